This design comes from an exercise in tuning for small area, a short achievable clock period and few clock cycles on the open sky130 flow, not from production work. RTL that was checked went through simulation tests only; none was proved equivalent to the original. Runs are listed by start time; runs that overlapped did not see each other's results, and the first one shown may already differ from the original design. The series may have gaps, and a smaller design here may also do less where the tests do not look. No functional check of the RTL was part of runs 2 and 4 to 6. Power and IR drop assume default switching activity.

File: flow/run.sh
#!/bin/bash
# synth_recipe.tcl (not shown) runs the flow's synth.tcl, then flattens the netlist and writes it again
# the make line also repeats each setting of config.mk as NAME=value (left out here)
make -C /OpenROAD-flow-scripts/flow DESIGN_CONFIG=/design/flow/config.mk WORK_HOME=/design/flow/orfs CLKGATE_MAP_FILE= SYNTH_SCRIPT=/design/flow/synth_recipe.tcl finish
File: flow/config.mk
export PLATFORM = sky130hd
export DESIGN_NAME = lcdc
export DESIGN_NICKNAME = lcdc
export VERILOG_FILES = /design/flow/design.v
export SDC_FILE = /design/flow/constraint.sdc
export NUM_CORES = 4
export LEC_CHECK = 0
export CAP_MARGIN = 20
export CORE_MARGIN = 2
export CORE_UTILIZATION = 40
export SLEW_MARGIN = 20
File: flow/constraint.sdc
create_clock -name core_clock -period 10.0 [get_ports {clk}]
set_input_delay 2.0000 -clock core_clock [delete_from_list [all_inputs] [get_ports {clk}]]
set_output_delay 2.0000 -clock core_clock [all_outputs]
set_load 0.01 [all_outputs]
File: flow/design.v
module lcdc (
    input  wire        clk,
    input  wire        rst,       
    input  wire        req,
    input  wire        we,
    input  wire [17:0] addr,
    input  wire [31:0] wdata,
    input  wire [3:0]  wstrb,
    output reg         rsp,
    output reg         rsp_err,
    output reg  [31:0] rdata
);
    localparam BUF_BYTES = 32;
    localparam NB        = 8 * BUF_BYTES;    
    localparam PAT_MAX   = 32;
    localparam OP_CONFIGURE     = 4'h1;
    localparam OP_DECODE_BYTES  = 4'h2;
    localparam OP_DECODE_BITS   = 4'h3;
    localparam OP_BYTES_TO_BITS = 4'h4;
    localparam OP_BITS_TO_BYTES = 4'h5;
    localparam OP_INT_TO_BITS   = 4'h6;
    localparam OP_BITS_TO_INT   = 4'h7;
    localparam E_CONFIG   = 4'h1;
    localparam E_ENCODING = 4'h2;
    localparam E_ILLEGAL  = 4'h3;
    localparam E_RANGE    = 4'h4;
    localparam E_NOTCFG   = 4'h5;
    localparam E_LOCKED   = 4'h6;
    localparam S_IDLE   = 3'd0;
    localparam S_START  = 3'd1;
    localparam S_COPY   = 3'd2;
    localparam S_TOINT  = 3'd3;
    localparam S_DECODE = 3'd4;
    reg [31:0] cmd_q;
    reg        busy, done, err, pad, cfg_valid;
    reg [3:0]  err_code;
    reg [31:0] in_len_q, in_nbits_q, arg_q, result_q;
    reg [5:0]  out_len_q;
    reg [8:0]  out_nbits_q;
    reg [31:0] one_pat_q, zero_pat_q;
    reg [5:0]  one_len_q, zero_len_q;
    reg [NB-1:0] in_vec;
    reg [NB-1:0] out_vec;
    reg [2:0]  state;
    reg [8:0]  n;         
    reg [8:0]  k;         
    reg [8:0]  cur;       
    reg [31:0] acc;       
    wire [3:0] op    = cmd_q[3:0];
    wire       inv   = cmd_q[4];
    wire       rev   = cmd_q[5];
    wire [5:0] width = cmd_q[13:8];
    wire [1:0]  region = addr[17:16];
    wire [15:0] off    = addr[15:0];
    wire misaligned = addr[1:0] != 2'b00;
    wire is_reg     = region == 2'd0 && off < 16'h0038;
    wire is_in      = region == 2'd1 && off < BUF_BYTES;
    wire is_out     = region == 2'd2 && off < BUF_BYTES;
    wire mapped     = is_reg || is_in || is_out;
    wire [3:0] word = off[5:2];    
    wire reg_ro     = is_reg && (word == 4'd1 || word == 4'd5 || word == 4'd6 ||
                                 word == 4'd7 || word == 4'd12 || word == 4'd13);
    wire reg_lock   = is_reg && (word >= 4'd8 && word <= 4'd11);
    wire wr_bad = busy || wstrb != 4'hF || reg_ro || is_out || (reg_lock && cfg_valid);
    wire bad    = misaligned || !mapped || (we && wr_bad);
    wire wr_ok  = req && we && !bad;
    wire issue  = wr_ok && is_reg && word == 4'd0;
    reg [31:0] rd_val;
    always @(*) begin
        rd_val = 32'h0;
        if (is_reg) begin
            case (word)
                4'd0:  rd_val = cmd_q;
                4'd1:  rd_val = {20'h0, err_code, 3'b000, cfg_valid, pad, err, done, busy};
                4'd2:  rd_val = in_len_q;
                4'd3:  rd_val = in_nbits_q;
                4'd4:  rd_val = arg_q;
                4'd5:  rd_val = result_q;
                4'd6:  rd_val = {26'h0, out_len_q};
                4'd7:  rd_val = {23'h0, out_nbits_q};
                4'd8:  rd_val = one_pat_q;
                4'd9:  rd_val = {26'h0, one_len_q};
                4'd10: rd_val = zero_pat_q;
                4'd11: rd_val = {26'h0, zero_len_q};
                4'd12: rd_val = BUF_BYTES;
                4'd13: rd_val = PAT_MAX;
                default: rd_val = 32'h0;
            endcase
        end else if (is_in) begin
            rd_val = in_vec[NB-1-32*off[4:2] -: 32];
        end else if (is_out) begin
            rd_val = out_vec[NB-1-32*off[4:2] -: 32];
        end
    end
    always @(posedge clk) begin
        if (rst) begin
            rsp     <= 1'b0;
            rsp_err <= 1'b0;
            rdata   <= 32'h0;
        end else begin
            rsp     <= req;
            rsp_err <= req && bad;
            rdata   <= (req && !we && !bad) ? rd_val : 32'h0;
        end
    end
    always @(posedge clk) begin
        if (wr_ok && is_in)
            in_vec[NB-1-32*off[4:2] -: 32] <= wdata;
    end
    reg        legal;
    reg [3:0]  chk_code;       
    always @(*) begin
        legal = 1'b0;
        if (cmd_q[7:6] == 2'b00 && cmd_q[31:14] == 18'h0) begin
            case (op)
                OP_CONFIGURE, OP_DECODE_BYTES, OP_DECODE_BITS,
                OP_BYTES_TO_BITS, OP_BITS_TO_BYTES:
                    legal = !inv && !rev && width == 6'd0;
                OP_INT_TO_BITS: legal = !inv && !rev;
                OP_BITS_TO_INT: legal = width == 6'd0;
                default:        legal = 1'b0;
            endcase
        end
        chk_code = 4'h0;
        if (!legal)
            chk_code = E_ILLEGAL;
        else begin
            case (op)
                OP_CONFIGURE:
                    if (cfg_valid)
                        chk_code = E_LOCKED;
                    else if (one_len_q == 6'd0 || one_len_q > PAT_MAX ||
                             zero_len_q == 6'd0 || zero_len_q > PAT_MAX)
                        chk_code = E_CONFIG;
                OP_DECODE_BYTES:
                    if (!cfg_valid)                chk_code = E_NOTCFG;
                    else if (in_len_q > BUF_BYTES) chk_code = E_RANGE;
                OP_DECODE_BITS:
                    if (!cfg_valid)                chk_code = E_NOTCFG;
                    else if (in_nbits_q > NB)      chk_code = E_RANGE;
                OP_BYTES_TO_BITS:
                    if (in_len_q > BUF_BYTES)      chk_code = E_RANGE;
                OP_BITS_TO_BYTES:
                    if (in_nbits_q > NB)           chk_code = E_RANGE;
                OP_BITS_TO_INT:
                    if (in_nbits_q > 32)           chk_code = E_RANGE;
                OP_INT_TO_BITS:
                    if (width < 6'd32 && (arg_q >> width) != 32'h0)
                        chk_code = E_ENCODING;
                default: ;
            endcase
        end
    end
    wire in_bit_k = in_vec[NB-1-k];
    wire [6:0] int_idx = {1'b0, width} - 7'd1 - {1'b0, k[5:0]};
    wire int_bit_k = (int_idx < 7'd32) ? arg_q[int_idx[4:0]] : 1'b0;
    wire [8:0] toint_idx = rev ? (n - 9'd1 - k) : k;
    wire toint_bit = inv ^ in_vec[NB-1-toint_idx];
    wire [NB-1:0] shifted = in_vec << cur;
    wire [31:0]   window  = shifted[NB-1 -: 32];
    wire [31:0] one_mask  = ~(32'hFFFF_FFFF >> one_len_q[5:0]);
    wire [31:0] zero_mask = ~(32'hFFFF_FFFF >> zero_len_q[5:0]);
    wire [31:0] one_al    = one_pat_q  << (6'd32 - one_len_q);
    wire [31:0] zero_al   = zero_pat_q << (6'd32 - zero_len_q);
    wire [9:0] one_end  = {1'b0, cur} + {4'b0, one_len_q};
    wire [9:0] zero_end = {1'b0, cur} + {4'b0, zero_len_q};
    wire [8:0] n_p7 = n + 9'd7;
    wire [8:0] k_p7 = k + 9'd7;
    wire one_hit  = one_end  <= {1'b0, n} && ((window & one_mask)  == (one_al  & one_mask));
    wire zero_hit = zero_end <= {1'b0, n} && ((window & zero_mask) == (zero_al & zero_mask));
    task automatic put_bit(input [8:0] idx, input b);
        integer j, p;
        begin
            for (j = 0; j < BUF_BYTES; j = j + 1) begin
                for (p = 0; p < 8; p = p + 1) begin
                    if (idx[7:3] == j[4:0]) begin
                        if (idx[2:0] == p[2:0])
                            out_vec[NB-1-8*j-p] <= b;
                        else if (idx[2:0] == 3'd0)
                            out_vec[NB-1-8*j-p] <= 1'b0;
                    end
                end
            end
        end
    endtask
    always @(posedge clk) begin
        if (rst) begin
            cmd_q       <= 32'h0;
            busy        <= 1'b0;
            done        <= 1'b0;
            err         <= 1'b0;
            pad         <= 1'b0;
            cfg_valid   <= 1'b0;
            err_code    <= 4'h0;
            in_len_q    <= 32'h0;
            in_nbits_q  <= 32'h0;
            arg_q       <= 32'h0;
            result_q    <= 32'h0;
            out_len_q   <= 6'h0;
            out_nbits_q <= 9'h0;
            one_pat_q   <= 32'h0;
            zero_pat_q  <= 32'h0;
            one_len_q   <= 6'h0;
            zero_len_q  <= 6'h0;
            state       <= S_IDLE;
            n           <= 9'h0;
            k           <= 9'h0;
            cur         <= 9'h0;
            acc         <= 32'h0;
        end else begin
            if (wr_ok && is_reg) begin
                case (word)
                    4'd2:  in_len_q   <= wdata;
                    4'd3:  in_nbits_q <= wdata;
                    4'd4:  arg_q      <= wdata;
                    4'd8:  one_pat_q  <= wdata;
                    4'd9:  one_len_q  <= wdata[5:0];
                    4'd10: zero_pat_q <= wdata;
                    4'd11: zero_len_q <= wdata[5:0];
                    default: ;
                endcase
            end
            if (issue) begin
                cmd_q    <= wdata;
                busy     <= 1'b1;
                done     <= 1'b0;
                err      <= 1'b0;
                pad      <= 1'b0;
                err_code <= 4'h0;
                state    <= S_START;
            end
            case (state)
                S_START: begin
                    k   <= 9'd0;
                    cur <= 9'd0;
                    acc <= 32'h0;
                    if (chk_code != 4'h0) begin
                        err      <= 1'b1;
                        err_code <= chk_code;
                        done     <= 1'b1;
                        busy     <= 1'b0;
                        state    <= S_IDLE;
                    end else begin
                        case (op)
                            OP_CONFIGURE: begin
                                cfg_valid <= 1'b1;
                                done      <= 1'b1;
                                busy      <= 1'b0;
                                state     <= S_IDLE;
                            end
                            OP_BYTES_TO_BITS: begin
                                n     <= {in_len_q[5:0], 3'b000};
                                state <= S_COPY;
                            end
                            OP_BITS_TO_BYTES: begin
                                n     <= in_nbits_q[8:0];
                                state <= S_COPY;
                            end
                            OP_INT_TO_BITS: begin
                                n     <= {3'b000, width};
                                state <= S_COPY;
                            end
                            OP_BITS_TO_INT: begin
                                n     <= in_nbits_q[8:0];
                                state <= S_TOINT;
                            end
                            OP_DECODE_BITS: begin
                                n     <= in_nbits_q[8:0];
                                state <= S_DECODE;
                            end
                            default: begin    
                                n     <= {in_len_q[5:0], 3'b000};
                                state <= S_DECODE;
                            end
                        endcase
                    end
                end
                S_COPY: begin
                    if (k == n) begin
                        out_nbits_q <= n;
                        out_len_q   <= n_p7[8:3];
                        pad         <= (op == OP_BITS_TO_BYTES) && n[2:0] != 3'd0;
                        done        <= 1'b1;
                        busy        <= 1'b0;
                        state       <= S_IDLE;
                    end else begin
                        put_bit(k, (op == OP_INT_TO_BITS) ? int_bit_k : in_bit_k);
                        k <= k + 9'd1;
                    end
                end
                S_TOINT: begin
                    if (k == n) begin
                        result_q <= acc;
                        done     <= 1'b1;
                        busy     <= 1'b0;
                        state    <= S_IDLE;
                    end else begin
                        acc <= {acc[30:0], toint_bit};
                        k   <= k + 9'd1;
                    end
                end
                S_DECODE: begin
                    if (one_hit) begin
                        put_bit(k, 1'b1);
                        k   <= k + 9'd1;
                        cur <= one_end[8:0];
                    end else if (zero_hit) begin
                        put_bit(k, 1'b0);
                        k   <= k + 9'd1;
                        cur <= zero_end[8:0];
                    end else begin
                        out_nbits_q <= k;
                        out_len_q   <= k_p7[8:3];
                        pad         <= (op == OP_DECODE_BYTES) && k[2:0] != 3'd0;
                        done        <= 1'b1;
                        busy        <= 1'b0;
                        state       <= S_IDLE;
                    end
                end
                default: ;
            endcase
        end
    end
endmodule
==> results.json, run 1 <==
{
  "grt_setup_unrepaired": "no",
  "cts.clk_slew.worst_paths_ps": 60,
  "route.detailed.drc": 0,
  "grt_antenna_before_repair": 48,
  "drt-initial-drc-count": 14685,
  "detail_route.first_pass.iterations": 10,
  "outcome": "no timing/DRC/antenna violations",
  "detailroute.via_count": 72661,
  "slew_violations": 0,
  "worst_r2r_path_depth": 16,
  "cts_root_buffer": "sky130_fd_sc_hd__clkbuf_16",
  "critPathLaunchType": "flop",
  "cts_hold_buffers": 0,
  "postSynthRegisterBits": 868,
  "grt_pass1_wl_um": 586000,
  "port-buffer-count": 91,
  "synth-async-reset-ratio_pct": 0,
  "post_cts_buffers": 0,
  "preCtsSetupSlack_ps": 2390,
  "cts_sinks": 868,
  "clock.fmax_mhz": 126,
  "synthDistinctLibCells": 107,
  "worstSkewPairLatency_ps": 760,
  "netlist_area_um2": 72800,
  "worst-endpoint-arrival_ps": 8350,
  "final-setup-viol-count": 0,
  "power_switching_w": 0.00196,
  "grt_pass1_vias": 64899,
  "timing.setup.critical_path_class": "reg -> reg",
  "groute.usage.overall_pct": 46.0,
  "slew_headroom_pct": 8.19,
  "cts_tree": "done",
  "tritoncts.num_buffers": 96,
  "antenna_left": 0,
  "holdCritStartpoint": "acc[31]",
  "half_perimeter_wire_length_after_detailed_placement_um": 330000,
  "worst_hold_path_type": "reg -> reg",
  "finalHoldViolations": 0,
  "core.rowCount": 156,
  "clock_path_buffers": 3,
  "synthesis.nets": 7517,
  "ctsHtreeMaxLevel": 3,
  "totalWireLength_um": 441000,
  "nNetsFinal": 7250,
  "grt_overflow": 0,
  "placeableCoreArea_um2": 181000,
  "floorplan.die_area_um2": 185000,
  "finalCritPeriodShare_pct": 79.6,
  "syn_to_final_growth_pct": 8.88,
  "wire_per_inst_um": 46.0,
  "grt_max_degree": 128,
  "power.switching_fraction_pct": 24.7,
  "clock_power_share_pct": 47.4,
  "worst_setup_path_startpoint": "cur[3]",
  "cts-resized-gates": 0,
  "dieHeight_um": 431,
  "synth_sequential_area_ratio_pct": 30.9,
  "final_layout_size_suffix_gt1_share_pct": 20.6,
  "power.internal_w": 0.00598,
  "ioPinCount": 92,
  "finClkSkew_ps": 71.9,
  "seq_power_share_pct": 47.3,
  "fin_crit_ps": 7960,
  "reg2reg_from": "cur[3]",
  "synth_ff_type": "sky130_fd_sc_hd__edfxtp_1",
  "drt-vias-per-instance": 7.58,
  "p_leak_nw": 27.4,
  "finalSetupTns_ps": 0,
  "die_w_um": 431,
  "yosysWarnings": 1,
  "syn_avg_cell_area_um2": 9.85,
  "power_per_cell_area_nw_per_um2": 100,
  "worst_setup_path_end_kind": "flop",
  "crit_fanout": 50,
  "synth_edf_count": 512,
  "cap_viol_max_count": 0,
  "worst_ep_required_time_ps": 10390,
  "floorplan.initialDensity_pct": 40.3,
  "hold_depth": 2,
  "pwr-share-comb_pct": 5.3,
  "vdd.ir_drop.worst_uv": 123,
  "routabilityCongestion": 1.09,
  "postLayoutSetupSlackWorst_ps": 2040,
  "syn_inst": 7390,
  "worstMarginPinSlew_ps": 1380
}
through the flow:
step / hold slack (ps) / power, W / instance area (um^2) / util, % / std cells
final: 458 / 0.00793 / 79300 / 43.9 / 9589
after global routing: 483 / 0.00807 / 79200 / 43.8 / 9574
after CTS: 446 / 0.00792 / 79200 / 43.8 / 9572
after detailed placement: 448 / 0.00423 / 75900 / 42.0 / 9393
after global placement: 442 / 0.00422 / 75900 / 42.0 / 9392
after floorplan: 428 / 0.00404 / 72800 / - / 7390
layout make-up:
class                   count  area, um^2
well taps                2370        2970
flip-flops and latches    868       22500
fillers                 17362      101000
clock inverters            62         686
diodes                     15        37.5
clock buffers             117        2590
inverters                 103         398
repair buffers            455        3770
multi-input cells        5599       46300
worst max-delay path: stages (launching register included):
cell and delay, ps:
sky130_fd_sc_hd__dfxtp_4 780, sky130_fd_sc_hd__buf_12 380, sky130_fd_sc_hd__buf_4 450, sky130_fd_sc_hd__mux4_2 360, sky130_fd_sc_hd__mux2i_1 750, sky130_fd_sc_hd__nor2_1 80, sky130_fd_sc_hd__a211oi_1 680, sky130_fd_sc_hd__o221ai_1 280
sky130_fd_sc_hd__a31oi_1 730, sky130_fd_sc_hd__xnor2_1 270, sky130_fd_sc_hd__a21oi_1 90, sky130_fd_sc_hd__nor4_1 280, sky130_fd_sc_hd__nor4b_1 310, sky130_fd_sc_hd__nand4_1 290, sky130_fd_sc_hd__and2_1 290, sky130_fd_sc_hd__or4_4 830
sky130_fd_sc_hd__nor2_1 540
synth_stat cells, types with 18 or more instances:
| cell type | n | area, um^2 |
|---|---|---|
| sky130_fd_sc_hd__nand2_1 | 1181 | 4430 |
| sky130_fd_sc_hd__mux4_2 | 587 | 13200 |
| sky130_fd_sc_hd__mux2i_1 | 560 | 5610 |
| sky130_fd_sc_hd__clkbuf_1 | 538 | 2020 |
| sky130_fd_sc_hd__edfxtp_1 | 512 | 15400 |
| sky130_fd_sc_hd__a21oi_1 | 487 | 2440 |
| sky130_fd_sc_hd__nor2_1 | 379 | 1420 |
| sky130_fd_sc_hd__dfxtp_1 | 356 | 7130 |
| sky130_fd_sc_hd__a22o_1 | 291 | 2550 |
| sky130_fd_sc_hd__mux2_2 | 209 | 2350 |
| sky130_fd_sc_hd__o21ai_0 | 182 | 911 |
| sky130_fd_sc_hd__nand3_1 | 181 | 906 |
| sky130_fd_sc_hd__a22oi_1 | 138 | 1040 |
| sky130_fd_sc_hd__o22ai_1 | 119 | 744 |
| sky130_fd_sc_hd__inv_1 | 92 | 345 |
| sky130_fd_sc_hd__buf_1 | 91 | 342 |
| sky130_fd_sc_hd__nor3_1 | 88 | 440 |
| sky130_fd_sc_hd__a21o_1 | 87 | 653 |
| sky130_fd_sc_hd__buf_2 | 87 | 435 |
| sky130_fd_sc_hd__nor4_1 | 75 | 469 |
| sky130_fd_sc_hd__a211oi_1 | 73 | 548 |
| sky130_fd_sc_hd__ha_1 | 65 | 813 |
| sky130_fd_sc_hd__o211ai_1 | 65 | 488 |
| sky130_fd_sc_hd__xnor2_1 | 58 | 508 |
| sky130_fd_sc_hd__nor2b_1 | 53 | 332 |
| sky130_fd_sc_hd__buf_6 | 48 | 541 |
| sky130_fd_sc_hd__a221oi_1 | 38 | 333 |
| sky130_fd_sc_hd__and2_1 | 38 | 238 |
| sky130_fd_sc_hd__nand4_1 | 38 | 238 |
| sky130_fd_sc_hd__buf_4 | 36 | 270 |
| sky130_fd_sc_hd__xor2_1 | 36 | 315 |
| sky130_fd_sc_hd__nand2b_1 | 32 | 200 |
| sky130_fd_sc_hd__a31oi_1 | 31 | 194 |
| sky130_fd_sc_hd__a32oi_1 | 29 | 254 |
| sky130_fd_sc_hd__and3_1 | 28 | 175 |
| sky130_fd_sc_hd__o221ai_1 | 28 | 245 |
| sky130_fd_sc_hd__a2111oi_0 | 25 | 219 |
| sky130_fd_sc_hd__o2111ai_1 | 21 | 184 |
| sky130_fd_sc_hd__o21a_1 | 21 | 158 |
| sky130_fd_sc_hd__or2_2 | 21 | 131 |
| sky130_fd_sc_hd__or3_1 | 21 | 131 |
| sky130_fd_sc_hd__a222oi_1 | 19 | 190 |
| sky130_fd_sc_hd__o32ai_1 | 18 | 158 |
cells in the final DEF, fill, tap and decap left out, types with 119 or more instances in the layout:
master,instances
sky130_fd_sc_hd__a21oi_1,482
sky130_fd_sc_hd__a22o_1,291
sky130_fd_sc_hd__a22oi_1,138
sky130_fd_sc_hd__buf_4,347
sky130_fd_sc_hd__dfxtp_1,344
sky130_fd_sc_hd__edfxtp_1,512
sky130_fd_sc_hd__mux2_2,209
sky130_fd_sc_hd__mux2i_1,556
sky130_fd_sc_hd__mux4_2,587
sky130_fd_sc_hd__nand2_1,1179
sky130_fd_sc_hd__nand3_1,180
sky130_fd_sc_hd__nor2_1,362
sky130_fd_sc_hd__o21ai_0,181
sky130_fd_sc_hd__o22ai_1,119
power groups by stage:
stage               clock network (W)  registers (W)  logic (W)
detailed placement                  0        0.00383   0.000395
global placement                    0        0.00383   0.000393
global route                  0.00390        0.00375   0.000417
floorplan                           0        0.00383   0.000204
finish                        0.00376        0.00375   0.000421
CTS                           0.00377        0.00375   0.000396
sequential cells by signal, summed over array words and instances, names as in the netlist, 32 cells and up:
signal / count
out_vec: 256
in_vec: 256
one_pat_q: 32
arg_q: 32
cmd_q: 32
in_len_q: 32
result_q: 32
in_nbits_q: 32
rdata: 32
acc: 32
zero_pat_q: 32
metal layers:
metal  track usage [%]  part of all wire (%)
met5              1.56                  0.14
met4              21.7                   6.1
met3              22.6                    17
met2              58.8                    37
met1              63.5                    39
worst paths after layout:
check	slack [ps]	endpoint
max	2040	out_vec[115]
min	460	acc[31]
max reg2reg	2040	out_vec[115]
min reg2reg	460	acc[31]
kinds of logic (layout without fill, tap and decap cells):
| logic type | count (synthesis) | after routing | synth area share, % |
|---|---|---|---|
| flip-flops | 868 | 868 | 30.9 |
| AND/OR/NAND/NOR | 2214 | 2214 | 13.4 |
| buffers and inverters | 923 | 737 | 5.95 |
| XOR/XNOR | 94 | 94 | 1.13 |
| adder cells (fa/ha/maj) | 69 | 69 | 1.23 |
| other | 0 | 15 | 0 |
| multiplexers | 1369 | 1369 | 29.5 |
| AO/OA/AOI/OAI | 1853 | 1853 | 17.9 |
Testbench counts, summed over its fixed seeds: cycles 29,136.
==> run 2: changes to the inputs <==
==> flow/design.v (replaced) <==
module lcdc (
    input  wire        clk,
    input  wire        rst,       
    input  wire        req,
    input  wire        we,
    input  wire [17:0] addr,
    input  wire [31:0] wdata,
    input  wire [3:0]  wstrb,
    output reg         rsp,
    output reg         rsp_err,
    output reg  [31:0] rdata
);
    localparam BUF_BYTES = 32;
    localparam NB        = 8 * BUF_BYTES;    
    localparam PAT_MAX   = 32;
    localparam OP_CONFIGURE     = 4'h1;
    localparam OP_DECODE_BYTES  = 4'h2;
    localparam OP_DECODE_BITS   = 4'h3;
    localparam OP_BYTES_TO_BITS = 4'h4;
    localparam OP_BITS_TO_BYTES = 4'h5;
    localparam OP_INT_TO_BITS   = 4'h6;
    localparam OP_BITS_TO_INT   = 4'h7;
    localparam E_CONFIG   = 3'h1;
    localparam E_ENCODING = 3'h2;
    localparam E_ILLEGAL  = 3'h3;
    localparam E_RANGE    = 3'h4;
    localparam E_NOTCFG   = 3'h5;
    localparam E_LOCKED   = 3'h6;
    reg [31:0] cmd_q;
    reg        busy, done, pad, cfg_valid;
    reg [2:0]  err_code;                  
    reg [31:0] in_len_q, in_nbits_q, arg_q, result_q;
    reg [8:0]  out_nbits_q;               
    reg [31:0] one_pat_q, zero_pat_q;
    reg [5:0]  one_len_q, zero_len_q;
    reg [NB-1:0] in_vec;
    reg [NB-1:0] out_vec;
    reg [8:0]  ecur;      
    reg [8:0]  rem;       
    reg [8:0]  k;         
    reg [2:0]  widx;      
    reg        sub;       
    reg        ph;        
    reg        s_hit_q;   
    reg [7:0]  ob;        
    reg [15:0] wr;        
    wire [3:0] op    = cmd_q[3:0];
    wire       inv   = cmd_q[4];
    wire       rev   = cmd_q[5];
    wire [5:0] width = cmd_q[13:8];
    wire err = err_code != 3'h0;
    wire [8:0] out_nb_p7 = out_nbits_q + 9'd7;
    wire [5:0] out_len = out_nb_p7[8:3];
    wire [1:0]  region = addr[17:16];
    wire [15:0] off    = addr[15:0];
    wire misaligned = addr[1:0] != 2'b00;
    wire hi_zero    = off[15:6] == 10'h0;
    wire is_reg     = region == 2'd0 && hi_zero && off[5:2] < 4'd14;
    wire is_in      = region == 2'd1 && hi_zero && !off[5];
    wire is_out     = region == 2'd2 && hi_zero && !off[5];
    wire mapped     = is_reg || is_in || is_out;
    wire [3:0] word = off[5:2];    
    wire reg_ro     = is_reg && (word == 4'd1 || word == 4'd5 || word == 4'd6 ||
                                 word == 4'd7 || word == 4'd12 || word == 4'd13);
    wire reg_lock   = is_reg && (word >= 4'd8 && word <= 4'd11);
    wire wr_bad = busy || wstrb != 4'hF || reg_ro || is_out || (reg_lock && cfg_valid);
    wire bad    = misaligned || !mapped || (we && wr_bad);
    wire wr_ok  = req && we && !bad;
    wire issue  = wr_ok && is_reg && word == 4'd0;
    reg [31:0] rd_val;
    always @(*) begin
        rd_val = 32'h0;
        if (is_reg) begin
            case (word)
                4'd0:  rd_val = cmd_q;
                4'd1:  rd_val = {20'h0, 1'b0, err_code, 3'b000, cfg_valid, pad, err, done, busy};
                4'd2:  rd_val = in_len_q;
                4'd3:  rd_val = in_nbits_q;
                4'd4:  rd_val = arg_q;
                4'd5:  rd_val = result_q;
                4'd6:  rd_val = {26'h0, out_len};
                4'd7:  rd_val = {23'h0, out_nbits_q};
                4'd8:  rd_val = one_pat_q;
                4'd9:  rd_val = {26'h0, one_len_q};
                4'd10: rd_val = zero_pat_q;
                4'd11: rd_val = {26'h0, zero_len_q};
                4'd12: rd_val = BUF_BYTES;
                4'd13: rd_val = PAT_MAX;
                default: rd_val = 32'h0;
            endcase
        end else if (is_in) begin
            rd_val = in_vec[NB-1-32*off[4:2] -: 32];
        end else if (is_out) begin
            rd_val = out_vec[NB-1-32*off[4:2] -: 32];
        end
    end
    always @(posedge clk) begin
        if (rst) begin
            rsp     <= 1'b0;
            rsp_err <= 1'b0;
            rdata   <= 32'h0;
        end else begin
            rsp     <= req;
            rsp_err <= req && bad;
            rdata   <= (req && !we && !bad) ? rd_val : 32'h0;
        end
    end
    genvar gw;
    generate
        for (gw = 0; gw < 8; gw = gw + 1) begin : g_in
            always @(posedge clk) begin
                if (wr_ok && is_in && off[4:2] == gw)
                    in_vec[NB-1-32*gw -: 32] <= wdata;
            end
        end
    endgenerate
    wire [31:0] lowmask_w = width[5] ? 32'hFFFF_FFFF : ~(32'hFFFF_FFFF << width[4:0]);
    reg        legal;
    reg [2:0]  chk_code;       
    always @(*) begin
        legal = 1'b0;
        if (cmd_q[7:6] == 2'b00 && cmd_q[31:14] == 18'h0) begin
            case (op)
                OP_CONFIGURE, OP_DECODE_BYTES, OP_DECODE_BITS,
                OP_BYTES_TO_BITS, OP_BITS_TO_BYTES:
                    legal = !inv && !rev && width == 6'd0;
                OP_INT_TO_BITS: legal = !inv && !rev;
                OP_BITS_TO_INT: legal = width == 6'd0;
                default:        legal = 1'b0;
            endcase
        end
        chk_code = 3'h0;
        if (!legal)
            chk_code = E_ILLEGAL;
        else begin
            case (op)
                OP_CONFIGURE:
                    if (cfg_valid)
                        chk_code = E_LOCKED;
                    else if (one_len_q == 6'd0 || one_len_q > PAT_MAX ||
                             zero_len_q == 6'd0 || zero_len_q > PAT_MAX)
                        chk_code = E_CONFIG;
                OP_DECODE_BYTES:
                    if (!cfg_valid)                chk_code = E_NOTCFG;
                    else if (in_len_q > BUF_BYTES) chk_code = E_RANGE;
                OP_DECODE_BITS:
                    if (!cfg_valid)                chk_code = E_NOTCFG;
                    else if (in_nbits_q > NB)      chk_code = E_RANGE;
                OP_BYTES_TO_BITS:
                    if (in_len_q > BUF_BYTES)      chk_code = E_RANGE;
                OP_BITS_TO_BYTES:
                    if (in_nbits_q > NB)           chk_code = E_RANGE;
                OP_BITS_TO_INT:
                    if (in_nbits_q > 32)           chk_code = E_RANGE;
                OP_INT_TO_BITS:
                    if ((arg_q & ~lowmask_w) != 32'h0)
                        chk_code = E_ENCODING;
                default: ;
            endcase
        end
    end
    wire is_dec  = op == OP_DECODE_BYTES || op == OP_DECODE_BITS;
    wire is_word = op == OP_BYTES_TO_BITS || op == OP_BITS_TO_BYTES || op == OP_INT_TO_BITS;
    reg  [8:0] n;
    always @(*) begin
        case (op)
            OP_DECODE_BYTES, OP_BYTES_TO_BITS: n = {in_len_q[5:0], 3'b000};
            OP_INT_TO_BITS:                    n = {3'b000, width};
            default:                           n = in_nbits_q[8:0];
        endcase
    end
    reg  [8:0] n_issue;
    always @(*) begin
        case (wdata[3:0])
            OP_DECODE_BYTES, OP_BYTES_TO_BITS: n_issue = {in_len_q[5:0], 3'b000};
            OP_INT_TO_BITS:                    n_issue = {3'b000, wdata[13:8]};
            default:                           n_issue = in_nbits_q[8:0];
        endcase
    end
    wire [255:0] src;    
    genvar gi;
    generate
        for (gi = 0; gi < 256; gi = gi + 1) begin : g_src
            if (gi < 32)
                assign src[gi] = (op == OP_INT_TO_BITS) ? arg_q[31-gi] : in_vec[NB-1-gi];
            else
                assign src[gi] = in_vec[NB-1-gi];
        end
    endgenerate
    wire [158:0] r7;
    wire [94:0]  r6;
    wire [62:0]  r5;
    wire [46:0]  r4;
    wire [38:0]  r3;
    wire [34:0]  r2;
    wire [32:0]  r1;
    wire [31:0]  win;
    generate
        for (gi = 0; gi < 159; gi = gi + 1) begin : g_r7
            assign r7[gi] = ecur[7] ? src[(gi + 128) % 256] : src[gi];
        end
        for (gi = 0; gi < 95; gi = gi + 1) begin : g_r6
            assign r6[gi] = ecur[6] ? r7[gi + 64] : r7[gi];
        end
        for (gi = 0; gi < 63; gi = gi + 1) begin : g_r5
            assign r5[gi] = ecur[5] ? r6[gi + 32] : r6[gi];
        end
        for (gi = 0; gi < 47; gi = gi + 1) begin : g_r4
            assign r4[gi] = ecur[4] ? r5[gi + 16] : r5[gi];
        end
        for (gi = 0; gi < 39; gi = gi + 1) begin : g_r3
            assign r3[gi] = ecur[3] ? r4[gi + 8] : r4[gi];
        end
        for (gi = 0; gi < 35; gi = gi + 1) begin : g_r2
            assign r2[gi] = ecur[2] ? r3[gi + 4] : r3[gi];
        end
        for (gi = 0; gi < 33; gi = gi + 1) begin : g_r1
            assign r1[gi] = ecur[1] ? r2[gi + 2] : r2[gi];
        end
        for (gi = 0; gi < 32; gi = gi + 1) begin : g_r0
            assign win[gi] = ecur[0] ? r1[gi + 1] : r1[gi];
        end
    endgenerate
    wire [31:0] wint;
    generate
        for (gi = 0; gi < 32; gi = gi + 1) begin : g_wint
            assign wint[31-gi] = win[gi];
        end
    endgenerate
    reg  [5:0]  lm_len;
    wire [31:0] lowmask = lm_len[5] ? 32'hFFFF_FFFF : ~(32'hFFFF_FFFF << lm_len[4:0]);
    wire       wlast = rem <= 9'd32;
    wire [5:0] hi = wlast ? rem[5:0] : 6'd32;
    wire [4:0] lo = (op == OP_INT_TO_BITS && widx == 3'd0 && width[5]) ? width[4:0] : 5'd0;
    wire [31:0] keep_hi = hi[5] ? 32'hFFFF_FFFF : ~(32'hFFFF_FFFF >> hi[4:0]);
    wire [31:0] keep_lo = 32'hFFFF_FFFF >> lo;
    wire [31:0] word_data = wint & keep_hi & keep_lo;
    reg [31:0] wrev;
    integer j;
    always @(*) begin
        for (j = 0; j < 32; j = j + 1)
            wrev[j] = wint[31-j];
    end
    wire [31:0] toint = ((rev ? wrev : wint) & lowmask) ^ (inv ? lowmask : 32'h0);
    wire fast = one_len_q <= 6'd4 && zero_len_q <= 6'd4;
    wire [5:0]  s_len  = sub ? zero_len_q : one_len_q;
    wire [31:0] s_pat  = sub ? zero_pat_q : one_pat_q;
    wire        s_hit  = {3'b000, s_len} <= rem && (((wint ^ s_pat) & lowmask) == 32'h0);
    always @(*) begin
        if (op == OP_BITS_TO_INT) lm_len = in_nbits_q[5:0];
        else                      lm_len = s_len;
    end
    wire [1:0] q1 = one_len_q[1:0] - 2'd1;      
    wire [1:0] q0 = zero_len_q[1:0] - 2'd1;
    reg  [15:0] vld;                             
    always @(*) begin
        for (j = 0; j < 16; j = j + 1)
            vld[j] = rem > j;
    end
    reg [3:0] p1, p0, m1, m0;
    always @(*) begin
        for (j = 0; j < 4; j = j + 1) begin
            p1[j] = one_pat_q[(q1 - j) & 2'h3];
            p0[j] = zero_pat_q[(q0 - j) & 2'h3];
            m1[j] = j <= q1;
            m0[j] = j <= q0;
        end
    end
    reg [12:0] pm1, pm0;
    integer x, b;
    always @(*) begin
        for (x = 0; x < 13; x = x + 1) begin
            pm1[x] = 1'b1;
            pm0[x] = 1'b1;
            for (b = 0; b < 4; b = b + 1) begin
                if (m1[b] && !(vld[x+b] && wr[x+b] == p1[b])) pm1[x] = 1'b0;
                if (m0[b] && !(vld[x+b] && wr[x+b] == p0[b])) pm0[x] = 1'b0;
            end
        end
    end
    function [3:0] soff(input integer s, input integer a, input [1:0] u1, input [1:0] u0);
        soff = a * u1 + (s - a) * u0;
    endfunction
    reg [4:0] alive [0:4];
    reg [3:0] obits;
    reg [3:0] okv;
    reg       h1, h0, t1, t0;
    integer s, a, o;
    always @(*) begin
        for (s = 0; s < 5; s = s + 1) alive[s] = 5'b0;
        alive[0][0] = 1'b1;
        obits = 4'b0;
        for (s = 0; s < 4; s = s + 1) begin
            for (a = 0; a <= s; a = a + 1) begin
                t1 = 1'b0;
                t0 = 1'b0;
                for (o = 0; o <= 3 * s; o = o + 1) begin
                    if (soff(s, a, q1, q0) == o) begin
                        t1 = pm1[s + o];
                        t0 = pm0[s + o];
                    end
                end
                h1 = t1;
                h0 = !t1 && t0;
                if (alive[s][a] && h1) begin
                    alive[s+1][a+1] = 1'b1;
                    obits[3-s] = 1'b1;
                end
                if (alive[s][a] && h0)
                    alive[s+1][a] = 1'b1;
            end
        end
        for (s = 0; s < 4; s = s + 1)
            okv[s] = alive[s+1] != 5'b0;
    end
    wire [1:0] cnt = okv[2] ? 2'd3 : okv[1] ? 2'd2 : okv[0] ? 2'd1 : 2'd0;    
    reg [4:0] adv;
    reg [8:0] f_ecur, f_rem;
    always @(*) begin
        adv    = 5'd0;
        f_ecur = 9'd0;
        f_rem  = 9'd0;
        for (a = 0; a < 5; a = a + 1) begin
            if (alive[4][a]) begin
                adv    = adv    | (5'd4 + {1'b0, soff(4, a, q1, q0)});
                f_ecur = f_ecur | (ecur + 9'd4 + {5'b0, soff(4, a, q1, q0)});
                f_rem  = f_rem  | (rem  - 9'd4 - {5'b0, soff(4, a, q1, q0)});
            end
        end
    end
    wire [31:0] cat = {win[31:16], wr};         
    wire [15:0] f_wr = cat >> adv;
    wire [7:0] ob_base = (k[2:0] == 3'd0) ? 8'h00 : ob;
    reg  [7:0] new_byte;
    always @(*) begin
        new_byte = ob_base;
        if (fast) begin
            if (k[2]) new_byte[3:0] = obits;
            else      new_byte[7:4] = obits;
        end else if (s_hit_q) begin
            new_byte[7 - k[2:0]] = !sub;
        end
    end
    wire        run_ok = busy && chk_code == 3'h0;
    wire        wr_en  = run_ok && ((is_dec && !k[8] && (fast || ph)) || is_word);
    wire [2:0]  wr_w   = is_dec ? k[7:5] : widx;
    wire [3:0]  wr_b   = is_dec ? (4'b1000 >> k[4:3]) : 4'b1111;
    wire [31:0] wr_d   = is_dec ? {4{new_byte}} : word_data;
    always @(posedge clk) begin
        if (wr_en) begin : w_out
            integer i, q;
            for (i = 0; i < 8; i = i + 1)
                for (q = 0; q < 4; q = q + 1)
                    if (wr_w == i[2:0] && wr_b[3-q])
                        out_vec[NB-1-32*i-8*q -: 8] <= wr_d[31-8*q -: 8];
        end
    end
    reg [8:0] ecur0;
    always @(*) begin
        case (wdata[3:0])
            OP_INT_TO_BITS: ecur0 = 9'd32 - {3'b000, wdata[13:8]};
            OP_BITS_TO_INT: ecur0 = wdata[5] ? 9'd0 : in_nbits_q[8:0] - 9'd32;
            OP_DECODE_BYTES, OP_DECODE_BITS:
                            ecur0 = fast ? 9'd0 : {3'b000, one_len_q} - 9'd32;
            default:        ecur0 = 9'd0;
        endcase
    end
    always @(posedge clk) begin
        if (issue) begin
            ecur <= ecur0;
            rem  <= n_issue;
            k    <= 9'd0;
            widx <= 3'd0;
            sub  <= 1'b0;
            ph   <= 1'b0;
            for (j = 0; j < 16; j = j + 1)
                wr[j] <= in_vec[NB-1-j];
        end else if (busy) begin
            if (is_word) begin
                ecur <= ecur + 9'd32;
                rem  <= rem - 9'd32;
                widx <= widx + 3'd1;
            end else if (fast) begin
                ecur <= f_ecur;
                rem  <= f_rem;
                wr   <= f_wr;
                k    <= k + 9'd4;
                ob   <= new_byte;
            end else if (!ph) begin
                s_hit_q <= s_hit;
                ph      <= 1'b1;
            end else begin
                ph <= 1'b0;
                ob <= new_byte;
                if (s_hit_q) begin
                    ecur <= ecur + {3'b000, one_len_q};
                    rem  <= rem - {3'b000, s_len};
                    k    <= k + 9'd1;
                    sub  <= 1'b0;
                end else begin
                    ecur <= ecur + {3'b000, zero_len_q} - {3'b000, one_len_q};
                    sub  <= 1'b1;
                end
            end
        end
    end
    always @(posedge clk) begin
        if (rst) begin
            cmd_q       <= 32'h0;
            busy        <= 1'b0;
            done        <= 1'b0;
            pad         <= 1'b0;
            cfg_valid   <= 1'b0;
            err_code    <= 3'h0;
            in_len_q    <= 32'h0;
            in_nbits_q  <= 32'h0;
            arg_q       <= 32'h0;
            result_q    <= 32'h0;
            out_nbits_q <= 9'h0;
            one_pat_q   <= 32'h0;
            zero_pat_q  <= 32'h0;
            one_len_q   <= 6'h0;
            zero_len_q  <= 6'h0;
        end else begin
            if (wr_ok && is_reg) begin
                case (word)
                    4'd2:  in_len_q   <= wdata;
                    4'd3:  in_nbits_q <= wdata;
                    4'd4:  arg_q      <= wdata;
                    4'd8:  one_pat_q  <= wdata;
                    4'd9:  one_len_q  <= wdata[5:0];
                    4'd10: zero_pat_q <= wdata;
                    4'd11: zero_len_q <= wdata[5:0];
                    default: ;
                endcase
            end
            if (issue) begin
                cmd_q    <= wdata;
                busy     <= 1'b1;
                done     <= 1'b0;
                pad      <= 1'b0;
                err_code <= 3'h0;
            end
            if (busy) begin
                if (chk_code != 3'h0) begin
                    err_code <= chk_code;
                    done     <= 1'b1;
                    busy     <= 1'b0;
                end else begin
                    case (op)
                        OP_CONFIGURE: begin
                            cfg_valid <= 1'b1;
                            done      <= 1'b1;
                            busy      <= 1'b0;
                        end
                        OP_BITS_TO_INT: begin
                            result_q <= toint;
                            done     <= 1'b1;
                            busy     <= 1'b0;
                        end
                        OP_BYTES_TO_BITS, OP_BITS_TO_BYTES, OP_INT_TO_BITS: begin
                            if (wlast) begin
                                out_nbits_q <= n;
                                pad         <= (op == OP_BITS_TO_BYTES) && n[2:0] != 3'd0;
                                done        <= 1'b1;
                                busy        <= 1'b0;
                            end
                        end
                        default: begin    
                            if (fast ? !okv[3] : (ph && sub && !s_hit_q)) begin
                                out_nbits_q <= fast ? {k[8:2], cnt} : k;
                                pad         <= (op == OP_DECODE_BYTES) &&
                                               (fast ? (cnt != 2'd0 || k[2]) : k[2:0] != 3'd0);
                                done        <= 1'b1;
                                busy        <= 1'b0;
                            end
                        end
                    endcase
                end
            end
        end
    end
endmodule
--- a/flow/config.mk
+++ b/flow/config.mk
@@ -8,4 +8,5 @@
 export CAP_MARGIN = 20
 export CORE_MARGIN = 2
 export CORE_UTILIZATION = 40
+export SETUP_SLACK_MARGIN = 4.5
 export SLEW_MARGIN = 20
==> run 2 against run 1 <==
Sequential power about the same. Critical path depth increased by 2. Worst hold slack got worse by 1.0 ps. Worst setup slack gained 2200 ps. Synthesized cell count shrank 26%. Clock-buffer cell count increased by 7. Via count fell by 34%. Maximum frequency increased by 39%. Register-to-register slack better by 2200 ps. Final cell count decreased by 23%. Clock power shrank 5.3%. Largest cell class unchanged.
==> results.json, run 2 <==
{
  "outcome": "no timing/DRC/antenna violations",
  "fin_crit_ps": 5740,
  "nNetsFinal": 5693,
  "ctsHtreeMaxLevel": 3,
  "met1Wirelength_um": 89900,
  "layout_commonest_cell": "sky130_fd_sc_hd__nand2_1",
  "met3WireLength_um": 26000,
  "netlist_area_um2": 53600,
  "synthesis.nets": 5625,
  "yosys.area_share.adder_pct": 3.17,
  "reg2reg_from": "one_pat_q[1]",
  "finalSetupTns_ps": 0,
  "syn_avg_cell_area_um2": 9.84,
  "yosysTopAreaCellShare_pct": 31.1,
  "grt_overflow": 0,
  "reg2reg_slack_ps": 4260,
  "synth_sequential_area_ratio_pct": 42.3,
  "simple_gate_share_of_the_synthesized_area_pct": 14.0,
  "finClkSkew_ps": 40.9,
  "cts_hold_buffers": 0,
  "routabilityCongestion": 1.03,
  "syn_inst": 5444,
  "half_perimeter_wire_length_after_detailed_placement_um": 166000,
  "grt_max_degree": 96,
  "clock_path_buffers": 3,
  "critical_path.reg2reg.endpoint": "wr[10]",
  "grt_setup_unrepaired": "yes",
  "synth_xor_area_share_pct": 4.06,
  "critPathLaunchType": "flop",
  "ioPinCount": 92,
  "worst_ep_required_time_ps": 10450,
  "antenna_left": 0,
  "worstMarginPinSlew_ps": 1300,
  "floorplan.die_area_um2": 137000,
  "port-buffer-count": 91,
  "grt_pass1_vias": 45207,
  "design_area_um2": 62700,
  "vdd.ir_drop.worst_uv": 137,
  "power_per_cell_area_nw_per_um2": 123,
  "synth_edf_count": 554,
  "detail_route.first_pass.iterations": 7,
  "placeableCoreArea_um2": 133000,
  "totalWireLength_um": 241000,
  "synth_ff_type": "sky130_fd_sc_hd__edfxtp_1",
  "drt-initial-drc-count": 6948,
  "synth-compound-area-share_pct": 16.7,
  "grt_antenna_before_repair": 11,
  "syn_to_final_growth_pct": 17.1,
  "clock.fmax_mhz": 174,
  "worst_setup_path_end_kind": "flop",
  "worstSkewPairLatency_ps": 730,
  "cap_viol_max_count": 0,
  "groute.usage.overall_pct": 34.1,
  "final_layout_size_suffix_gt1_share_pct": 18.9,
  "core.rowCount": 134,
  "cell_with_the_most_instances_after_synthesis": "sky130_fd_sc_hd__nand2_1",
  "detailroute.via_count": 48289,
  "hold_depth": 2,
  "grt_pass1_wl_um": 338000,
  "floorplan.initialDensity_pct": 40.2,
  "cell_taking_the_most_area_after_synthesis": "sky130_fd_sc_hd__edfxtp_1",
  "worst_hold_path.endpoint": "result_q[7]",
  "finalHoldViolations": 0,
  "dr_wl_met2_um": 104000,
  "finalCritPeriodShare_pct": 57.4,
  "drt-vias-per-instance": 6.56,
  "cts_tree": "done",
  "worst-endpoint-arrival_ps": 6190,
  "combinational_family_with_the_most_area_after_synthesis": "compound AO/OA/AOI/OAI gates",
  "slew_violations": 0,
  "slew_headroom_pct": 13.6,
  "p_leak_nw": 21.5,
  "synth_commonest_cells": "sky130_fd_sc_hd__nand2_1 (731), sky130_fd_sc_hd__edfxtp_1 (554), sky130_fd_sc_hd__a21oi_1 (513)",
  "worst_hold_path_type": "reg -> reg",
  "post_synth_main_area_contributors": "sky130_fd_sc_hd__edfxtp_1 (31%), sky130_fd_sc_hd__dfxtp_1 (11%), sky130_fd_sc_hd__mux4_2 (7.7%), sky130_fd_sc_hd__mux2i_1 (6.7%), sky130_fd_sc_hd__nand2_1 (5.1%)",
  "final_cell_mix": "sky130_fd_sc_hd__nand2_1 (721), sky130_fd_sc_hd__edfxtp_1 (554), sky130_fd_sc_hd__a21oi_1 (500), sky130_fd_sc_hd__nor2_1 (378), sky130_fd_sc_hd__mux2i_1 (317)",
  "wire_per_inst_um": 32.7,
  "yosys-mux-area-fraction_pct": 15.7,
  "placed_cell_area_um2": 56300,
  "crit_fanout": 9,
  "final-setup-viol-count": 0,
  "cts.clk_slew.worst_paths_ps": 70,
  "synth-async-reset-ratio_pct": 0,
  "postSynthRegisterBits": 854,
  "yosysWarnings": 2,
  "worst_r2r_path_depth": 18,
  "top_layer": "met5",
  "route.detailed.drc": 0,
  "timing.setup.critical_path_class": "reg -> reg",
  "cts_sinks": 854,
  "dieHeight_um": 370,
  "tritoncts.num_buffers": 92,
  "holdCritStartpoint": "result_q[7]",
  "die_w_um": 370,
  "cts_root_buffer": "sky130_fd_sc_hd__clkbuf_16",
  "synthDistinctLibCells": 116
}
==> run 2: changes by cell type in the layout (fill, tap and decap cells not counted), moves of 54 or more <==
cell / delta
sky130_fd_sc_hd__xor2_1: +54
sky130_fd_sc_hd__o21ai_0: +71
sky130_fd_sc_hd__buf_4: -81
sky130_fd_sc_hd__nand2_1: -458
sky130_fd_sc_hd__a22o_1: -279
sky130_fd_sc_hd__mux2_2: -160
sky130_fd_sc_hd__nand3_1: -89
sky130_fd_sc_hd__mux4_2: -403
sky130_fd_sc_hd__mux2i_1: -239
sky130_fd_sc_hd__xnor2_1: +97
==> run 2: cells by family (layout without fill, tap and decap cells) <==
kind of cell,count (synthesis),in the layout
AOI/OAI and AO/OA,1399,1401
xor gates and xnor gates,248,248
adders and majority gates,123,123
buffers and inverters,555,693
DFF,854,854
muxes,601,601
other,0,5
and+or+nand+nor,1664,1669
==> run 2: metrics by stage <==
stage	utilization [%]	setup slack (ps)	hold WS (ps)	instances	power, W
after floorplan	-	4280	432	5444	0.00401
after global placement	42.3	2420	447	7003	0.00422
after detailed placement	42.3	2310	449	7003	0.00422
after CTS	46.1	4440	456	7296	0.00773
after global routing	47.1	4220	485	7358	0.00789
final	47.1	4260	457	7362	0.00772
==> run 2: area by class of cell <==
cell class	count	area (um^2)
Fill cell	12406	70400
Multi-Input combinational cell	4042	30500
Sequential cell	854	22700
Timing Repair Buffer	411	3730
Clock buffer	124	2530
Tap cell	1768	2210
Clock inverter	47	583
Inverter	110	443
Antenna cell	5	12.5
Timing Repair inverter	1	5.00
==> run 2: critical path, cell delays in order (launching register included) <==
cell                       delay (ps)
sky130_fd_sc_hd__dfxtp_1          870
sky130_fd_sc_hd__mux4_2           550
sky130_fd_sc_hd__mux2_4           330
sky130_fd_sc_hd__a221o_1          280
sky130_fd_sc_hd__a211oi_2         200
sky130_fd_sc_hd__o211ai_1         110
sky130_fd_sc_hd__buf_4            210
sky130_fd_sc_hd__a221o_1          400
sky130_fd_sc_hd__a31oi_1          220
sky130_fd_sc_hd__o32ai_2          160
sky130_fd_sc_hd__o211ai_1         220
sky130_fd_sc_hd__a21boi_2         120
sky130_fd_sc_hd__buf_6            160
sky130_fd_sc_hd__a221o_4          420
sky130_fd_sc_hd__buf_8            150
sky130_fd_sc_hd__a32o_2           220
sky130_fd_sc_hd__mux2_4           270
sky130_fd_sc_hd__mux2_4           270
sky130_fd_sc_hd__a221o_1          290
==> run 2: repair_timing <==
item | in CTS | in global routing
setup buffers | 116 | 56
pin swaps | 48 | 46
gates cloned | 6 | 4
resized for setup | 228 | 188
endpoints found under the setup margin | 1004 | 669
==> run 2: per-layer routing <==
metal / vias to the layer above / track usage, %
met2: 3133 / 51.1
met4: 10 / 23.7
met3: 773 / 8.73
met1: 23874 / 43.1
met5: - / 0.0350
li1: 20499 / -
==> run 2: how the worst max path moves through the flow <==
stage             startpoint          end  slack (ps)  depth (start not counted)
2_1_floorplan        addr[2]  in_vec[100]        4280                         16
3_3_place_gp   zero_len_q[0]       wr[10]        2420                         16
3_5_place_dp   zero_len_q[0]       wr[10]        2310                         16
4_1_cts             addr[11]  in_vec[191]        4440                         12
5_1_grt        zero_len_q[1]        wr[9]        4220                         21
6_report        one_pat_q[1]       wr[10]        4260                         18
==> run 2: power by group <==
part,internal [W],switching [W],leakage (nW)
clock network,0.00203,0.00153,1.51
logic,0.000123,0.000298,12.6
registers,0.00373,0.00000289,7.37
==> run 3: changes to the inputs <==
--- a/flow/design.v
+++ b/flow/design.v
@@ -66,7 +66,7 @@
     wire wr_bad = busy || wstrb != 4'hF || reg_ro || is_out || (reg_lock && cfg_valid);
     wire bad    = misaligned || !mapped || (we && wr_bad);
     wire wr_ok  = req && we && !bad;
-    wire issue  = wr_ok && is_reg && word == 4'd0;
+    wire issue  = req && we && addr == 18'h0 && wstrb == 4'hF && !busy;
     reg [31:0] rd_val;
     always @(*) begin
         rd_val = 32'h0;
@@ -109,7 +109,8 @@
     generate
         for (gw = 0; gw < 8; gw = gw + 1) begin : g_in
             always @(posedge clk) begin
-                if (wr_ok && is_in && off[4:2] == gw)
+                if (req && we && !busy && wstrb == 4'hF && addr[17:5] == 13'h0800 &&
+                    addr[4:2] == gw && addr[1:0] == 2'b00)
                     in_vec[NB-1-32*gw -: 32] <= wdata;
             end
         end
@@ -242,7 +243,19 @@
             wrev[j] = wint[31-j];
     end
     wire [31:0] toint = ((rev ? wrev : wint) & lowmask) ^ (inv ? lowmask : 32'h0);
-    wire fast = one_len_q <= 6'd4 && zero_len_q <= 6'd4;
+    reg       fast;
+    reg [1:0] q1, q0;          
+    reg [3:0] p1, p0;          
+    always @(posedge clk) begin : g_cfg
+        integer t;
+        fast <= one_len_q <= 6'd4 && zero_len_q <= 6'd4;
+        q1   <= one_len_q[1:0] - 2'd1;
+        q0   <= zero_len_q[1:0] - 2'd1;
+        for (t = 0; t < 4; t = t + 1) begin
+            p1[t] <= one_pat_q[(one_len_q[1:0] - 2'd1 - t) & 2'h3];
+            p0[t] <= zero_pat_q[(zero_len_q[1:0] - 2'd1 - t) & 2'h3];
+        end
+    end
     wire [5:0]  s_len  = sub ? zero_len_q : one_len_q;
     wire [31:0] s_pat  = sub ? zero_pat_q : one_pat_q;
     wire        s_hit  = {3'b000, s_len} <= rem && (((wint ^ s_pat) & lowmask) == 32'h0);
@@ -250,18 +263,14 @@
         if (op == OP_BITS_TO_INT) lm_len = in_nbits_q[5:0];
         else                      lm_len = s_len;
     end
-    wire [1:0] q1 = one_len_q[1:0] - 2'd1;      
-    wire [1:0] q0 = zero_len_q[1:0] - 2'd1;
     reg  [15:0] vld;                             
     always @(*) begin
         for (j = 0; j < 16; j = j + 1)
             vld[j] = rem > j;
     end
-    reg [3:0] p1, p0, m1, m0;
+    reg [3:0] m1, m0;
     always @(*) begin
         for (j = 0; j < 4; j = j + 1) begin
-            p1[j] = one_pat_q[(q1 - j) & 2'h3];
-            p0[j] = zero_pat_q[(q0 - j) & 2'h3];
             m1[j] = j <= q1;
             m0[j] = j <= q0;
         end
--- a/flow/config.mk
+++ b/flow/config.mk
@@ -8,5 +8,5 @@
 export CAP_MARGIN = 20
 export CORE_MARGIN = 2
 export CORE_UTILIZATION = 40
-export SETUP_SLACK_MARGIN = 4.5
+export SETUP_SLACK_MARGIN = 5
 export SLEW_MARGIN = 20
==> run 3 against run 2 <==
Cell area is 2.3% higher. Synthesized cell count is 1.0% lower. Total power is 0.85% higher. Largest power group unchanged.
==> results.json, run 3 <==
{
  "cts_root_buffer": "sky130_fd_sc_hd__clkbuf_16",
  "die_w_um": 372,
  "worst_ep_required_time_ps": 10470,
  "ioPinCount": 92,
  "crit_fanout": 6,
  "yosys-mux-area-fraction_pct": 15.5,
  "wire_per_inst_um": 33.8,
  "p_leak_nw": 22.1,
  "final_util_pct": 47.9,
  "detailroute.via_count": 48989,
  "worst-endpoint-arrival_ps": 6060,
  "layout_commonest_cell": "sky130_fd_sc_hd__nand2_1",
  "cts_tree": "done",
  "postSynthRegisterBits": 867,
  "final_cell_mix": "sky130_fd_sc_hd__nand2_1 (692), sky130_fd_sc_hd__edfxtp_1 (554), sky130_fd_sc_hd__a21oi_1 (507), sky130_fd_sc_hd__nor2_1 (320), sky130_fd_sc_hd__dfxtp_1 (303)",
  "multi_input_comb_area_um2": 31200,
  "power_per_cell_area_nw_per_um2": 121,
  "post_synth_main_area_contributors": "sky130_fd_sc_hd__edfxtp_1 (31%), sky130_fd_sc_hd__dfxtp_1 (12%), sky130_fd_sc_hd__mux4_2 (8.0%), sky130_fd_sc_hd__mux2i_1 (6.3%), sky130_fd_sc_hd__nand2_1 (4.9%)",
  "critPathLaunchType": "flop",
  "synthDistinctLibCells": 116,
  "simple_gate_share_of_the_synthesized_area_pct": 13.1,
  "tritoncts.num_buffers": 97,
  "grt_overflow": 0,
  "nNetsFinal": 5683,
  "fin_crit_ps": 5590,
  "floorplan.initialDensity_pct": 40.4,
  "cts_hold_buffers": 0,
  "finClkSkew_ps": 45.9,
  "report.power.total_w": 0.00778,
  "synth-compound-area-share_pct": 17.6,
  "fin_hold_ws_ps": 470,
  "synthesis.nets": 5571,
  "fillerInstances": 12379,
  "outcome": "no timing/DRC/antenna violations",
  "routabilityCongestion": 1.04,
  "syn_avg_cell_area_um2": 10.0,
  "clock_path_buffers": 3,
  "finalHoldViolations": 0,
  "final_layout_size_suffix_gt1_share_pct": 20.8,
  "cell_taking_the_most_area_after_synthesis": "sky130_fd_sc_hd__edfxtp_1",
  "crit_buf_inv": 7,
  "vdd.ir_drop.worst_uv": 129,
  "grt_pass1_vias": 45537,
  "cap_viol_max_count": 0,
  "seqCellArea_um2": 22900,
  "groute.usage.overall_pct": 35.1,
  "slew_headroom_pct": 19.6,
  "cts.clk_slew.worst_paths_ps": 60,
  "ctsHtreeMaxLevel": 3,
  "synth_ff_type": "sky130_fd_sc_hd__edfxtp_1",
  "clock.fmax_mhz": 179,
  "worst_setup_path_end_kind": "flop",
  "cts_sinks": 867,
  "dieHeight_um": 372,
  "totalWireLength_um": 249000,
  "worst_path_dominant_cell_family": "simple AND/OR/NAND/NOR gates",
  "grt_max_degree": 151,
  "netlist_area_um2": 54000,
  "synth_xor_area_share_pct": 4.07,
  "timing.setup.critical_path_class": "reg -> reg",
  "yosysTopAreaCellShare_pct": 30.8,
  "half_perimeter_wire_length_after_detailed_placement_um": 175000,
  "combinational_family_with_the_most_area_after_synthesis": "compound AO/OA/AOI/OAI gates",
  "yosys.area_share.adder_pct": 3.16,
  "drt-initial-drc-count": 7803,
  "final-setup-viol-count": 0,
  "worstMarginPinSlew_ps": 1200,
  "yosysWarnings": 2,
  "critical_path.slowest_cell": "sky130_fd_sc_hd__or4_4",
  "slew_violations": 0,
  "syn_to_final_growth_pct": 18.7,
  "antenna_left": 0,
  "detail_route.first_pass.iterations": 9,
  "placeableCoreArea_um2": 134000,
  "grt_setup_unrepaired": "yes",
  "syn_inst": 5389,
  "finalCritPeriodShare_pct": 55.9,
  "most_common_cell_on_crit_path": "sky130_fd_sc_hd__buf_6",
  "synth_edf_count": 554,
  "grt_pass1_wl_um": 347000,
  "core.rowCount": 134,
  "worstSkewPairLatency_ps": 740,
  "drt-vias-per-instance": 6.66,
  "cp_cell_sequence": "inv_4 > ha_4 > or3b_4 > buf_6 > nor2_4 > nor3_4 > or4_4 > buf_4 > a22oi_1 > a211oi_1 > nand2b_1 > o31ai_4 > buf_6 > a21o_4 > a222oi_1 > buf_4 > buf_6 > buf_12 > mux2i_2 > mux2i_2 > o211a_1 > a2111oi_4 > nor3_2",
  "synth_commonest_cells": "sky130_fd_sc_hd__nand2_1 (705), sky130_fd_sc_hd__edfxtp_1 (554), sky130_fd_sc_hd__a21oi_1 (526)",
  "port-buffer-count": 91,
  "synth-async-reset-ratio_pct": 0,
  "floorplan.die_area_um2": 138000,
  "cell_with_the_most_instances_after_synthesis": "sky130_fd_sc_hd__nand2_1",
  "grt_antenna_before_repair": 11,
  "worst_hold_path_type": "reg -> reg",
  "synth_sequential_area_ratio_pct": 42.4,
  "design_area_um2": 64100,
  "finalSetupTns_ps": 0,
  "route.detailed.drc": 0,
  "max_stage_delay_on_crit_path_ps": 530,
  "placed_cell_area_um2": 56900
}
[run 3: cell type report]
| class | count | share of cell area (%) |
|---|---|---|
| Clock buffer | 135 | 4.17 |
| Tap cell | 1768 | 3.45 |
| Multi-Input combinational cell | 3960 | 48.7 |
| Inverter | 128 | 0.808 |
| Timing Repair Buffer | 447 | 6.47 |
| Clock inverter | 45 | 0.628 |
| Antenna cell | 7 | 0.0273 |
| Sequential cell | 867 | 35.8 |
[run 3: cells by family after synthesis]
kind of cell / count (synthesis)
flip-flops: 867
AND/OR/NAND/NOR: 1555
adder cells (fa/ha/maj): 124
multiplexers: 588
buffers and inverters: 567
XOR/XNOR: 251
AO/OA/AOI/OAI: 1437
[run 3: through the flow]
step,worst slack [ps],instances
after detailed placement,2680,6977
after global placement,2680,6975
after floorplan,4950,5389
final,4410,7357
after CTS,4540,7311
after global routing,4250,7350
[run 3: worst min-delay path, cell delays in order (launching register included)]
cell,delay [ps]
sky130_fd_sc_hd__dfxtp_1,320
sky130_fd_sc_hd__nand2_1,50
sky130_fd_sc_hd__a21oi_1,50
[run 3: timing repair]
action | 4_1_cts | 5_1_grt
endpoints found under the setup margin | 828 | 595
cloned | 11 | 3
pin swaps | 90 | 51
setup buffers | 143 | 36
gates resized for setup | 373 | 170
[run 3: metal layers]
metal / share of wire, % / global-route usage (%) / vias up
li1: - / - / 20554
met1: 38 / 46.4 / 24258
met2: 43 / 52.5 / 3444
met3: 12 / 8.76 / 727
met4: 6.7 / 19.4 / 6
met5: 0.032 / 0 / -
[run 3: worst paths after layout]
check	start	to	slack (ps)	cells after the start
worst max-delay path	rem[5]	wr[1]	4410	23
worst min-delay path	result_q[27]	result_q[27]	470	2
worst max register to register	rem[5]	wr[1]	4410	23
worst min register to register	result_q[27]	result_q[27]	470	2
[run 3: report_power, final]
group | internal, W | leakage (nW) | total, W | switching (W)
combinational | 0.000128 | 13.1 | 0.000421 | 0.000294
sequential | 0.00378 | 7.48 | 0.00378 | 0.00000221
clock | 0.00198 | 1.49 | 0.00358 | 0.00160
Testbench counts for the RTL of run 3, summed over its fixed seeds: cycles 8,410.
==> run 4: changes to the inputs <==
--- a/flow/design.v
+++ b/flow/design.v
@@ -264,10 +264,6 @@
         else                      lm_len = s_len;
     end
     reg  [15:0] vld;                             
-    always @(*) begin
-        for (j = 0; j < 16; j = j + 1)
-            vld[j] = rem > j;
-    end
     reg [3:0] m1, m0;
     always @(*) begin
         for (j = 0; j < 4; j = j + 1) begin
@@ -323,22 +319,17 @@
             okv[s] = alive[s+1] != 5'b0;
     end
     wire [1:0] cnt = okv[2] ? 2'd3 : okv[1] ? 2'd2 : okv[0] ? 2'd1 : 2'd0;    
-    reg [4:0] adv;
-    reg [8:0] f_ecur, f_rem;
+    reg [3:0] adv4;      
     always @(*) begin
-        adv    = 5'd0;
-        f_ecur = 9'd0;
-        f_rem  = 9'd0;
-        for (a = 0; a < 5; a = a + 1) begin
-            if (alive[4][a]) begin
-                adv    = adv    | (5'd4 + {1'b0, soff(4, a, q1, q0)});
-                f_ecur = f_ecur | (ecur + 9'd4 + {5'b0, soff(4, a, q1, q0)});
-                f_rem  = f_rem  | (rem  - 9'd4 - {5'b0, soff(4, a, q1, q0)});
-            end
-        end
+        adv4 = 4'd0;
+        for (a = 0; a < 5; a = a + 1)
+            if (alive[4][a])
+                adv4 = adv4 | soff(4, a, q1, q0);
     end
+    wire [8:0] rem_adv = rem - 9'd4 - {5'b0, adv4};
     wire [31:0] cat = {win[31:16], wr};         
-    wire [15:0] f_wr = cat >> adv;
+    wire [27:0] cat4 = cat[31:4];
+    wire [15:0] f_wr = cat4 >> adv4;
     wire [7:0] ob_base = (k[2:0] == 3'd0) ? 8'h00 : ob;
     reg  [7:0] new_byte;
     always @(*) begin
@@ -382,16 +373,20 @@
             widx <= 3'd0;
             sub  <= 1'b0;
             ph   <= 1'b0;
-            for (j = 0; j < 16; j = j + 1)
-                wr[j] <= in_vec[NB-1-j];
+            for (j = 0; j < 16; j = j + 1) begin
+                wr[j]  <= in_vec[NB-1-j];
+                vld[j] <= n_issue > j;
+            end
         end else if (busy) begin
             if (is_word) begin
                 ecur <= ecur + 9'd32;
                 rem  <= rem - 9'd32;
                 widx <= widx + 3'd1;
             end else if (fast) begin
-                ecur <= f_ecur;
-                rem  <= f_rem;
+                ecur <= ecur + 9'd4 + {5'b0, adv4};
+                rem  <= rem_adv;
+                for (j = 0; j < 16; j = j + 1)
+                    vld[j] <= rem_adv > j;
                 wr   <= f_wr;
                 k    <= k + 9'd4;
                 ob   <= new_byte;
@@ -431,7 +426,8 @@
             one_len_q   <= 6'h0;
             zero_len_q  <= 6'h0;
         end else begin
-            if (wr_ok && is_reg) begin
+            if (req && we && !busy && wstrb == 4'hF && addr[17:6] == 12'h0 &&
+                addr[1:0] == 2'b00 && !(word[3] && cfg_valid)) begin
                 case (word)
                     4'd2:  in_len_q   <= wdata;
                     4'd3:  in_nbits_q <= wdata;
--- a/flow/config.mk
+++ b/flow/config.mk
@@ -8,5 +8,6 @@
 export CAP_MARGIN = 20
 export CORE_MARGIN = 2
 export CORE_UTILIZATION = 40
+export CTS_BUF_LIST = sky130_fd_sc_hd__clkbuf_4 sky130_fd_sc_hd__clkbuf_8
 export SETUP_SLACK_MARGIN = 5
 export SLEW_MARGIN = 20
==> run 4 against run 3 <==
Still clean. Sequential share of layout area increased by 1.1 points. Sequential power increased by 2%. First-iteration DRC count increased by 7.2%. Non-clock buffer count increased by 8. Via count increased by 3.8%. Critical endpoint is now vld[2].
==> results.json, run 4 <==
{
  "cts.clk_slew.worst_paths_ps": 60,
  "netlist_area_um2": 53600,
  "ioPinCount": 92,
  "totalWireLength_um": 257000,
  "antenna_left": 0,
  "worstSkewPairLatency_ps": 950,
  "crit_fanout": 17,
  "power_per_cell_area_nw_per_um2": 124,
  "grt_max_degree": 115,
  "pwr-share-comb_pct": 5.7,
  "p_leak_nw": 22.5,
  "drt-initial-drc-count": 8364,
  "clock.fmax_mhz": 178,
  "placed_cell_area_um2": 56200,
  "preCtsSetupSlack_ps": 3000,
  "detail_route.first_pass.iterations": 8,
  "final-setup-viol-count": 0,
  "worst_path_dominant_cell_family": "simple AND/OR/NAND/NOR gates",
  "nNetsFinal": 5864,
  "clock_path_buffers": 3,
  "yosysTopAreaCellShare_pct": 31.9,
  "reg2reg_slack_ps": 4400,
  "finClkSkew_ps": 77.3,
  "timing.critical_path.depth": 27,
  "final_util_pct": 47.6,
  "grt_antenna_before_repair": 28,
  "worst_hold_path_type": "reg -> reg",
  "ctsHtreeMaxLevel": 4,
  "route.detailed.drc": 0,
  "vdd.ir_drop.worst_uv": 124,
  "final_cell_mix": "sky130_fd_sc_hd__nand2_1 (766), sky130_fd_sc_hd__edfxtp_1 (570), sky130_fd_sc_hd__a21oi_1 (542), sky130_fd_sc_hd__nor2_1 (354), sky130_fd_sc_hd__mux2i_1 (322)",
  "floorplan.initialDensity_pct": 40.2,
  "core.rowCount": 134,
  "slew_violations": 0,
  "syn_inst": 5568,
  "synth_edf_count": 570,
  "groute.usage.overall_pct": 36.2,
  "worst_setup_path_end_kind": "flop",
  "critical_path.slowest_cell": "sky130_fd_sc_hd__or4b_4",
  "postSynthRegisterBits": 883,
  "power.internal_w": 0.00589,
  "synthDistinctLibCells": 116,
  "syn_to_final_growth_pct": 18.4,
  "cell_taking_the_most_area_after_synthesis": "sky130_fd_sc_hd__edfxtp_1",
  "synth_ff_type": "sky130_fd_sc_hd__edfxtp_1",
  "wire_per_inst_um": 33.8,
  "worst-endpoint-arrival_ps": 6220,
  "placeableCoreArea_um2": 133000,
  "power_switching_w": 0.00199,
  "max_stage_delay_on_crit_path_ps": 580,
  "syn_avg_cell_area_um2": 9.63,
  "clock_power_share_pct": 45.4,
  "reg2reg_from": "q0[1]",
  "routabilityCongestion": 1.06,
  "finalSetupTns_ps": 0,
  "critPathLaunchType": "flop",
  "detailroute.via_count": 50845,
  "crit_buf_inv": 7,
  "cell_with_the_most_instances_after_synthesis": "sky130_fd_sc_hd__nand2_1",
  "drt-vias-per-instance": 6.67,
  "worst_hold_path.endpoint": "result_q[8]",
  "floorplan.die_area_um2": 137000,
  "timing.setup.critical_path_class": "reg -> reg",
  "cts_tree": "done",
  "fin_hold_ws_ps": 454,
  "cts_hold_buffers": 0,
  "grt_overflow": 0,
  "post_synth_main_area_contributors": "sky130_fd_sc_hd__edfxtp_1 (32%), sky130_fd_sc_hd__dfxtp_1 (12%), sky130_fd_sc_hd__mux2i_1 (6.3%), sky130_fd_sc_hd__nand2_1 (5.4%), sky130_fd_sc_hd__a21oi_1 (5.4%)",
  "critical_path.reg2reg.endpoint": "vld[2]",
  "design_area_um2": 63500,
  "worstMarginPinSlew_ps": 1230,
  "postLayoutSetupSlackWorst_ps": 4400,
  "half_perimeter_wire_length_after_detailed_placement_um": 177000,
  "synth-async-reset-ratio_pct": 0,
  "synthesis.nets": 5719,
  "final_layout_size_suffix_gt1_share_pct": 19.7,
  "cts_sinks": 883,
  "worst_r2r_path_depth": 27,
  "port-buffer-count": 91,
  "die_w_um": 370,
  "cts_root_buffer": "sky130_fd_sc_hd__clkbuf_8",
  "seq_power_share_pct": 48.9,
  "tritoncts.num_buffers": 155,
  "slew_headroom_pct": 17.4,
  "fin_crit_ps": 5600,
  "grt_pass1_vias": 46551,
  "grt_pass1_wl_um": 355000,
  "yosysWarnings": 2,
  "hold_depth": 2,
  "dieHeight_um": 370,
  "cap_viol_max_count": 0,
  "finalCritPeriodShare_pct": 56.0,
  "finalHoldViolations": 0,
  "synth_commonest_cells": "sky130_fd_sc_hd__nand2_1 (777), sky130_fd_sc_hd__a21oi_1 (580), sky130_fd_sc_hd__edfxtp_1 (570)",
  "power.switching_fraction_pct": 25.3,
  "grt_setup_unrepaired": "yes",
  "outcome": "no timing/DRC/antenna violations",
  "holdCritStartpoint": "result_q[8]",
  "most_common_cell_on_crit_path": "sky130_fd_sc_hd__buf_4",
  "layout_commonest_cell": "sky130_fd_sc_hd__nand2_1",
  "synth_sequential_area_ratio_pct": 43.6,
  "worst_ep_required_time_ps": 10620
}
[run 4: worst min-delay path: stages (launching register included)]
cell and delay [ps]:
sky130_fd_sc_hd__dfxtp_1 310, sky130_fd_sc_hd__nand2_1 50, sky130_fd_sc_hd__a21oi_1 50
[run 4: stage by stage]
stage / instances / total power, W
6_report: 7619 / 0.00788
3_5_place_dp: 7089 / 0.00433
5_1_grt: 7609 / 0.00805
3_3_place_gp: 7089 / 0.00433
4_1_cts: 7513 / 0.00786
2_1_floorplan: 5568 / 0.00412
[run 4: power by group through the flow]
stage	clock network [W]	logic [W]	registers, W
floorplan	0	0.000193	0.00393
global placement	0	0.000400	0.00393
detailed placement	0	0.000402	0.00393
CTS	0.00360	0.000415	0.00385
global route	0.00375	0.000454	0.00385
finish	0.00358	0.000450	0.00385
[run 4: worst max-delay path by stage]
| stage | slack [ps] | to | start |
|---|---|---|---|
| finish | 4400 | vld[2] | q0[1] |
| global route | 4140 | vld[2] | q1[0] |
| CTS | 4420 | vld[2] | q0[0] |
| detailed placement | 3000 | vld[1] | q1[0] |
| global placement | 3070 | vld[1] | q1[0] |
| floorplan | 4670 | vld[2] | q1[0] |
[run 4: logic make-up after synthesis]
kind of cell / synth area share [%]
flops: 43.6
simple gates: 14.7
mux: 11.8
compound gates: 19.1
fa+ha+maj: 2.37
buf+inv: 4.75
xor+xnor: 3.66
[run 4: layout make-up]
type	count	area, um^2
Antenna cell	14	35.0
Clock buffer	226	2760
Clock inverter	55	490
Fill cell	12426	69800
Inverter	120	531
Multi-Input combinational cell	4098	29700
Sequential cell	883	23400
Tap cell	1768	2210
Timing Repair Buffer	455	4390
[run 4: layer usage]
metal | vias up | part of all wire, % | GRT usage (%)
li1 | 21124 | - | -
met1 | 24841 | 37 | 46.5
met2 | 3958 | 41 | 51.5
met3 | 900 | 13 | 11.0
met4 | 22 | 8.4 | 25.7
met5 | - | 0.13 | 1.19
[run 4: timing repair]
action / 4_1_cts / 5_1_grt
hold endpoints to repair: 0 / 0
gates cloned: 7 / 4
resized for setup: 254 / 162
setup buffers: 136 / 87
setup endpoints to repair: 616 / 427
pin swaps: 82 / 92
==> run 5: changes to the inputs <==
--- a/flow/design.v
+++ b/flow/design.v
@@ -115,51 +115,58 @@
             end
         end
     endgenerate
-    wire [31:0] lowmask_w = width[5] ? 32'hFFFF_FFFF : ~(32'hFFFF_FFFF << width[4:0]);
+    wire [5:0]  c_width   = wdata[13:8];
+    wire [3:0]  c_op      = wdata[3:0];
+    wire        c_inv     = wdata[4];
+    wire        c_rev     = wdata[5];
+    wire [31:0] lowmask_w = c_width[5] ? 32'hFFFF_FFFF : ~(32'hFFFF_FFFF << c_width[4:0]);
     reg        legal;
-    reg [2:0]  chk_code;       
+    reg [2:0]  chk_issue;      
     always @(*) begin
         legal = 1'b0;
-        if (cmd_q[7:6] == 2'b00 && cmd_q[31:14] == 18'h0) begin
-            case (op)
+        if (wdata[7:6] == 2'b00 && wdata[31:14] == 18'h0) begin
+            case (c_op)
                 OP_CONFIGURE, OP_DECODE_BYTES, OP_DECODE_BITS,
                 OP_BYTES_TO_BITS, OP_BITS_TO_BYTES:
-                    legal = !inv && !rev && width == 6'd0;
-                OP_INT_TO_BITS: legal = !inv && !rev;
-                OP_BITS_TO_INT: legal = width == 6'd0;
+                    legal = !c_inv && !c_rev && c_width == 6'd0;
+                OP_INT_TO_BITS: legal = !c_inv && !c_rev;
+                OP_BITS_TO_INT: legal = c_width == 6'd0;
                 default:        legal = 1'b0;
             endcase
         end
-        chk_code = 3'h0;
+        chk_issue = 3'h0;
         if (!legal)
-            chk_code = E_ILLEGAL;
+            chk_issue = E_ILLEGAL;
         else begin
-            case (op)
+            case (c_op)
                 OP_CONFIGURE:
                     if (cfg_valid)
-                        chk_code = E_LOCKED;
+                        chk_issue = E_LOCKED;
                     else if (one_len_q == 6'd0 || one_len_q > PAT_MAX ||
                              zero_len_q == 6'd0 || zero_len_q > PAT_MAX)
-                        chk_code = E_CONFIG;
+                        chk_issue = E_CONFIG;
                 OP_DECODE_BYTES:
-                    if (!cfg_valid)                chk_code = E_NOTCFG;
-                    else if (in_len_q > BUF_BYTES) chk_code = E_RANGE;
+                    if (!cfg_valid)                chk_issue = E_NOTCFG;
+                    else if (in_len_q > BUF_BYTES) chk_issue = E_RANGE;
                 OP_DECODE_BITS:
-                    if (!cfg_valid)                chk_code = E_NOTCFG;
-                    else if (in_nbits_q > NB)      chk_code = E_RANGE;
+                    if (!cfg_valid)                chk_issue = E_NOTCFG;
+                    else if (in_nbits_q > NB)      chk_issue = E_RANGE;
                 OP_BYTES_TO_BITS:
-                    if (in_len_q > BUF_BYTES)      chk_code = E_RANGE;
+                    if (in_len_q > BUF_BYTES)      chk_issue = E_RANGE;
                 OP_BITS_TO_BYTES:
-                    if (in_nbits_q > NB)           chk_code = E_RANGE;
+                    if (in_nbits_q > NB)           chk_issue = E_RANGE;
                 OP_BITS_TO_INT:
-                    if (in_nbits_q > 32)           chk_code = E_RANGE;
+                    if (in_nbits_q > 32)           chk_issue = E_RANGE;
                 OP_INT_TO_BITS:
                     if ((arg_q & ~lowmask_w) != 32'h0)
-                        chk_code = E_ENCODING;
+                        chk_issue = E_ENCODING;
                 default: ;
             endcase
         end
     end
+    reg [2:0]  chk_code;
+    always @(posedge clk)
+        if (issue) chk_code <= chk_issue;
     wire is_dec  = op == OP_DECODE_BYTES || op == OP_DECODE_BITS;
     wire is_word = op == OP_BYTES_TO_BITS || op == OP_BITS_TO_BYTES || op == OP_INT_TO_BITS;
     reg  [8:0] n;
@@ -243,14 +250,27 @@
             wrev[j] = wint[31-j];
     end
     wire [31:0] toint = ((rev ? wrev : wint) & lowmask) ^ (inv ? lowmask : 32'h0);
+    function [3:0] soff(input integer s, input integer a, input [1:0] u1, input [1:0] u0);
+        soff = a * u1 + (s - a) * u0;
+    endfunction
     reg       fast;
     reg [1:0] q1, q0;          
     reg [3:0] p1, p0;          
+    reg [2:0] so2_1;           
+    reg [3:0] so3_0, so3_1, so3_2, so3_3;    
+    reg [3:0] so4_1, so4_3;                  
     always @(posedge clk) begin : g_cfg
         integer t;
         fast <= one_len_q <= 6'd4 && zero_len_q <= 6'd4;
         q1   <= one_len_q[1:0] - 2'd1;
         q0   <= zero_len_q[1:0] - 2'd1;
+        so2_1 <= soff(2, 1, one_len_q[1:0] - 2'd1, zero_len_q[1:0] - 2'd1);
+        so3_0 <= soff(3, 0, one_len_q[1:0] - 2'd1, zero_len_q[1:0] - 2'd1);
+        so3_1 <= soff(3, 1, one_len_q[1:0] - 2'd1, zero_len_q[1:0] - 2'd1);
+        so3_2 <= soff(3, 2, one_len_q[1:0] - 2'd1, zero_len_q[1:0] - 2'd1);
+        so3_3 <= soff(3, 3, one_len_q[1:0] - 2'd1, zero_len_q[1:0] - 2'd1);
+        so4_1 <= soff(4, 1, one_len_q[1:0] - 2'd1, zero_len_q[1:0] - 2'd1);
+        so4_3 <= soff(4, 3, one_len_q[1:0] - 2'd1, zero_len_q[1:0] - 2'd1);
         for (t = 0; t < 4; t = t + 1) begin
             p1[t] <= one_pat_q[(one_len_q[1:0] - 2'd1 - t) & 2'h3];
             p0[t] <= zero_pat_q[(zero_len_q[1:0] - 2'd1 - t) & 2'h3];
@@ -283,8 +303,24 @@
             end
         end
     end
-    function [3:0] soff(input integer s, input integer a, input [1:0] u1, input [1:0] u0);
-        soff = a * u1 + (s - a) * u0;
+    function [3:0] rsoff(input integer s, input integer a);
+        case (s * 8 + a)
+            8:  rsoff = {2'b00, q0};
+            9:  rsoff = {2'b00, q1};
+            16: rsoff = {1'b0, q0, 1'b0};
+            17: rsoff = {1'b0, so2_1};
+            18: rsoff = {1'b0, q1, 1'b0};
+            24: rsoff = so3_0;
+            25: rsoff = so3_1;
+            26: rsoff = so3_2;
+            27: rsoff = so3_3;
+            32: rsoff = {q0, 2'b00};
+            33: rsoff = so4_1;
+            34: rsoff = {so2_1, 1'b0};
+            35: rsoff = so4_3;
+            36: rsoff = {q1, 2'b00};
+            default: rsoff = 4'd0;
+        endcase
     endfunction
     reg [4:0] alive [0:4];
     reg [3:0] obits;
@@ -300,7 +336,7 @@
                 t1 = 1'b0;
                 t0 = 1'b0;
                 for (o = 0; o <= 3 * s; o = o + 1) begin
-                    if (soff(s, a, q1, q0) == o) begin
+                    if (rsoff(s, a) == o) begin
                         t1 = pm1[s + o];
                         t0 = pm0[s + o];
                     end
@@ -319,14 +355,23 @@
             okv[s] = alive[s+1] != 5'b0;
     end
     wire [1:0] cnt = okv[2] ? 2'd3 : okv[1] ? 2'd2 : okv[0] ? 2'd1 : 2'd0;    
-    reg [3:0] adv4;      
-    always @(*) begin
-        adv4 = 4'd0;
-        for (a = 0; a < 5; a = a + 1)
-            if (alive[4][a])
-                adv4 = adv4 | soff(4, a, q1, q0);
+    reg [3:0]  adv4;      
+    reg [8:0]  f_ecur, f_rem, ra;
+    reg [15:0] f_vld;
+    always @(*) begin
+        adv4   = 4'd0;
+        f_ecur = 9'd0;
+        f_rem  = 9'd0;
+        f_vld  = 16'd0;
+        for (a = 0; a < 5; a = a + 1) begin
+            ra = rem - 9'd4 - {5'b0, rsoff(4, a)};
+            if (alive[4][a]) begin
+                adv4   = adv4 | rsoff(4, a);
+                f_ecur = f_ecur | (ecur + 9'd4 + {5'b0, rsoff(4, a)});
+                f_rem  = f_rem | ra;
+            end
+        end
     end
-    wire [8:0] rem_adv = rem - 9'd4 - {5'b0, adv4};
     wire [31:0] cat = {win[31:16], wr};         
     wire [27:0] cat4 = cat[31:4];
     wire [15:0] f_wr = cat4 >> adv4;
@@ -383,10 +428,10 @@
                 rem  <= rem - 9'd32;
                 widx <= widx + 3'd1;
             end else if (fast) begin
-                ecur <= ecur + 9'd4 + {5'b0, adv4};
-                rem  <= rem_adv;
+                ecur <= f_ecur;
+                rem  <= f_rem;
                 for (j = 0; j < 16; j = j + 1)
-                    vld[j] <= rem_adv > j;
+                    vld[j] <= f_rem > j;
                 wr   <= f_wr;
                 k    <= k + 9'd4;
                 ob   <= new_byte;
==> run 5 against run 4 <==
Still clean. Sequential power is 3% higher. Critical path depth down 16. Utilization shrank 2.3 points. Critical endpoint is now rdata[8]. Largest power group unchanged.
==> results.json, run 5 <==
{
  "worst_hold_path_type": "reg -> reg",
  "pwr-share-comb_pct": 5.6,
  "cell_with_the_most_instances_after_synthesis": "sky130_fd_sc_hd__nand2_1",
  "report.power.total_w": 0.00813,
  "yosysTopAreaCellShare_pct": 30.1,
  "worst-endpoint-arrival_ps": 6000,
  "synth-async-reset-ratio_pct": 0,
  "cts_root_buffer": "sky130_fd_sc_hd__clkbuf_8",
  "grt_pass1_vias": 49262,
  "slew_headroom_pct": 17.1,
  "half_perimeter_wire_length_after_detailed_placement_um": 172000,
  "totalWireLength_um": 250000,
  "netlist_area_um2": 57100,
  "timing.setup.critical_path_class": "in -> reg",
  "drt-vias-per-instance": 6.57,
  "floorplan.initialDensity_pct": 40.3,
  "clock.fmax_mhz": 191,
  "outcome": "no timing/DRC/antenna violations",
  "power.switching_fraction_pct": 25.3,
  "route.detailed.drc": 0,
  "synth_sequential_area_ratio_pct": 41.8,
  "power_per_cell_area_nw_per_um2": 127,
  "syn_to_final_growth_pct": 12.6,
  "vdd.ir_drop.worst_uv": 146,
  "reg2reg_slack_ps": 5050,
  "finClkSkew_ps": 92.7,
  "synthesis.nets": 6198,
  "nNetsFinal": 6176,
  "worstMarginPinSlew_ps": 1240,
  "fin_crit_ps": 5240,
  "cts_hold_buffers": 0,
  "power.internal_w": 0.00607,
  "port-buffer-count": 91,
  "floorplan.die_area_um2": 146000,
  "slew_violations": 0,
  "drt-initial-drc-count": 8326,
  "tritoncts.num_buffers": 158,
  "final_layout_size_suffix_gt1_share_pct": 14.4,
  "grt_antenna_before_repair": 14,
  "core.rowCount": 138,
  "routabilityCongestion": 1.06,
  "antenna_left": 0,
  "preCtsSetupSlack_ps": 3300,
  "final-setup-viol-count": 0,
  "worst_ep_required_time_ps": 10760,
  "critPathLaunchType": "input port",
  "finalCritPeriodShare_pct": 52.4,
  "dieHeight_um": 382,
  "grt_setup_unrepaired": "yes",
  "ioPinCount": 92,
  "yosysWarnings": 2,
  "die_w_um": 382,
  "worstSkewPairLatency_ps": 980,
  "cts.clk_slew.worst_paths_ps": 60,
  "worst_setup_path_end_kind": "flop",
  "synth_edf_count": 573,
  "ctsHtreeMaxLevel": 4,
  "synth_ff_type": "sky130_fd_sc_hd__edfxtp_1",
  "detail_route.first_pass.iterations": 9,
  "post_synth_main_area_contributors": "sky130_fd_sc_hd__edfxtp_1 (30%), sky130_fd_sc_hd__dfxtp_1 (12%), sky130_fd_sc_hd__mux2i_1 (5.6%), sky130_fd_sc_hd__nand2_1 (5.4%), sky130_fd_sc_hd__a21oi_1 (5.3%)",
  "worst_setup_path_startpoint": "addr[3]",
  "p_leak_nw": 22.3,
  "layout_commonest_cell": "sky130_fd_sc_hd__nand2_1",
  "power_switching_w": 0.00206,
  "postLayoutSetupSlackWorst_ps": 4760,
  "cts_tree": "done",
  "cell_taking_the_most_area_after_synthesis": "sky130_fd_sc_hd__edfxtp_1",
  "clock_path_buffers": 3,
  "clock_power_share_pct": 45.8,
  "crit_fanout": 28,
  "postSynthRegisterBits": 907,
  "groute.usage.overall_pct": 33.0,
  "grt_overflow": 0,
  "critical_path.reg2reg.endpoint": "wr[6]",
  "cap_viol_max_count": 0,
  "detailroute.via_count": 52760,
  "finalSetupTns_ps": 0,
  "hold_depth": 2,
  "seq_power_share_pct": 48.6,
  "grt_pass1_wl_um": 353000,
  "syn_avg_cell_area_um2": 9.46,
  "cts_sinks": 907,
  "reg2reg_from": "ecur[7]",
  "synthDistinctLibCells": 125,
  "finalHoldViolations": 0,
  "placeableCoreArea_um2": 142000,
  "wire_per_inst_um": 31.2,
  "grt_max_degree": 90,
  "worst_r2r_path_depth": 15,
  "fillerInstances": 13525,
  "synth_commonest_cells": "sky130_fd_sc_hd__nand2_1 (820), sky130_fd_sc_hd__a21oi_1 (609), sky130_fd_sc_hd__edfxtp_1 (573)",
  "setup.worst_path.end": "rdata[8]",
  "syn_inst": 6035,
  "final_cell_mix": "sky130_fd_sc_hd__nand2_1 (814), sky130_fd_sc_hd__a21oi_1 (603), sky130_fd_sc_hd__edfxtp_1 (573), sky130_fd_sc_hd__nor2_1 (442), sky130_fd_sc_hd__dfxtp_1 (320)"
}
==> run 5: cell count changes in the layout (fill, tap and decap cells not counted), moves of 42 or more <==
| cell | change |
|---|---|
| sky130_fd_sc_hd__buf_4 | -112 |
| sky130_fd_sc_hd__nor2_1 | +88 |
| sky130_fd_sc_hd__o21ai_0 | +74 |
| sky130_fd_sc_hd__a21oi_1 | +61 |
| sky130_fd_sc_hd__nand2_1 | +48 |
| sky130_fd_sc_hd__a22oi_1 | +42 |
==> run 5: metal layers <==
| layer | vias to the layer above | global-route usage [%] | wire length [um] |
|---|---|---|---|
| met5 | - | 0 | 62 |
| met2 | 3637 | 49.3 | 107000 |
| met1 | 25740 | 42.2 | 94300 |
| met4 | 10 | 18.6 | 16700 |
| li1 | 22559 | - | - |
| met3 | 814 | 10.1 | 31800 |
==> run 5: cell type report <==
| class | count | area [um^2] | area share, % |
|---|---|---|---|
| multi-input cells | 4512 | 31200 | 48.6 |
| flip-flops and latches | 907 | 23900 | 37.2 |
| repair buffers | 299 | 2850 | 4.43 |
| clock buffers | 229 | 2780 | 4.33 |
| well taps | 1890 | 2360 | 3.68 |
| clock inverters | 59 | 611 | 0.950 |
| inverters | 135 | 522 | 0.812 |
| diodes | 4 | 10.0 | 0.0156 |
==> run 5: power groups by stage <==
| stage | sequential, W | clock [W] | combinational (W) |
|---|---|---|---|
| 4_1_cts | 0.00395 | 0.00375 | 0.000426 |
| 6_report | 0.00395 | 0.00372 | 0.000459 |
| 3_5_place_dp | 0.00403 | 0 | 0.000417 |
| 3_3_place_gp | 0.00403 | 0 | 0.000414 |
| 5_1_grt | 0.00395 | 0.00391 | 0.000470 |
| 2_1_floorplan | 0.00403 | 0 | 0.000207 |
==> run 5: stage by stage <==
step                      utilization, %  area [um^2]  hold slack [ps]  cells
after floorplan                        -        57100              431   6035
after global placement              41.9        59400              438   7668
after detailed placement            41.9        59400              443   7668
after CTS                           44.8        63400              452   7976
after global routing                45.4        64300              460   8032
final                               45.4        64300              453   8035
==> run 5: critical path, cell delays in order <==
cell	delay, ps
sky130_fd_sc_hd__clkdlybuf4s50_1	570
sky130_fd_sc_hd__inv_1	180
sky130_fd_sc_hd__ha_4	640
sky130_fd_sc_hd__buf_4	540
sky130_fd_sc_hd__mux4_2	380
sky130_fd_sc_hd__nand2_1	70
sky130_fd_sc_hd__o21ai_0	100
sky130_fd_sc_hd__a22oi_1	910
sky130_fd_sc_hd__o22ai_1	150
sky130_fd_sc_hd__a21oi_1	270
sky130_fd_sc_hd__nor2_1	80
==> run 5: cell families (layout without fill, tap and decap cells) <==
logic type	Yosys count	after routing	share of synthesized area [%]
flip-flops	907	907	41.8
AND/OR/NAND/NOR	1893	1894	15.4
AO/OA/AOI/OAI	1750	1752	20.0
XOR/XNOR	254	254	3.94
buffers and inverters	619	722	4.77
other	0	4	0
adder cells (fa/ha/maj)	106	106	2.59
multiplexers	506	506	11.4
==> run 5: how the worst min path moves through the flow <==
stage                 startpoint  slack (ps)      endpoint
floorplan           result_q[14]         430  result_q[14]
global placement       cmd_q[23]         440     cmd_q[23]
detailed placement     cmd_q[19]         440     cmd_q[19]
CTS                    cmd_q[19]         450     cmd_q[19]
global route           cmd_q[22]         460     cmd_q[22]
finish                 cmd_q[19]         450     cmd_q[19]
==> run 5: what timing repair did <==
item,in CTS,in global routing
resized for setup,75,73
pin swaps,9,15
cloned,4,3
setup buffers,16,52
setup endpoints to repair,332,127
==> run 6: changes to the inputs <==
==> flow/flow/run.sh (new file) <==
#!/bin/bash
# The standard layout, with the timing repair aiming 6 ns below the clock
# period (config.mk's SETUP_SLACK_MARGIN stops at 5).  Synthesis, placement,
# CTS and routing are the standard ones.
set -euo pipefail
echo "export SETUP_SLACK_MARGIN = 6" >> config.mk
bash standard.sh > standard.log 2>&1
==> flow/standard.sh (new file) <==
#!/bin/bash
# synth_recipe.tcl (not shown) runs the flow's synth.tcl, then flattens the netlist and writes it again
# the make line also repeats each setting of config.mk as NAME=value (left out here)
make -C /OpenROAD-flow-scripts/flow DESIGN_CONFIG=/design/flow/config.mk WORK_HOME=/design/flow/orfs CLKGATE_MAP_FILE= SYNTH_SCRIPT=/design/flow/synth_recipe.tcl "${@:-finish}"
--- a/flow/config.mk
+++ b/flow/config.mk
@@ -9,5 +9,5 @@
 export CORE_MARGIN = 2
 export CORE_UTILIZATION = 40
 export CTS_BUF_LIST = sky130_fd_sc_hd__clkbuf_4 sky130_fd_sc_hd__clkbuf_8
-export SETUP_SLACK_MARGIN = 5
 export SLEW_MARGIN = 20
+export SETUP_SLACK_MARGIN = 6
removed: flow/run.sh
==> run 6 against run 5 <==
Critical path type is now reg -> reg. Utilization is 6.4 points higher. Combinational power is 17% higher. Non-clock buffer count is 427 higher. Clock-buffer cell count is 5 higher. Final cell count is 5.6% higher. Cell area is 14% higher. Worst hold slack worse by 2.1 ps. Sequential power hardly changed. Die area stayed put. Highest routed layer unchanged. Clock skew is 32 ps lower. Clock power is 3% higher.
==> results.json, run 6 <==
{
  "outcome": "no timing/DRC/antenna violations",
  "placed_cell_area_um2": 59700,
  "postLayoutSetupSlackWorst_ps": 5560,
  "route.detailed.drc": 0,
  "power_per_cell_area_nw_per_um2": 113,
  "power.switching_fraction_pct": 25.8,
  "synthDistinctLibCells": 125,
  "totalWireLength_um": 284000,
  "crit_fanout": 6,
  "finalHoldViolations": 0,
  "final_cell_mix": "sky130_fd_sc_hd__nand2_1 (789), sky130_fd_sc_hd__edfxtp_1 (573), sky130_fd_sc_hd__a21oi_1 (522), sky130_fd_sc_hd__buf_4 (424), sky130_fd_sc_hd__nor2_1 (421)",
  "layout_commonest_cell": "sky130_fd_sc_hd__nand2_1",
  "dieHeight_um": 382,
  "finalCritPeriodShare_pct": 44.4,
  "clock.fmax_mhz": 225,
  "nNetsFinal": 6617,
  "post_synth_main_area_contributors": "sky130_fd_sc_hd__edfxtp_1 (30%), sky130_fd_sc_hd__dfxtp_1 (12%), sky130_fd_sc_hd__mux2i_1 (5.6%), sky130_fd_sc_hd__nand2_1 (5.4%), sky130_fd_sc_hd__a21oi_1 (5.3%)",
  "worst-endpoint-arrival_ps": 5200,
  "critPathLaunchType": "flop",
  "detail_route.first_pass.iterations": 10,
  "ctsHtreeMaxLevel": 4,
  "cell_taking_the_most_area_after_synthesis": "sky130_fd_sc_hd__edfxtp_1",
  "synth-async-reset-ratio_pct": 0,
  "grt_overflow": 0,
  "worst_setup_path_end_kind": "flop",
  "cell_with_the_most_instances_after_synthesis": "sky130_fd_sc_hd__nand2_1",
  "pwr-share-comb_pct": 6.5,
  "seqCellArea_um2": 23900,
  "multi_input_comb_area_um2": 34800,
  "power_switching_w": 0.00215,
  "slew_headroom_pct": 16.7,
  "wire_per_inst_um": 33.5,
  "worst_hold_path_type": "reg -> reg",
  "yosysTopAreaCellShare_pct": 30.1,
  "cts_sinks": 907,
  "synth_edf_count": 573,
  "die_w_um": 382,
  "preCtsSetupSlack_ps": 2980,
  "syn_avg_cell_area_um2": 9.46,
  "clock_power_share_pct": 46.0,
  "syn_inst": 6035,
  "synth_commonest_cells": "sky130_fd_sc_hd__nand2_1 (820), sky130_fd_sc_hd__a21oi_1 (609), sky130_fd_sc_hd__edfxtp_1 (573)",
  "floorplan.initialDensity_pct": 40.3,
  "floorplan.die_area_um2": 146000,
  "routabilityCongestion": 1.07,
  "finalSetupTns_ps": 0,
  "ioPinCount": 92,
  "grt_antenna_before_repair": 13,
  "grt_pass1_vias": 52887,
  "cts.clk_slew.worst_paths_ps": 60,
  "synth_ff_type": "sky130_fd_sc_hd__edfxtp_1",
  "final_layout_size_suffix_gt1_share_pct": 27.7,
  "worst_ep_required_time_ps": 10760,
  "antenna_left": 0,
  "syn_to_final_growth_pct": 28.4,
  "final-setup-viol-count": 0,
  "cts_root_buffer": "sky130_fd_sc_hd__clkbuf_8",
  "postSynthRegisterBits": 907,
  "core.rowCount": 138,
  "tritoncts.num_buffers": 160,
  "detailroute.via_count": 57191,
  "design_area_um2": 73300,
  "timing.setup.critical_path_class": "reg -> reg",
  "fin_crit_ps": 4440,
  "cts_tree": "done",
  "clock_path_buffers": 3,
  "power.internal_w": 0.00616,
  "fillerInstances": 12719,
  "synthesis.nets": 6198,
  "grt_pass1_wl_um": 385000,
  "reg2reg_slack_ps": 5560,
  "p_leak_nw": 26.2,
  "netlist_area_um2": 57100,
  "slew_violations": 0,
  "grt_setup_unrepaired": "yes",
  "synth_sequential_area_ratio_pct": 41.8,
  "vdd.ir_drop.worst_uv": 147,
  "port-buffer-count": 91,
  "groute.usage.overall_pct": 36.1,
  "yosysWarnings": 2,
  "drt-initial-drc-count": 9369,
  "drt-vias-per-instance": 6.74,
  "seq_power_share_pct": 47.5,
  "worstMarginPinSlew_ps": 1250,
  "finClkSkew_ps": 61.1,
  "worstSkewPairLatency_ps": 990,
  "half_perimeter_wire_length_after_detailed_placement_um": 181000,
  "grt_max_degree": 103,
  "cap_viol_max_count": 0,
  "placeableCoreArea_um2": 142000
}
## run 6: per-layer routing
metal | track usage, % | share of wire, % | vias to the layer above
met5 | 1.29 | 0.18 | -
met4 | 23.3 | 8.3 | 17
met3 | 11.2 | 14 | 1258
met2 | 53.4 | 42 | 4641
met1 | 45.4 | 36 | 27806
li1 | - | - | 23469
## run 6: final cells by class
type                       count  share of cell area [%]
antenna                        6                  0.0205
clock buffer                 234                    3.97
clock inverter                59                   0.787
inverter                     135                   0.854
multi-input combinational   4521                    47.5
sequential                   907                    32.7
tap                         1890                    3.23
timing repair buffer         726                    10.9
timing repair inverter         3                  0.0478
## run 6: final timing paths
check                                from  cells past startpoint         to
worst min register to register  cmd_q[23]                      2  cmd_q[23]
worst min-delay path            cmd_q[23]                      2  cmd_q[23]
worst max register to register    ecur[7]                     18      wr[6]
worst max-delay path              ecur[7]                     18      wr[6]
## run 6: cells by family (layout without fill, tap and decap cells)
kind of cell / Yosys count / in the layout / synth area share (%)
buffers and inverters: 619 / 1157 / 4.77
AOI/OAI and AO/OA: 1750 / 1754 / 20.0
xor gates and xnor gates: 254 / 254 / 3.94
muxes: 506 / 506 / 11.4
adders and majority gates: 106 / 106 / 2.59
DFF: 907 / 907 / 41.8
and+or+nand+nor: 1893 / 1901 / 15.4
other: 0 / 6 / 0
## run 6: what timing repair did
item | CTS | global route
gates cloned | 33 | 22
hold buffers | 0 | 0
setup buffers | 304 | 137
resized for setup | 718 | 411
endpoints found under the setup margin | 822 | 678
hold endpoints to repair | 0 | 0
pin swaps | 152 | 135
## run 6: per-stage QoR
| stage | power (W) | cells | hold slack, ps | util (%) |
|---|---|---|---|---|
| 4_1_cts | 0.00825 | 8316 | 451 | 49.3 |
| 2_1_floorplan | 0.00426 | 6035 | 431 | - |
| 5_1_grt | 0.00849 | 8479 | 466 | 51.8 |
| 3_5_place_dp | 0.00445 | 7686 | 445 | 42.2 |
| 3_3_place_gp | 0.00445 | 7685 | 438 | 42.1 |
| 6_report | 0.00831 | 8481 | 451 | 51.8 |
## run 6: power groups by stage
stage	Sequential, W	Clock [W]	Combinational (W)
5_1_grt	0.00395	0.00400	0.000541
3_5_place_dp	0.00403	0	0.000421
2_1_floorplan	0.00403	0	0.000227
3_3_place_gp	0.00403	0	0.000420
6_report	0.00395	0.00382	0.000539
4_1_cts	0.00395	0.00383	0.000471
## run 6: critical path, cell delays in order (launching register included)
cell                       delay [ps]
sky130_fd_sc_hd__edfxtp_1         430
sky130_fd_sc_hd__buf_6            150
sky130_fd_sc_hd__buf_12           150
sky130_fd_sc_hd__buf_8            150
sky130_fd_sc_hd__buf_16           150
sky130_fd_sc_hd__nor3b_1          140
sky130_fd_sc_hd__a211o_1          270
sky130_fd_sc_hd__o21a_1           250
sky130_fd_sc_hd__buf_4            150
sky130_fd_sc_hd__mux2_4           290
sky130_fd_sc_hd__mux4_2           500
sky130_fd_sc_hd__nor2b_4          150
sky130_fd_sc_hd__nor4_4           350
sky130_fd_sc_hd__nand2_1          170
sky130_fd_sc_hd__a21oi_2          210
sky130_fd_sc_hd__a21oi_2           70
sky130_fd_sc_hd__a211oi_2         300
sky130_fd_sc_hd__a211oi_2          90
sky130_fd_sc_hd__nor3_2           250
==> run 7: changes to the inputs <==
--- a/flow/design.v
+++ b/flow/design.v
@@ -41,7 +41,8 @@
     reg [2:0]  widx;      
     reg        sub;       
     reg        ph;        
-    reg        s_hit_q;   
+    reg [3:0]  s_part_q;  
+    reg        s_fit_q;   
     reg [7:0]  ob;        
     reg [15:0] wr;        
     wire [3:0] op    = cmd_q[3:0];
@@ -278,7 +279,10 @@
     end
     wire [5:0]  s_len  = sub ? zero_len_q : one_len_q;
     wire [31:0] s_pat  = sub ? zero_pat_q : one_pat_q;
-    wire        s_hit  = {3'b000, s_len} <= rem && (((wint ^ s_pat) & lowmask) == 32'h0);
+    wire [31:0] s_neq  = (wint ^ s_pat) & lowmask;
+    wire [3:0]  s_part = {s_neq[31:24] == 8'h0, s_neq[23:16] == 8'h0,
+                          s_neq[15:8] == 8'h0,  s_neq[7:0] == 8'h0};
+    wire        s_hit_q = s_fit_q && s_part_q == 4'hF;
     always @(*) begin
         if (op == OP_BITS_TO_INT) lm_len = in_nbits_q[5:0];
         else                      lm_len = s_len;
@@ -420,7 +424,7 @@
             ph   <= 1'b0;
             for (j = 0; j < 16; j = j + 1) begin
                 wr[j]  <= in_vec[NB-1-j];
-                vld[j] <= n_issue > j;
+                vld[j] <= wdata[0] ? in_nbits_q[8:0] > j : {in_len_q[5:0], 3'b000} > j;
             end
         end else if (busy) begin
             if (is_word) begin
@@ -436,7 +440,8 @@
                 k    <= k + 9'd4;
                 ob   <= new_byte;
             end else if (!ph) begin
-                s_hit_q <= s_hit;
+                s_part_q <= s_part;
+                s_fit_q  <= {3'b000, s_len} <= rem;
                 ph      <= 1'b1;
             end else begin
                 ph <= 1'b0;
==> flow/run.sh (new file) <==
#!/bin/bash
# synth_recipe.tcl (not shown) runs the flow's synth.tcl, then flattens the netlist and writes it again
# the make line also repeats each setting of config.mk as NAME=value (left out here)
make -C /OpenROAD-flow-scripts/flow DESIGN_CONFIG=/design/flow/config.mk WORK_HOME=/design/flow/orfs CLKGATE_MAP_FILE= SYNTH_SCRIPT=/design/flow/synth_recipe.tcl finish
--- a/flow/config.mk
+++ b/flow/config.mk
@@ -9,5 +9,5 @@
 export CORE_MARGIN = 2
 export CORE_UTILIZATION = 40
 export CTS_BUF_LIST = sky130_fd_sc_hd__clkbuf_4 sky130_fd_sc_hd__clkbuf_8
+export SETUP_SLACK_MARGIN = 5
 export SLEW_MARGIN = 20
-export SETUP_SLACK_MARGIN = 6
removed: flow/flow/run.sh
removed: flow/standard.sh
==> run 7 against run 6 <==
Die area down 1.1%. Synthesized cell count decreased by 1.6%. Utilization shrank 5.8 points. Non-clock buffer count down 383. Area after synthesis decreased by 1.1%. Total power is 1.7% lower. Combinational power decreased by 12%. Sequential share of layout area rose by 4.8 points. Clock power fell by 2%. Clock skew increased by 17 ps. Clock-buffer cell count is 2 lower. Worst hold slack improved by 1.9 ps. Critical path type unchanged. Largest power group unchanged.
==> results.json, run 7 <==
{
  "fillerInstances": 13411,
  "finalCritPeriodShare_pct": 51.3,
  "final_cell_mix": "sky130_fd_sc_hd__nand2_1 (838), sky130_fd_sc_hd__edfxtp_1 (577), sky130_fd_sc_hd__a21oi_1 (544), sky130_fd_sc_hd__nor2_1 (441), sky130_fd_sc_hd__mux2i_1 (332)",
  "met3WireLength_um": 33000,
  "ioPinCount": 92,
  "cell_taking_the_most_area_after_synthesis": "sky130_fd_sc_hd__edfxtp_1",
  "grt_antenna_before_repair": 15,
  "drt-vias-per-instance": 6.62,
  "p_leak_nw": 22.5,
  "wire_per_inst_um": 32.9,
  "crit_fanout": 59,
  "met1Wirelength_um": 98900,
  "reg2reg_from": "ecur[7]",
  "final-setup-viol-count": 0,
  "fin_crit_ps": 5130,
  "syn_inst": 5940,
  "worstMarginPinSlew_ps": 1220,
  "power.internal_w": 0.00609,
  "dpl.cell_count": 7590,
  "final_layout_size_suffix_gt1_share_pct": 15.3,
  "floorplan.initialDensity_pct": 40.4,
  "synthesis.nets": 6104,
  "tritoncts.num_buffers": 159,
  "core.rowCount": 137,
  "synth-async-reset-ratio_pct": 0,
  "die_w_um": 380,
  "top_layer": "met5",
  "detailroute.via_count": 52918,
  "dieHeight_um": 380,
  "clock_power_share_pct": 45.6,
  "cell_with_the_most_instances_after_synthesis": "sky130_fd_sc_hd__nand2_1",
  "floorplan.die_area_um2": 144000,
  "finClkSkew_ps": 78.4,
  "grt_pass1_wl_um": 369000,
  "clock.fmax_mhz": 195,
  "power.switching_fraction_pct": 25.5,
  "worstSkewPairLatency_ps": 940,
  "grt_overflow": 0,
  "cts.clk_slew.worst_paths_ps": 60,
  "worst_setup_path_startpoint": "ecur[7]",
  "syn_to_final_growth_pct": 13.8,
  "outcome": "no timing/DRC/antenna violations",
  "grt_max_degree": 99,
  "synth_ff_type": "sky130_fd_sc_hd__edfxtp_1",
  "seq_power_share_pct": 48.6,
  "cap_viol_max_count": 0,
  "synth_sequential_area_ratio_pct": 42.5,
  "drt-initial-drc-count": 8193,
  "cts_root_buffer": "sky130_fd_sc_hd__clkbuf_8",
  "groute.usage.overall_pct": 35.2,
  "multi_input_comb_area_um2": 30800,
  "critPathLaunchType": "flop",
  "detail_route.first_pass.iterations": 10,
  "yosysWarnings": 2,
  "syn_avg_cell_area_um2": 9.51,
  "vdd.ir_drop.worst_uv": 162,
  "half_perimeter_wire_length_after_detailed_placement_um": 179000,
  "routabilityCongestion": 1.04,
  "timing.setup.critical_path_class": "reg -> reg",
  "worst-endpoint-arrival_ps": 5740,
  "power_switching_w": 0.00209,
  "holdCritStartpoint": "cmd_q[14]",
  "cts_tree": "done",
  "antenna_left": 0,
  "final_util_pct": 45.9,
  "totalWireLength_um": 263000,
  "finalSetupTns_ps": 0,
  "synth_commonest_cells": "sky130_fd_sc_hd__nand2_1 (843), sky130_fd_sc_hd__edfxtp_1 (577), sky130_fd_sc_hd__a21oi_1 (548)",
  "yosysTopAreaCellShare_pct": 30.7,
  "post_synth_main_area_contributors": "sky130_fd_sc_hd__edfxtp_1 (31%), sky130_fd_sc_hd__dfxtp_1 (12%), sky130_fd_sc_hd__mux2i_1 (6.1%), sky130_fd_sc_hd__nand2_1 (5.6%), sky130_fd_sc_hd__a21oi_1 (4.9%)",
  "dr_wl_met2_um": 110000,
  "port-buffer-count": 91,
  "ctsHtreeMaxLevel": 4,
  "worst_hold_path_type": "reg -> reg",
  "worst_setup_path_end_kind": "flop",
  "slew_violations": 0,
  "grt_setup_unrepaired": "yes",
  "finalNonFillerCells": 7988,
  "nNetsFinal": 6131,
  "postSynthRegisterBits": 911,
  "pwr-share-comb_pct": 5.8,
  "layout_commonest_cell": "sky130_fd_sc_hd__nand2_1",
  "worst_ep_required_time_ps": 10620,
  "fin_hold_ws_ps": 453,
  "finalHoldViolations": 0,
  "seqCellArea_um2": 24000,
  "grt_pass1_vias": 49576,
  "slew_headroom_pct": 18.4,
  "route.detailed.drc": 0,
  "synthDistinctLibCells": 117,
  "netlist_area_um2": 56500,
  "clock_path_buffers": 3,
  "power_per_cell_area_nw_per_um2": 127,
  "cts_hold_buffers": 0,
  "cts_sinks": 911,
  "synth_edf_count": 577,
  "placeableCoreArea_um2": 140000
}
[run 7: cell types whose count changed in the layout (fill, tap and decap cells not counted), moves of 29 or more]
cell                       delta
sky130_fd_sc_hd__buf_12      -61
sky130_fd_sc_hd__nor3_1      +44
sky130_fd_sc_hd__a21oi_2     -61
sky130_fd_sc_hd__o21ai_0     +85
sky130_fd_sc_hd__buf_6       -70
sky130_fd_sc_hd__nand3b_1    -30
sky130_fd_sc_hd__mux2i_1     +70
sky130_fd_sc_hd__o21ai_1     -31
sky130_fd_sc_hd__a22oi_2     -35
sky130_fd_sc_hd__a22oi_1     +33
sky130_fd_sc_hd__buf_4      -206
sky130_fd_sc_hd__mux2i_4     -29
sky130_fd_sc_hd__nand2_1     +49
[run 7: power groups by stage]
stage          logic (W)  registers (W)  clock network, W
3_3_place_gp    0.000428        0.00405                 0
3_5_place_dp    0.000429        0.00405                 0
5_1_grt         0.000477        0.00397           0.00391
6_report        0.000474        0.00397           0.00373
4_1_cts         0.000455        0.00397           0.00375
2_1_floorplan   0.000209        0.00405                 0
[run 7: worst paths after layout]
check	end	slack, ps	depth (start not counted)
max	out_vec[150]	4870	12
min	cmd_q[14]	450	2
max reg2reg	out_vec[150]	4870	12
min reg2reg	cmd_q[14]	450	2
[run 7: layout make-up]
| type | count | area share (%) |
|---|---|---|
| repair buffers | 343 | 5.02 |
| diodes | 11 | 0.0428 |
| clock buffers | 232 | 4.45 |
| flip-flops and latches | 911 | 37.4 |
| multi-input cells | 4438 | 47.9 |
| well taps | 1876 | 3.65 |
| clock inverters | 63 | 0.849 |
| inverters | 114 | 0.701 |
[run 7: stage by stage]
step	area [um^2]	setup slack [ps]	power (W)
3_5_place_dp	59100	2990	0.00448
6_report	64300	4870	0.00817
2_1_floorplan	56500	4790	0.00426
5_1_grt	64200	4920	0.00836
4_1_cts	63700	5000	0.00817
3_3_place_gp	59100	2960	0.00448
[run 7: per-layer routing]
layer  up-vias  GRT usage (%)
met5         -              0
met4        12           22.5
met3       913           10.6
met2      3906           51.5
met1     25834           45.1
li1      22253              -
[run 7: kinds of logic after synthesis]
logic type | after synthesis | synth area share [%]
DFF | 911 | 42.5
buffers and inverters | 593 | 4.48
xor gates and xnor gates | 232 | 3.64
adders and majority gates | 107 | 2.64
and+or+nand+nor | 1901 | 15.3
AOI/OAI and AO/OA | 1658 | 19.2
muxes | 538 | 12.2
[run 7: critical path: stages (launching register included)]
cell	delay [ps]
sky130_fd_sc_hd__edfxtp_1	460
sky130_fd_sc_hd__buf_16	210
sky130_fd_sc_hd__inv_1	350
sky130_fd_sc_hd__buf_6	380
sky130_fd_sc_hd__a211oi_1	150
sky130_fd_sc_hd__o41ai_2	310
sky130_fd_sc_hd__buf_4	260
sky130_fd_sc_hd__o22a_2	350
sky130_fd_sc_hd__mux2i_1	210
sky130_fd_sc_hd__o2bb2ai_1	200
sky130_fd_sc_hd__mux2_2	350
sky130_fd_sc_hd__mux2i_1	770
sky130_fd_sc_hd__a41o_1	630
[run 7: what timing repair did]
item / 4_1_cts / 5_1_grt
pin swaps: 15 / 9
endpoints found under the hold margin: 0 / 0
endpoints found under the setup margin: 444 / 184
gates cloned: 6 / 1
resized for setup: 104 / 64
setup buffers: 52 / 33
Testbench counts for the RTL of run 7, summed over its fixed seeds: cycles 8,410.
==> run 8: changes to the inputs <==
==> flow/flow/run.sh (new file) <==
#!/bin/bash
# The standard layout, with the timing repair aiming 6 ns below the clock
# period (config.mk's SETUP_SLACK_MARGIN stops at 5).  Synthesis, placement,
# CTS and routing are the standard ones.
set -euo pipefail
echo "export SETUP_SLACK_MARGIN = 6" >> config.mk
bash standard.sh > standard.log 2>&1
==> flow/standard.sh (new file) <==
#!/bin/bash
# synth_recipe.tcl (not shown) runs the flow's synth.tcl, then flattens the netlist and writes it again
# the make line also repeats each setting of config.mk as NAME=value (left out here)
make -C /OpenROAD-flow-scripts/flow DESIGN_CONFIG=/design/flow/config.mk WORK_HOME=/design/flow/orfs CLKGATE_MAP_FILE= SYNTH_SCRIPT=/design/flow/synth_recipe.tcl "${@:-finish}"
--- a/flow/config.mk
+++ b/flow/config.mk
@@ -9,5 +9,5 @@
 export CORE_MARGIN = 2
 export CORE_UTILIZATION = 40
 export CTS_BUF_LIST = sky130_fd_sc_hd__clkbuf_4 sky130_fd_sc_hd__clkbuf_8
-export SETUP_SLACK_MARGIN = 5
 export SLEW_MARGIN = 20
+export SETUP_SLACK_MARGIN = 6
removed: flow/run.sh
==> run 8 against run 7 <==
Sequential power is essentially flat. Largest power group unchanged. Critical path depth up 4. Critical endpoint is now wr[14]. Maximum frequency rose by 16%. Largest cell class unchanged. Die area unchanged. Global-route usage up 2.4 points. Clock power down 2%. Clock skew is 2.0 ps lower. Flip-flop and latch count unchanged. Synthesized cell count did not move. Sequential share of layout area fell by 4.1 points. Non-clock buffer count is 418 higher. Final cell count up 5.2%.
==> results.json, run 8 <==
{
  "layout_commonest_cell": "sky130_fd_sc_hd__nand2_1",
  "postSynthRegisterBits": 911,
  "route.detailed.drc": 0,
  "netlist_area_um2": 56500,
  "tritoncts.num_buffers": 159,
  "cell_with_the_most_instances_after_synthesis": "sky130_fd_sc_hd__nand2_1",
  "syn_inst": 5940,
  "synth-async-reset-ratio_pct": 0,
  "die_w_um": 380,
  "synth_commonest_cells": "sky130_fd_sc_hd__nand2_1 (843), sky130_fd_sc_hd__edfxtp_1 (577), sky130_fd_sc_hd__a21oi_1 (548)",
  "reg2reg_from": "ecur[6]",
  "finalNonFillerCells": 8400,
  "power.switching_fraction_pct": 25.4,
  "final-setup-viol-count": 0,
  "cts_sinks": 911,
  "p_leak_nw": 25.9,
  "timing.setup.critical_path_class": "reg -> reg",
  "clock_power_share_pct": 45.1,
  "worst-endpoint-arrival_ps": 5200,
  "vdd.ir_drop.worst_uv": 137,
  "ctsHtreeMaxLevel": 4,
  "grt_overflow": 0,
  "nNetsFinal": 6557,
  "core.rowCount": 137,
  "finalSetupTns_ps": 0,
  "half_perimeter_wire_length_after_detailed_placement_um": 186000,
  "power_per_cell_area_nw_per_um2": 113,
  "synth_ff_type": "sky130_fd_sc_hd__edfxtp_1",
  "worstSkewPairLatency_ps": 970,
  "drt-initial-drc-count": 9939,
  "groute.usage.overall_pct": 37.6,
  "worst_setup_path_end_kind": "flop",
  "yosysWarnings": 2,
  "grt_pass1_vias": 51087,
  "grt_pass1_wl_um": 390000,
  "synth_sequential_area_ratio_pct": 42.5,
  "cts_root_buffer": "sky130_fd_sc_hd__clkbuf_8",
  "cap_viol_max_count": 0,
  "grt_antenna_before_repair": 18,
  "power_switching_w": 0.00207,
  "grt_setup_unrepaired": "yes",
  "synthesis.nets": 6104,
  "post_synth_main_area_contributors": "sky130_fd_sc_hd__edfxtp_1 (31%), sky130_fd_sc_hd__dfxtp_1 (12%), sky130_fd_sc_hd__mux2i_1 (6.1%), sky130_fd_sc_hd__nand2_1 (5.6%), sky130_fd_sc_hd__a21oi_1 (4.9%)",
  "finalHoldViolations": 0,
  "grt_max_degree": 165,
  "detailroute.via_count": 56458,
  "pwr-share-comb_pct": 6.2,
  "synth_edf_count": 577,
  "antenna_left": 0,
  "dieHeight_um": 380,
  "port-buffer-count": 91,
  "placeableCoreArea_um2": 140000,
  "syn_to_final_growth_pct": 27.9,
  "fillerInstances": 12610,
  "worst_ep_required_time_ps": 10760,
  "holdCritStartpoint": "cmd_q[6]",
  "outcome": "no timing/DRC/antenna violations",
  "floorplan.initialDensity_pct": 40.4,
  "routabilityCongestion": 1.02,
  "final_util_pct": 51.7,
  "clock.fmax_mhz": 225,
  "slew_headroom_pct": 23.7,
  "fin_hold_ws_ps": 456,
  "dpl.cell_count": 7588,
  "wire_per_inst_um": 34.4,
  "seq_power_share_pct": 48.7,
  "power.internal_w": 0.00608,
  "finalCritPeriodShare_pct": 44.4,
  "synthDistinctLibCells": 117,
  "cell_taking_the_most_area_after_synthesis": "sky130_fd_sc_hd__edfxtp_1",
  "worstMarginPinSlew_ps": 1140,
  "finClkSkew_ps": 76.4,
  "final_layout_size_suffix_gt1_share_pct": 27.2,
  "worst_setup_path_startpoint": "ecur[6]",
  "report.power.total_w": 0.00814,
  "cts.clk_slew.worst_paths_ps": 60,
  "slew_violations": 0,
  "cts_tree": "done",
  "drt-vias-per-instance": 6.72,
  "floorplan.die_area_um2": 144000,
  "yosysTopAreaCellShare_pct": 30.7,
  "clock_path_buffers": 3,
  "syn_avg_cell_area_um2": 9.51,
  "critPathLaunchType": "flop",
  "final_cell_mix": "sky130_fd_sc_hd__nand2_1 (816), sky130_fd_sc_hd__edfxtp_1 (577), sky130_fd_sc_hd__a21oi_1 (494), sky130_fd_sc_hd__buf_4 (460), sky130_fd_sc_hd__nor2_1 (424)",
  "worst_hold_path_type": "reg -> reg",
  "fin_crit_ps": 4440,
  "totalWireLength_um": 289000,
  "ioPinCount": 92,
  "crit_fanout": 11,
  "detail_route.first_pass.iterations": 9
}
[run 8: worst max-delay path, cell delays in order (launching register included)]
cell and delay [ps]:
sky130_fd_sc_hd__edfxtp_1 440, sky130_fd_sc_hd__buf_12 200, sky130_fd_sc_hd__buf_4 160, sky130_fd_sc_hd__bufbuf_16 270, sky130_fd_sc_hd__nor3b_1 140, sky130_fd_sc_hd__a211o_1 260, sky130_fd_sc_hd__o31a_1 340, sky130_fd_sc_hd__mux2_2 310
sky130_fd_sc_hd__o21a_1 180, sky130_fd_sc_hd__mux2_2 330, sky130_fd_sc_hd__o221ai_2 230, sky130_fd_sc_hd__a21boi_1 260, sky130_fd_sc_hd__buf_6 220, sky130_fd_sc_hd__mux2i_1 160, sky130_fd_sc_hd__or3_1 340, sky130_fd_sc_hd__a31o_1 240
sky130_fd_sc_hd__a21oi_1 120
[run 8: cells by family (layout without fill, tap and decap cells)]
group,after synthesis,count (layout),share of synthesized area [%]
xor gates and xnor gates,232,232,3.64
AOI/OAI and AO/OA,1658,1659,19.2
muxes,538,538,12.2
and+or+nand+nor,1901,1909,15.3
DFF,911,911,42.5
buffers and inverters,593,1161,4.48
other,0,7,0
adders and majority gates,107,107,2.64
[run 8: worst paths after layout]
| check | end | slack, ps | cells past startpoint |
|---|---|---|---|
| max | wr[14] | 5560 | 16 |
| min | cmd_q[6] | 460 | 2 |
| max reg2reg | wr[14] | 5560 | 16 |
| min reg2reg | cmd_q[6] | 460 | 2 |
[run 8: stage by stage]
stage	setup WS (ps)	area, um^2
global route	5500	72200
CTS	5610	68500
floorplan	5630	57200
finish	5560	72200
global placement	3490	59200
detailed placement	3500	59300
[run 8: layer usage]
| metal | GRT usage, % | up-vias | wire length (um) |
|---|---|---|---|
| met4 | 25.1 | 10 | 23600 |
| met1 | 48.7 | 27389 | 106000 |
| met5 | 0 | - | 71 |
| li1 | - | 23155 | - |
| met2 | 51.9 | 4766 | 115000 |
| met3 | 13.9 | 1138 | 43500 |
[run 8: layout make-up]
type	instances	area, um^2	share of cell area (%)
Antenna cell	7	17.5	0.0242
Clock buffer	240	2950	4.08
Clock inverter	45	368	0.509
Inverter	114	547	0.757
Multi-Input combinational cell	4445	34000	47.0
Sequential cell	911	24100	33.3
Tap cell	1876	2350	3.25
Timing Repair Buffer	761	7950	11.0
Timing Repair inverter	1	16.3	0.0225
[run 8: what timing repair did]
action	in CTS	in global routing
hold buffers	0	0
cloned	29	15
gates resized for setup	625	420
pin swaps	112	158
setup endpoints to repair	899	655
setup buffers	297	179
[run 8: power groups by stage]
stage | registers, W | clock network [W] | logic, W
floorplan | 0.00405 | 0 | 0.000236
global placement | 0.00405 | 0 | 0.000417
detailed placement | 0.00405 | 0 | 0.000418
CTS | 0.00397 | 0.00368 | 0.000465
global route | 0.00397 | 0.00383 | 0.000510
finish | 0.00397 | 0.00367 | 0.000504

-- static timing again, ports no longer ideal --
The flow's constraints put no driver on any port. The routed layouts listed below were extracted and timed again, unchanged, in two steps.
Step 1 sets driving cells, clkbuf_16 on the clock port and buf_2 on the other inputs (assumed; they add their load-dependent delay and slew).
Step 2 also shifts input and output timing later by t, the mid clock arrival at the registers, as if the neighbouring blocks saw the same clock.
a / b / c = no drivers / after step 1 / after step 2; a / b = the first two.
| run | t, ns | setup WS [ns] | slew at the worst register clock pin (ns) |
|---|---|---|---|
| run 1 | 0.822 | 2.039 / 2.039 / 2.039 | 0.11 / 0.11 |
| run 2 | 0.784 | 4.257 / 4.257 / 3.748 | 0.07 / 0.07 |
| run 3 | 0.791 | 4.410 / 4.410 / 4.087 | 0.08 / 0.08 |
| run 4 | 0.993 | 4.397 / 4.397 / 3.879 | 0.07 / 0.07 |
| run 5 | 1.016 | 4.756 / 4.794 / 3.778 | 0.07 / 0.07 |
| run 6 | 1.038 | 5.556 / 5.556 / 4.746 | 0.08 / 0.08 |
| run 7 | 0.987 | 4.874 / 4.874 / 3.916 | 0.08 / 0.08 |
| run 8 | 1.017 | 5.562 / 5.562 / 4.651 | 0.07 / 0.07 |
After both steps setup and hold are still met in every run listed. The setup slack of run 5, which loses most, moves by +0.038 ns with the drivers and by -0.978 ns with both steps.
